Source: an optimization exercise on an open RTL-to-GDS flow (aim: small area). Production flows keep margins and buffers that such runs may drop. Where RTL was checked, it was by simulation tests only, not by an equivalence proof against the original. The runs stand in the order in which they began. Some may have run side by side, so a run need not build on the results above it, and the first need not be the original design. The series may have gaps, and a smaller design here may also do less where the tests do not look. For runs 2 to 6, 12 and 13, only the layout was checked, not whether the RTL still works.

`flow/config.mk`:
```
export PLATFORM = sky130hd
export DESIGN_NAME = rgb2aled_core
export DESIGN_NICKNAME = rgb2aled_core
export VERILOG_FILES = /design/flow/design.v
export SDC_FILE = /design/flow/constraint.sdc
export NUM_CORES = 4
export LEC_CHECK = 0
export CAP_MARGIN = 20
export CORE_MARGIN = 2
export CORE_UTILIZATION = 40
export SLEW_MARGIN = 20
```
`flow/constraint.sdc`:
```
create_clock -name core_clock -period 10.0 [get_ports {clk}]
set_input_delay 2.0000 -clock core_clock [delete_from_list [all_inputs] [get_ports {clk}]]
set_output_delay 2.0000 -clock core_clock [all_outputs]
set_load 0.01 [all_outputs]
```
`flow/design.v`:
```
module rgb2aled_core (
    input  wire       clk,
    input  wire       rst,
    input  wire       din,
    output reg        dout,
    output wire [7:0] pwm0,
    output wire [7:0] pwm1,
    output wire [7:0] pwm2,
    output wire [7:0] pwm3,
    output wire [7:0] pwm4,
    output wire [7:0] pwm5
);
    localparam integer PIXELS       = 2;      
    localparam integer T_SAMPLE     = 12;     
    localparam integer T_HOLD       = 8;      
    localparam integer T_RESET      = 1000;   
    localparam integer RELAY_BUDGET = 198;    
    localparam integer BUDGET_W     = 8;
    localparam         RESYNC_ANY   = 1'b1;   
    localparam integer CAP_BITS  = 24 * PIXELS;
    localparam integer CAP_BYTES = 3 * PIXELS;
    localparam integer IDLE_W    = $clog2(T_RESET + 1);
    localparam integer CBIT_W    = $clog2(CAP_BITS + 1);
    localparam [1:0] PH_WAIT_RESET = 2'b00;
    localparam [1:0] PH_CAPTURE    = 2'b01;
    localparam [1:0] PH_RELAY      = 2'b10;
    localparam [1:0] PH_COMMIT     = 2'b11;
    localparam [1:0] C_WAIT_HIGH = 2'b00;
    localparam [1:0] C_DELAY     = 2'b01;
    localparam [1:0] C_WAIT_LOW  = 2'b10;
    localparam [1:0] R_WAIT_HIGH = 2'b00;
    localparam [1:0] R_HOLD      = 2'b01;
    localparam [1:0] R_FOLLOW    = 2'b10;
    reg [1:0] phase;
    reg [1:0] sub;
    reg [IDLE_W-1:0]   idle_run;    
    reg [3:0]          dcnt;        
    reg [CBIT_W-1:0]   cbit;        
    reg [7:0]          shreg;       
    reg [7:0]          cap [0:5];   
    reg [3:0]          hcnt;        
    reg [4:0]          rbit;        
    reg [BUDGET_W-1:0] budget;      
    reg [7:0]          pwm [0:5];   
    assign pwm0 = pwm[0];
    assign pwm1 = pwm[1];
    assign pwm2 = pwm[2];
    assign pwm3 = pwm[3];
    assign pwm4 = pwm[4];
    assign pwm5 = pwm[5];
    wire reset_seen = !din && (idle_run + 1'b1 >= T_RESET);
    wire resync     = RESYNC_ANY && reset_seen;
    wire [7:0]        shreg_next = {shreg[6:0], din};
    wire [CBIT_W-1:0] cbit_next  = cbit + 1'b1;
    wire              byte_done  = (cbit_next[2:0] == 3'd0);
    wire [2:0]        byte_idx   = cbit_next[CBIT_W-1:3] - 1'b1;
    wire              pixel_done = (rbit == 5'd23);
    wire              budget_last = (budget == 1);
    integer k;
    always @(posedge clk) begin
        if (rst)
            idle_run <= {IDLE_W{1'b0}};
        else if (din)
            idle_run <= {IDLE_W{1'b0}};
        else if (idle_run != T_RESET)
            idle_run <= idle_run + 1'b1;
    end
    always @(posedge clk) begin
        if (rst) begin
            phase <= PH_WAIT_RESET;
            sub   <= 2'b00;
            dout  <= 1'b0;
            for (k = 0; k < 6; k = k + 1)
                pwm[k] <= 8'hFF;
        end else begin
            case (phase)
                PH_WAIT_RESET: begin
                    if (reset_seen) begin
                        cbit  <= {CBIT_W{1'b0}};
                        shreg <= 8'h00;
                        if (PIXELS == 1)
                            for (k = 3; k < 6; k = k + 1)
                                cap[k] <= 8'hFF;
                        phase <= PH_CAPTURE;
                        sub   <= C_WAIT_HIGH;
                    end
                end
                PH_CAPTURE: begin
                    case (sub)
                        C_WAIT_HIGH: begin
                            if (din) begin
                                dcnt <= T_SAMPLE - 1;
                                sub  <= C_DELAY;
                            end else if (resync) begin
                                cbit  <= {CBIT_W{1'b0}};
                                shreg <= 8'h00;
                                if (PIXELS == 1)
                                    for (k = 3; k < 6; k = k + 1)
                                        cap[k] <= 8'hFF;
                            end
                        end
                        C_DELAY: begin
                            if (dcnt != 0) begin
                                dcnt <= dcnt - 1'b1;
                            end else begin
                                shreg <= shreg_next;
                                cbit  <= cbit_next;
                                if (byte_done)
                                    cap[byte_idx] <= ~shreg_next;
                                sub <= C_WAIT_LOW;
                            end
                        end
                        C_WAIT_LOW: begin
                            if (!din) begin
                                if (cbit == CAP_BITS) begin
                                    rbit   <= 5'd0;
                                    budget <= RELAY_BUDGET;
                                    phase  <= PH_RELAY;
                                    sub    <= R_WAIT_HIGH;
                                end else begin
                                    sub <= C_WAIT_HIGH;
                                end
                            end
                        end
                        default: ;
                    endcase
                end
                PH_RELAY: begin
                    case (sub)
                        R_WAIT_HIGH: begin
                            if (din) begin
                                dout <= 1'b1;
                                hcnt <= T_HOLD - 1;
                                sub  <= R_HOLD;
                            end else if (resync) begin
                                phase <= PH_COMMIT;
                                sub   <= 2'b00;
                            end
                        end
                        R_HOLD, R_FOLLOW: begin
                            if (sub == R_HOLD && hcnt != 0) begin
                                hcnt <= hcnt - 1'b1;
                            end else if (sub == R_HOLD && din) begin
                                sub <= R_FOLLOW;
                            end else if (!din) begin
                                dout <= 1'b0;
                                if (pixel_done) begin
                                    rbit   <= 5'd0;
                                    budget <= budget - 1'b1;
                                    if (budget_last) begin
                                        phase <= PH_COMMIT;
                                        sub   <= 2'b00;
                                    end else begin
                                        sub <= R_WAIT_HIGH;
                                    end
                                end else begin
                                    rbit <= rbit + 1'b1;
                                    sub  <= R_WAIT_HIGH;
                                end
                            end
                        end
                        default: ;
                    endcase
                end
                PH_COMMIT: begin
                    for (k = 0; k < 6; k = k + 1)
                        pwm[k] <= cap[k];
                    phase <= PH_WAIT_RESET;
                    sub   <= 2'b00;
                end
            endcase
        end
    end
endmodule
```
`flow/run.sh`:
```
#!/bin/bash
# synth_recipe.tcl (not shown) runs the flow's synth.tcl, then flattens the netlist and writes it again
# the make line also repeats each setting of config.mk as NAME=value (left out here)
make -C /OpenROAD-flow-scripts/flow DESIGN_CONFIG=/design/flow/config.mk WORK_HOME=/design/flow/orfs CLKGATE_MAP_FILE= SYNTH_SCRIPT=/design/flow/synth_recipe.tcl finish
```
==> metrics.yaml, run 1 <==
gp_congestion: 0.7713
postCtsSetupBuffers: 0
finalCritPeriodShare_pct: 39.81
critPathMaxStageDelay_ns: 0.64
end_kind: "flop"
wirelength_mm: 12.25
areaGrowthSynthToFinish_pct: 19.47
grt_max_degree: 97
num_vias: 4084
dr.pass1.iters: 5
yosysMostFrequentCell: "edfxtp_1"
async_flop_share_pct: 0
path_delay_family: "buffers and inverters"
htreeDepth: 4
fp-row-count: 45
num-nets-final: 606
clock_sinks: 145
overflow: 0
seqCellArea_mm2: 0.003724
synth_area_leaders: "edfxtp_1 39%, dfxtp_1 20%, a211o_1 6.6%"
antenna_violating_nets_post_route: 0
synth-seq-cells: 145
required_ns: 10.08
tns_ns: 0
syn_area_per_cell_um2: 11.62
worst_pin_slew_ns: 1.061
status: "timing/DRC/antenna clean"
hp-class: "reg2reg"
crit_type: "in2reg"
whs_ns: 0.4525
cp_num_buf_inv: 2
synth_top_cells_by_count: "82 x edfxtp_1, 63 x dfxtp_1, 52 x nor2b_1"
dieWidth_um: 129.7
cts.clk_slew.worst_paths_ns: 0.06
root_buffer: "clkbuf_16"
portBuffers: 51
worstPathCellList: "clkdlybuf4s50_1, or2_2, a2111oi_0, buf_4, and2_1"
hold_viol_final: 0
final_layout_size_suffix_gt1_share_pct: 8.208
post-dp-hpwl_mm: 8.008
critPathArrivalTime_ns: 4.06
syn_nets: 566
yosysTopAreaCellShare_pct: 38.94
synth_edf_count: 82
cts_hold_buf: 0
dieArea_mm2: 0.01683
cts_tree: "built"
wire_per_inst_um: 15.16
fmax_mhz: 251.2
max-slew-margin-rel_pct: 29.28
ys_warn_count: 2
crit_fanout: 12
synth_top_cell_by_area: "edfxtp_1"
grt_pass1_wl_mm: 19.91
setup_viol: 0
antenna_found_initial: 0
fillerInstances: 1367
drcViolationCount: 0
viasPerCell: 5.054
ctsLongestPathBuffers: 2
core_area_mm2: 0.01531
finalCriticalPeriod_ns: 3.981
synth_area_mm2: 0.006324
multi_input_area_mm2: 0.002374
grt_util_all_layers_pct: 15.21
yosysSeqAreaShare_pct: 58.88
maxCapViolations: 0
cts_resized: 0
grt_pass1_vias: 3959
die_h_um: 129.7
initialDrtViolationCount: 263
drv_slew: 0
yosysUniqueCellTypes: 62
fin_skew_ns: 0.01402
rsz0062_at_grt: "no"
clk_latency_ns: 0.42
numCtsBuffers: 17
start_util_pct: 41.29
num_io_pins: 52
syn_inst: 544
crit_path_top_delay_cell: "clkdlybuf4s50_1"
synth_ff_type: "edfxtp_1"
start_kind: "primary input"
diodes: 0
## cells by family after synthesis
family / after synthesis / share of synthesized area (%)
AOI/OAI and AO/OA: 113 / 13.57
xor gates and xnor gates: 23 / 3.186
adders and majority gates: 19 / 3.759
buffers and inverters: 59 / 3.779
DFF: 145 / 58.88
muxes: 2 / 0.3166
and+or+nand+nor: 183 / 16.50
## area by class of cell
class,instances,area share [%]
clock buffer,23,6.608
clock inverter,9,0.9109
inverter,26,1.292
multi-input combinational,340,31.42
sequential,145,49.29
tap,211,3.495
timing repair buffer,54,6.989
## through the flow
step           setup WS (ns)  cells  instance area [µm²]  utilization (%)
2_1_floorplan          5.795    544                 6324                -
3_3_place_gp           5.656    776                 6983            45.60
3_5_place_dp           5.622    776                 6983            45.60
4_1_cts                6.045    808                 7551            49.31
5_1_grt                5.800    808                 7555            49.33
6_report               6.019    808                 7555            49.33
## state kept, by name, summed over array words and instances, names as in the netlist
register / count
budget: 8
cap: 48
cbit: 6
dcnt: 4
dout: 1
hcnt: 4
idle_run: 10
phase: 2
pwm: 8
pwm0: 8
pwm1: 8
pwm2: 8
pwm3: 8
pwm4: 8
rbit: 5
shreg: 7
sub: 2
## routing by layer
layer / GRT usage [%] / vias to the layer above / share of wire, %
li1: - / 2051 / -
met5: 0 / - / 0
met3: 4.346 / 8 / 3.7
met1: 19.65 / 1928 / 47
met4: 4.934 / 0 / 0.88
met2: 24.82 / 97 / 48
## worst paths after layout
kind | start | end | depth (start not counted) | slack (ns)
worst max-delay path | din | budget[3]$_SDFFCE_PN0P_ | 5 | 6.02
worst min-delay path | cap[4][4]$_DFFE_PP_ | pwm4[4]$_SDFFE_PP1P_ | 1 | 0.45
worst max register to register | idle_run[1]$_SDFFE_PP0P_ | cbit[0]$_DFFE_PP_ | 7 | 6.92
worst min register to register | cap[4][4]$_DFFE_PP_ | pwm4[4]$_SDFFE_PP1P_ | 1 | 0.45
## layout by cell type (no fill, tap or decap), types with 3 or more instances in the layout
master | netlist | final
a211o_1 | 48 | 48
a211oi_1 | 3 | 3
a21boi_0 | 3 | 3
a21oi_1 | 11 | 10
a31oi_1 | 5 | 5
and2_1 | 4 | 4
and3_1 | 5 | 5
and4b_1 | 3 | 3
buf_4 | 1 | 3
clkbuf_16 | 0 | 18
clkbuf_8 | 0 | 3
clkdlybuf4s50_1 | 0 | 50
clkinv_4 | 0 | 3
dfxtp_1 | 63 | 63
edfxtp_1 | 82 | 82
ha_1 | 19 | 18
inv_1 | 26 | 26
inv_4 | 0 | 3
nand2_1 | 43 | 43
nand3_1 | 9 | 9
nand4b_1 | 4 | 4
nor2_1 | 30 | 30
nor2b_1 | 52 | 52
nor3_1 | 6 | 6
o21ai_0 | 12 | 12
o22ai_1 | 11 | 11
o31ai_1 | 4 | 4
or2_2 | 3 | 3
xnor2_1 | 15 | 15
xor2_1 | 8 | 8
Power of run 1 is not shown: the default activity estimate is doubtful for this run.
==> run 2: changes to the inputs <==
==> flow/design.v (replaced) <==
module rgb2aled_core (
    input  wire       clk,
    input  wire       rst,
    input  wire       din,
    output reg        dout,
    output wire [7:0] pwm0,
    output wire [7:0] pwm1,
    output wire [7:0] pwm2,
    output wire [7:0] pwm3,
    output wire [7:0] pwm4,
    output wire [7:0] pwm5
);
    localparam [1:0] PH_WAIT_RESET = 2'd0;
    localparam [1:0] PH_CAPTURE    = 2'd1;
    localparam [1:0] PH_RELAY      = 2'd2;
    localparam [1:0] PH_COMMIT     = 2'd3;
    reg  [1:0]  phase;
    reg  [3:0]  d;
    reg  [9:0]  idle;
    reg  [12:0] bcnt;
    reg  [47:0] cap;    
    reg  [47:0] pwm;
    assign pwm0 = pwm[47:40];
    assign pwm1 = pwm[39:32];
    assign pwm2 = pwm[31:24];
    assign pwm3 = pwm[23:16];
    assign pwm4 = pwm[15:8];
    assign pwm5 = pwm[7:0];
    localparam [9:0] IDLE_END = 10'b0001111111;
    wire idle_sat   = (idle == IDLE_END);
    wire [9:0]  idle_step = {~idle[8:0], idle[2] ^ idle[9]};
    wire [12:0] bcnt_step = {~bcnt[11:0], bcnt[8] ^ bcnt[12]};
    wire reset_seen = !din && idle_sat;
    wire in_cap  = (phase == PH_CAPTURE);
    wire in_rel  = (phase == PH_RELAY);
    wire sample  = in_cap && (d == 4'd12);
    wire cap_done = bcnt[12] && !bcnt[11];
    wire rel_last = ({bcnt[11:9], bcnt[7:0]} == 11'b010_11010100);
    wire end_bit = in_rel && !din && ((d == 4'd12) || (d == 4'd13));
    always @(posedge clk) begin
        if (rst)
            idle <= 10'd0;
        else if (din)
            idle <= 10'd0;
        else if (!idle_sat)
            idle <= idle_step;
    end
    always @(posedge clk) begin
        if (sample)
            cap <= {cap[46:0], ~din};
    end
    always @(posedge clk) begin
        if ((phase == PH_WAIT_RESET || (in_cap && d == 4'd0 && !din)) && reset_seen)
            bcnt <= 13'd0;
        else if (sample || end_bit)
            bcnt <= bcnt_step;
    end
    always @(posedge clk) begin
        if (rst)
            pwm <= {48{1'b1}};
        else if (phase == PH_COMMIT)
            pwm <= cap;
    end
    always @(posedge clk) begin
        if (rst) begin
            phase <= PH_WAIT_RESET;
            dout  <= 1'b0;
        end else begin
            case (phase)
                PH_WAIT_RESET: if (reset_seen) phase <= PH_CAPTURE;
                PH_CAPTURE: if (d == 4'd13 && !din && cap_done) phase <= PH_RELAY;
                PH_RELAY: begin
                    if (d == 4'd0) begin
                        if (din) dout <= 1'b1;
                        else if (reset_seen) phase <= PH_COMMIT;
                    end else if (end_bit) begin
                        dout <= 1'b0;
                        if (rel_last) phase <= PH_COMMIT;
                    end
                end
                PH_COMMIT: phase <= PH_WAIT_RESET;
            endcase
        end
    end
    always @(posedge clk) begin
        if (!(in_cap || in_rel))
            d <= 4'd0;
        else if (d == 4'd0) begin
            if (din) d <= in_rel ? 4'd5 : 4'd1;
        end else if (d == 4'd13) begin
            if (!din) d <= 4'd0;
        end else if (end_bit)
            d <= 4'd0;
        else
            d <= d + 1'b1;
    end
endmodule
==> metrics.yaml, run 2 <==
ctsLongestPathBuffers: 2  # unchanged
yosysMostFrequentCell: "dfxtp_1"  # was edfxtp_1
fillerInstances: 927  # was 1367
final_layout_size_suffix_gt1_share_pct: 10.07  # was 8.208%
route.met2.wl_mm: 3.484  # was 5.881 mm
synth_edf_count: 48  # was 82
dieArea_mm2: 0.01186  # was 0.01683 mm²
num_vias: 2641  # was 4084
syn_inst: 337  # was 544
max-slew-margin-rel_pct: 40.92  # was 29.28%
hold_viol_final: 0  # unchanged
wl_met3_um: 298  # was 454 µm
final_cell_mix: "78 x dfxtp_1, 52 x nand2_1, 51 x clkdlybuf4s50_1"  # was 82 x edfxtp_1, 63 x dfxtp_1, 52 x nor2b_1
synth-seq-cells: 126  # was 145
wirelength_mm: 7.666  # was 12.25 mm
crit_path_top_delay_cell: "clkinv_1"  # was clkdlybuf4s50_1
dr.pass1.iters: 6  # was 5
worst_pin_slew_ns: 0.8863  # was 1.061 ns
drv_slew: 0  # unchanged
gp_congestion: 0.7660  # was 0.7713
portBuffers: 51  # unchanged
die_h_um: 108.9  # was 129.7 µm
crit_start: "rst"  # was din
root_buffer: "clkbuf_8"  # was clkbuf_16
synth_area_leaders: "dfxtp_1 35%, edfxtp_1 33%, mux2i_1 11%"  # was edfxtp_1 39%, dfxtp_1 20%, a211o_1 6.6%
syn_nets: 347  # was 566
finalInstanceArea_mm2: 0.005620  # was 0.007555 mm²
antenna_found_initial: 0  # unchanged
ys_warn_count: 1  # was 2
cts_tree: "built"  # unchanged
cp_num_buf_inv: 3  # was 2
yosysSeqAreaShare_pct: 68.24  # was 58.88%
r2r_cells: 5  # was 7
crit_fanout: 28  # was 12
grt_util_all_layers_pct: 14.07  # was 15.21%
grt_pass1_wl_mm: 12.80  # was 19.91 mm
worstPathCellList: "clkdlybuf4s50_1, clkinv_1, buf_4, nand2_1, a21oi_1"  # was clkdlybuf4s50_1, or2_2, a2111oi_0, buf_4, and2_1
yosysUniqueCellTypes: 40  # was 62
yosysTopAreaCellShare_pct: 35.48  # was 38.94%
cts_hold_buf: 0  # unchanged
fmax_mhz: 283.2  # was 251.2 MHz
cp.depth: 5  # unchanged
status: "timing/DRC/antenna clean"  # unchanged
crit_type: "in2reg"  # unchanged
post-dp-hpwl_mm: 4.725  # was 8.008 mm
initialDrtViolationCount: 141  # was 263
hp-class: "reg2reg"  # unchanged
start_kind: "primary input"  # unchanged
num_io_pins: 52  # unchanged
mostFrequentLayoutCell: "dfxtp_1"  # was edfxtp_1
fp-row-count: 38  # was 45
rsz0062_at_grt: "no"  # unchanged
antenna_violating_nets_post_route: 0  # unchanged
viasPerCell: 4.828  # was 5.054
cts.clk_slew.worst_paths_ns: 0.06  # about the same
syn_area_per_cell_um2: 13.06  # was 11.62 µm²
synth_top_cells_by_count: "78 x dfxtp_1, 52 x nand2_1, 48 x edfxtp_1, 48 x mux2i_1, 21 x nor2_1"  # was 82 x edfxtp_1, 63 x dfxtp_1, 52 x nor2b_1
async_flop_share_pct: 0  # unchanged
grt_max_degree: 50  # was 97
worst-r2r-setup-slack_ns: 7.86  # was 6.92 ns
path_delay_family: "buffers and inverters"  # unchanged
drcViolationCount: 0  # unchanged
synth_ff_type: "dfxtp_1"  # was edfxtp_1
num-nets-final: 404  # was 606
overflow: 0  # unchanged
dieWidth_um: 108.9  # was 129.7 µm
crit_path_end: "idle[3]$_SDFFE_PP0P_"  # was budget[3]$_SDFFCE_PN0P_
whs_ns: 0.4187  # was 0.4525 ns
synth_area_mm2: 0.004400  # was 0.006324 mm²
fin_skew_ns: 0.007889  # was 0.01402 ns
reg2reg_from: "d[2]$_SDFFE_PP0P_"  # was idle_run[1]$_SDFFE_PP0P_
critPathMaxStageDelay_ns: 0.59  # was 0.64 ns
synth_top_cell_by_area: "dfxtp_1"  # was edfxtp_1
setup_viol: 0  # unchanged
postLayoutCoreUtil_pct: 52.08  # was 49.33%
wire_per_inst_um: 14.01  # was 15.16 µm
start_util_pct: 40.77  # was 41.29%
finalCriticalPeriod_ns: 3.531  # was 3.981 ns
maxCapViolations: 0  # unchanged
grt_pass1_vias: 2612  # was 3959
finalCritPeriodShare_pct: 35.31  # was 39.81%
htreeDepth: 4  # unchanged
end_kind: "flop"  # unchanged
biggestRegsByFlops: "cap (48), pwm (48), bcnt (13)"  # was cap (48), idle_run (10)
required_ns: 10.38  # was 10.08 ns
tns_ns: 0  # unchanged
postCtsSetupBuffers: 0  # unchanged
diodes: 0  # unchanged
clock_sinks: 126  # was 145
numCtsBuffers: 17  # unchanged
placed_area_mm2: 0.005042  # was 0.006983 mm²
clk_latency_ns: 0.50  # was 0.42 ns
cts_resized: 0  # unchanged
areaGrowthSynthToFinish_pct: 27.72  # was 19.47%
r2r-end: "bcnt[11]$_SDFFE_PP0P_"  # was cbit[0]$_DFFE_PP_
core_area_mm2: 0.01079  # was 0.01531 mm²
routedLengthMet1_mm: 3.795  # was 5.802 mm
highest-signal-layer: "met4"  # unchanged
critPathArrivalTime_ns: 3.91  # was 4.06 ns
[run 2: cell count changes in the layout (fill, tap and decap cells not counted), moves of 9 or more]
cell / previous run / this run
dfxtp_1: 63 / 78
nor2_1: 30 / 21
ha_1: 18 / 6
xnor2_1: 15 / 3
nor2b_1: 52 / 0
mux2i_1: 2 / 48
a211oi_1: 3 / 14
a211o_1: 48 / 0
edfxtp_1: 82 / 48
o22ai_1: 11 / 0
inv_1: 26 / 7
nand2_1: 43 / 52
o21ai_0: 12 / 2
[run 2: how the worst min path moves through the flow]
stage / from / end / slack [ns] / cells past startpoint
after floorplan: idle[8]$_SDFFE_PP0P_ / idle[9]$_SDFFE_PP0P_ / 0.38 / 1
after global placement: idle[7]$_SDFFE_PP0P_ / idle[8]$_SDFFE_PP0P_ / 0.39 / 1
after detailed placement: idle[8]$_SDFFE_PP0P_ / idle[9]$_SDFFE_PP0P_ / 0.41 / 1
after CTS: idle[8]$_SDFFE_PP0P_ / idle[9]$_SDFFE_PP0P_ / 0.42 / 1
after global routing: idle[3]$_SDFFE_PP0P_ / idle[4]$_SDFFE_PP0P_ / 0.43 / 1
final: idle[7]$_SDFFE_PP0P_ / idle[8]$_SDFFE_PP0P_ / 0.42 / 1
[run 2: stage by stage]
step                      worst slack, ns  instances
after CTS                           6.445        547
final                               6.469        547
after global placement              5.939        515
after detailed placement            5.913        515
after floorplan                     7.004        337
after global routing                6.286        547
[run 2: logic make-up (layout without fill, tap and decap cells)]
group	Yosys count	after routing	share of synthesized area, %
muxes	48	48	10.92
and+or+nand+nor	92	92	9.781
adders and majority gates	7	7	1.990
buffers and inverters	22	92	2.161
AOI/OAI and AO/OA	39	39	6.313
DFF	126	126	68.24
xor gates and xnor gates	3	3	0.5972
[run 2: metal layers]
| metal | GRT usage (%) | vias up |
|---|---|---|
| li1 | - | 1328 |
| met1 | 19.00 | 1260 |
| met2 | 21.07 | 45 |
| met3 | 5.021 | 8 |
| met4 | 4.670 | 0 |
| met5 | 0 | - |
[run 2: worst register-to-register path: stages, from the launching register on]
cell and delay [ns]:
dfxtp_1 0.46, and2_1 0.25, and3_4 0.64, o21bai_4 0.40, nor2_1 0.08, a211oi_1 0.22
[run 2: final cells by class]
class | instances | area (µm²) | area share, %
multi-input combinational | 189 | 1320 | 23.49
sequential | 126 | 3003 | 53.43
clock inverter | 15 | 160.2 | 2.850
clock buffer | 17 | 414.1 | 7.369
inverter | 8 | 30.03 | 0.5343
tap | 140 | 175.2 | 3.117
timing repair buffer | 52 | 518.0 | 9.216
Power of run 2 is not shown: the default activity estimate is doubtful for this run.
==> run 3: changes to the inputs <==
--- a/flow/config.mk
+++ b/flow/config.mk
@@ -8,4 +8,5 @@
 export CAP_MARGIN = 20
 export CORE_MARGIN = 2
 export CORE_UTILIZATION = 40
+export CTS_BUF_LIST = sky130_fd_sc_hd__clkbuf_4
 export SLEW_MARGIN = 20
==> metrics.yaml, run 3 <==
hold_path_depth: 1  # unchanged
start_kind: "primary input"  # unchanged
required_ns: 10.38  # about the same
num-nets-final: 404  # unchanged
die_h_um: 108.9  # unchanged
crit_fanout: 28  # unchanged
setup_viol: 0  # unchanged
wirelength_mm: 7.601  # was 7.666 mm
grt_pass1_vias: 2616  # was 2612
num_io_pins: 52  # unchanged
syn_inst: 337  # unchanged
ys_warn_count: 1  # unchanged
critPathMaxStageDelay_ns: 0.59  # about the same
yosysTopAreaCellShare_pct: 35.48  # unchanged
root_buffer: "clkbuf_4"  # was clkbuf_8
hp-class: "reg2reg"  # unchanged
yosysUniqueCellTypes: 40  # unchanged
syn_nets: 347  # unchanged
initialDrtViolationCount: 159  # was 141
dp_slack_ns: 5.913  # unchanged
antenna_found_initial: 0  # unchanged
gp_congestion: 0.7660  # unchanged
synth_top_cells_by_count: "78 x dfxtp_1, 52 x nand2_1, 48 x edfxtp_1, 48 x mux2i_1, 21 x nor2_1"  # unchanged
r2r_cells: 5  # unchanged
postCtsSetupBuffers: 0  # unchanged
final_cell_mix: "78 x dfxtp_1, 52 x nand2_1, 51 x clkdlybuf4s50_1"  # unchanged
viasPerCell: 4.779  # was 4.828
critPathArrivalTime_ns: 3.90  # was 3.91 ns
num_vias: 2614  # was 2641
biggestRegsByFlops: "cap (48), pwm (48), bcnt (13)"  # unchanged
portBuffers: 51  # unchanged
synth_top_cell_by_area: "dfxtp_1"  # unchanged
worst-r2r-setup-slack_ns: 7.84  # was 7.86 ns
finalCritPeriodShare_pct: 35.19  # was 35.31%
clk_latency_ns: 0.51  # was 0.50 ns
core_area_mm2: 0.01079  # unchanged
yosysMostFrequentCell: "dfxtp_1"  # unchanged
fmax_mhz: 284.2  # was 283.2 MHz
areaGrowthSynthToFinish_pct: 21.21  # was 27.72%
layout_setup_ws_ns: 6.481  # was 6.469 ns
crit_start: "rst"  # unchanged
cts_tree: "built"  # unchanged
worst_pin_slew_ns: 0.8811  # was 0.8863 ns
tns_ns: 0  # unchanged
finalCriticalPeriod_ns: 3.519  # was 3.531 ns
end_kind: "flop"  # unchanged
htreeDepth: 4  # unchanged
yosysSeqAreaShare_pct: 68.24  # unchanged
post-dp-hpwl_mm: 4.725  # unchanged
fp-row-count: 38  # unchanged
antenna_violating_nets_post_route: 0  # unchanged
synth_area_mm2: 0.004400  # unchanged
final_layout_size_suffix_gt1_share_pct: 10.07  # unchanged
async_flop_share_pct: 0  # unchanged
dr.pass1.iters: 4  # was 6
start_util_pct: 40.77  # unchanged
synth_ff_type: "dfxtp_1"  # unchanged
max-slew-margin-rel_pct: 41.26  # was 40.92%
status: "timing/DRC/antenna clean"  # unchanged
drcViolationCount: 0  # unchanged
overflow: 0  # unchanged
numCtsBuffers: 17  # unchanged
reg2reg_from: "d[2]$_SDFFE_PP0P_"  # unchanged
mostFrequentLayoutCell: "dfxtp_1"  # unchanged
cts_resized: 0  # unchanged
dieWidth_um: 108.9  # unchanged
diodes: 0  # unchanged
r2r-end: "bcnt[11]$_SDFFE_PP0P_"  # unchanged
crit_path_top_delay_cell: "clkinv_1"  # unchanged
rsz0062_at_grt: "no"  # unchanged
worstPathCellList: "clkdlybuf4s50_1, clkinv_1, buf_4, nand2_1, a21oi_1"  # unchanged
cts_hold_buf: 0  # unchanged
dieArea_mm2: 0.01186  # unchanged
grt_max_degree: 50  # unchanged
wire_per_inst_um: 13.90  # was 14.01 µm
crit_type: "in2reg"  # unchanged
drv_slew: 0  # unchanged
grt_util_all_layers_pct: 14.01  # was 14.07%
maxCapViolations: 0  # unchanged
synth_edf_count: 48  # unchanged
synth-seq-cells: 126  # unchanged
grt_pass1_wl_mm: 12.61  # was 12.80 mm
clock_sinks: 126  # unchanged
whs_ns: 0.4148  # was 0.4187 ns
cts.clk_slew.worst_paths_ns: 0.10  # was 0.06 ns
syn_area_per_cell_um2: 13.06  # unchanged
crit_path_end: "idle[3]$_SDFFE_PP0P_"  # unchanged
fin_skew_ns: 0.01865  # was 0.007889 ns
hold_viol_final: 0  # unchanged
ctsLongestPathBuffers: 2  # unchanged
synth_area_leaders: "dfxtp_1 35%, edfxtp_1 33%, mux2i_1 11%"  # unchanged
[run 3: cell types whose count changed in the layout (fill, tap and decap cells not counted)]
cell,delta
clkbuf_4,+17
clkbuf_16,-16
clkbuf_8,-1
[run 3: worst max-delay path, delay by kind of cell]
kind	cells	cell delay, ns
simple gates	1	0.22
compound gates	1	0.07
buf+inv	3	1.60
[run 3: cell families (layout without fill, tap and decap cells)]
group,count (synthesis),count (layout),share of synthesized area [%]
AO/OA/AOI/OAI,39,39,6.313
flip-flops,126,126,68.24
AND/OR/NAND/NOR,92,92,9.781
XOR/XNOR,3,3,0.5972
buffers and inverters,22,92,2.161
adder cells (fa/ha/maj),7,7,1.990
multiplexers,48,48,10.92
[run 3: routing by layer]
metal | up-vias | GRT usage (%) | wire (µm)
li1 | 1325 | - | -
met1 | 1219 | 18.73 | 3796
met2 | 56 | 20.50 | 3349
met3 | 14 | 5.380 | 334
met4 | 0 | 5.495 | 120
met5 | - | 0 | 0
[run 3: worst min path at each step]
stage / startpoint / end / slack, ns
6_report: idle[7]$_SDFFE_PP0P_ / idle[8]$_SDFFE_PP0P_ / 0.41
2_1_floorplan: idle[8]$_SDFFE_PP0P_ / idle[9]$_SDFFE_PP0P_ / 0.38
3_5_place_dp: idle[8]$_SDFFE_PP0P_ / idle[9]$_SDFFE_PP0P_ / 0.41
5_1_grt: idle[3]$_SDFFE_PP0P_ / idle[4]$_SDFFE_PP0P_ / 0.43
4_1_cts: idle[8]$_SDFFE_PP0P_ / idle[9]$_SDFFE_PP0P_ / 0.42
3_3_place_gp: idle[7]$_SDFFE_PP0P_ / idle[8]$_SDFFE_PP0P_ / 0.39
[run 3: cell type report]
cell class	count	area, µm²
clock buffer	17	127.6
clock inverter	15	160.2
fill	963	5459
inverter	8	30.03
multi-input combinational	189	1320
sequential	126	3003
tap	140	175.2
timing repair buffer	52	518.0
[run 3: per-stage QoR]
stage                     cells  util [%]  area (µm²)
after floorplan             337         -        4400
after global placement      515     46.72        5042
after detailed placement    515     46.72        5042
after CTS                   547     49.39        5330
after global routing        547     49.42        5334
final                       547     49.42        5334
Power of run 3 is not shown: the default activity estimate is doubtful for this run.
==> run 4: changes to the inputs <==
--- a/flow/design.v
+++ b/flow/design.v
@@ -31,6 +31,8 @@
     wire [9:0]  idle_step = {~idle[8:0], idle[2] ^ idle[9]};
     wire [12:0] bcnt_step = {~bcnt[11:0], bcnt[8] ^ bcnt[12]};
     wire reset_seen = !din && idle_sat;
+    wire commit_next = !rst && (phase == PH_RELAY) &&
+                       ((d == 4'd0) ? (!din && reset_seen) : (end_bit && rel_last));
     wire in_cap  = (phase == PH_CAPTURE);
     wire in_rel  = (phase == PH_RELAY);
     wire sample  = in_cap && (d == 4'd12);
@@ -55,12 +57,13 @@
         else if (sample || end_bit)
             bcnt <= bcnt_step;
     end
+    reg cm, ncm;
     always @(posedge clk) begin
-        if (rst)
-            pwm <= {48{1'b1}};
-        else if (phase == PH_COMMIT)
-            pwm <= cap;
+        cm  <= commit_next;
+        ncm <= !commit_next;
     end
+    always @(posedge clk)
+        pwm <= (cap & {48{cm}}) | (pwm & {48{ncm}}) | {48{rst}};
     always @(posedge clk) begin
         if (rst) begin
             phase <= PH_WAIT_RESET;
==> flow/flow/run.sh (new file) <==
#!/bin/bash
export BUFFER_PORTS_ARGS="-buffer_cell sky130_fd_sc_hd__buf_1"
export CTS_ARGS="-sink_clustering_enable -repair_clock_nets -dont_use_dummy_load -buf_list sky130_fd_sc_hd__clkbuf_8"
bash standard.sh > standard.log 2>&1
==> flow/standard.sh (new file) <==
#!/bin/bash
# synth_recipe.tcl (not shown) runs the flow's synth.tcl, then flattens the netlist and writes it again
# the make line also repeats each setting of config.mk as NAME=value (left out here)
make -C /OpenROAD-flow-scripts/flow DESIGN_CONFIG=/design/flow/config.mk WORK_HOME=/design/flow/orfs CLKGATE_MAP_FILE= SYNTH_SCRIPT=/design/flow/synth_recipe.tcl "${@:-finish}"
--- a/flow/config.mk
+++ b/flow/config.mk
@@ -8,5 +8,4 @@
 export CAP_MARGIN = 20
 export CORE_MARGIN = 2
 export CORE_UTILIZATION = 40
-export CTS_BUF_LIST = sky130_fd_sc_hd__clkbuf_4
 export SLEW_MARGIN = 20
removed: flow/run.sh
==> metrics.yaml, run 4 <==
status: "timing/DRC/antenna clean"  # unchanged
yosysTopAreaCellShare_pct: 36.94  # was 35.48%
die_h_um: 108.1  # was 108.9 µm
reg2reg_from: "d[0]$_SDFFE_PP0P_"  # was d[2]$_SDFFE_PP0P_
fin_skew_ns: 0.03495  # was 0.01865 ns
yosysSeqAreaShare_pct: 70.19  # was 68.24%
critPathArrivalTime_ns: 3.46  # was 3.90 ns
tns_ns: 0  # unchanged
max-slew-margin-rel_pct: 33.02  # was 41.26%
crit_fanout: 13  # was 28
clk_latency_ns: 0.43  # was 0.51 ns
setup_viol: 0  # unchanged
hold_viol_final: 0  # unchanged
clock_sinks: 128  # was 126
cts.clk_slew.worst_paths_ns: 0.05  # was 0.10 ns
end_kind: "flop"  # unchanged
syn_area_per_cell_um2: 13.90  # was 13.06 µm²
initialDrtViolationCount: 174  # was 159
layout_setup_ws_ns: 6.776  # was 6.481 ns
grt_pass1_wl_mm: 13.30  # was 12.61 mm
wirelength_mm: 7.986  # was 7.601 mm
portBuffers: 51  # unchanged
worst_pin_slew_ns: 1.005  # was 0.8811 ns
dp_slack_ns: 6.334  # was 5.913 ns
drcViolationCount: 0  # unchanged
num-nets-final: 372  # was 404
finalCritPeriodShare_pct: 32.24  # was 35.19%
holdCritStartpoint: "idle[7]$_SDFFE_PP0P_"  # unchanged
synth_area_leaders: "dfxtp_1 37%, edfxtp_1 33%, a221o_1 11%"  # was dfxtp_1 35%, edfxtp_1 33%, mux2i_1 11%
mostFrequentLayoutCell: "dfxtp_1"  # unchanged
required_ns: 10.24  # was 10.38 ns
start_util_pct: 40.53  # was 40.77%
cts_resized: 0  # unchanged
syn_nets: 322  # was 347
drv_slew: 0  # unchanged
dr.pass1.iters: 4  # unchanged
dieWidth_um: 108.1  # was 108.9 µm
overflow: 0  # unchanged
num_io_pins: 52  # unchanged
yosysUniqueCellTypes: 41  # was 40
root_buffer: "clkbuf_8"  # was clkbuf_4
finalCriticalPeriod_ns: 3.224  # was 3.519 ns
dieArea_mm2: 0.01169  # was 0.01186 mm²
synth_top_cells_by_count: "80 x dfxtp_1, 48 x a221o_1, 48 x edfxtp_1"  # was 78 x dfxtp_1, 52 x nand2_1, 48 x edfxtp_1, 48 x mux2i_1, 21 x nor2_1
num_vias: 2708  # was 2614
synth_edf_count: 48  # unchanged
cts_tree: "built"  # unchanged
diodes: 0  # unchanged
biggestRegsByFlops: "cap (48), pwm (48), bcnt (13)"  # unchanged
fillerInstances: 971  # was 963
synth_area_mm2: 0.004335  # was 0.004400 mm²
ctsLongestPathBuffers: 2  # unchanged
fp-row-count: 38  # unchanged
antenna_found_initial: 0  # unchanged
ys_warn_count: 1  # unchanged
grt_max_degree: 52  # was 50
maxCapViolations: 0  # unchanged
fmax_mhz: 310.2  # was 284.2 MHz
whs_ns: 0.4070  # was 0.4148 ns
grt_util_all_layers_pct: 14.71  # was 14.01%
final_layout_size_suffix_gt1_share_pct: 7.778  # was 10.07%
crit_start: "din"  # was rst
synth-seq-cells: 128  # was 126
synth_top_cell_by_area: "dfxtp_1"  # unchanged
antenna_violating_nets_post_route: 0  # unchanged
grt_pass1_vias: 2641  # was 2616
gp_congestion: 0.8229  # was 0.7660
post-dp-hpwl_mm: 4.769  # was 4.725 mm
hp-class: "reg2reg"  # unchanged
async_flop_share_pct: 0  # unchanged
postCtsSetupBuffers: 0  # unchanged
areaGrowthSynthToFinish_pct: 12.41  # was 21.21%
syn_inst: 312  # was 337
rsz0062_at_grt: "no"  # unchanged
final_cell_mix: "78 x dfxtp_1, 50 x buf_1, 48 x a221o_1, 48 x edfxtp_1, 19 x nor2_1"  # was 78 x dfxtp_1, 52 x nand2_1, 51 x clkdlybuf4s50_1
start_kind: "primary input"  # unchanged
synth_ff_type: "dfxtp_1"  # unchanged
wire_per_inst_um: 15.97  # was 13.90 µm
core_area_mm2: 0.01070  # was 0.01079 mm²
numCtsBuffers: 17  # unchanged
viasPerCell: 5.416  # was 4.779
yosysMostFrequentCell: "dfxtp_1"  # unchanged
cts_hold_buf: 0  # unchanged
htreeDepth: 4  # unchanged
crit_type: "in2reg"  # unchanged
## run 4: cell types whose count changed in the layout (fill, tap and decap cells not counted), sizes merged, moves of 8 or more
cell	change
buf	+52
clkinv	-8
a221o	+48
clkdlybuf4s50	-51
mux2i	-46
nand2	-42
## run 4: cells by family (layout without fill, tap and decap cells)
family	count (synthesis)	in the layout	synth area share, %
flip-flops	128	128	70.19
adder cells (fa/ha/maj)	7	7	2.020
AND/OR/NAND/NOR	54	54	6.580
AO/OA/AOI/OAI	87	87	17.23
buffers and inverters	31	79	2.915
XOR/XNOR	3	3	0.6062
multiplexers	2	2	0.4618
## run 4: final timing paths
| path | slack [ns] | endpoint | cells past startpoint |
|---|---|---|---|
| setup / recovery | 6.78 | bcnt[8]$_SDFFE_PP0P_ | 4 |
| hold / removal | 0.41 | idle[8]$_SDFFE_PP0P_ | 1 |
| setup reg to reg | 7.87 | bcnt[8]$_SDFFE_PP0P_ | 6 |
| hold reg to reg | 0.41 | idle[8]$_SDFFE_PP0P_ | 1 |
## run 4: critical path, stage by stage
cell,delay [ns]
buf_1,0.21
nor4_1,0.41
nor2b_1,0.73
a211oi_1,0.11
## run 4: through the flow
stage          std cells  area [µm²]  util [%]
2_1_floorplan        312        4335         -
3_3_place_gp         483        4639     43.37
3_5_place_dp         483        4639     43.37
4_1_cts              500        4873     45.56
5_1_grt              500        4873     45.56
6_report             500        4873     45.56
## run 4: cell type report
type                            instances  area, µm²  area share, %
Inverter                                8      30.03         0.6162
Clock buffer                           17      234.0          4.801
Multi-Input combinational cell        153       1174          24.08
Tap cell                              140      175.2          3.594
Timing Repair Buffer                   54      215.2          4.416
Sequential cell                       128       3045          62.49
## run 4: routing by layer
layer	global-route usage, %	wire [µm]	vias up	share of wire (%)
li1	-	-	1298	-
met2	20.75	3502	63	44
met3	4.702	377	13	4.7
met5	0	0	-	0
met4	6.044	93	0	1.2
met1	20.89	4013	1334	50
Power of run 4 is not shown: the default activity estimate is doubtful for this run.
==> run 5: changes to the inputs <==
--- a/flow/design.v
+++ b/flow/design.v
@@ -15,7 +15,11 @@
     localparam [1:0] PH_RELAY      = 2'd2;
     localparam [1:0] PH_COMMIT     = 2'd3;
     reg  [1:0]  phase;
-    reg  [3:0]  d;
+    reg  [3:0]  t;
+    localparam [3:0] T_S0  = 4'b0000;
+    localparam [3:0] T_S8  = 4'b0100;
+    localparam [3:0] T_S12 = 4'b1011;
+    localparam [3:0] T_S13 = 4'b1000;
     reg  [9:0]  idle;
     reg  [12:0] bcnt;
     reg  [47:0] cap;    
@@ -31,14 +35,17 @@
     wire [9:0]  idle_step = {~idle[8:0], idle[2] ^ idle[9]};
     wire [12:0] bcnt_step = {~bcnt[11:0], bcnt[8] ^ bcnt[12]};
     wire reset_seen = !din && idle_sat;
+    wire [3:0] t_step = {~t[2:0], t[0] ^ t[3]};
+    wire t_idle   = (t == T_S0);
     wire commit_next = !rst && (phase == PH_RELAY) &&
-                       ((d == 4'd0) ? (!din && reset_seen) : (end_bit && rel_last));
+                       (t_idle ? reset_seen : (end_bit && rel_last));
     wire in_cap  = (phase == PH_CAPTURE);
     wire in_rel  = (phase == PH_RELAY);
-    wire sample  = in_cap && (d == 4'd12);
+    wire sample  = in_cap && (t == T_S12);
+    wire wait_low = in_cap ? (t == T_S13) : (t == T_S8);
     wire cap_done = bcnt[12] && !bcnt[11];
     wire rel_last = ({bcnt[11:9], bcnt[7:0]} == 11'b010_11010100);
-    wire end_bit = in_rel && !din && ((d == 4'd12) || (d == 4'd13));
+    wire end_bit = in_rel && !din && (t == T_S8);
     always @(posedge clk) begin
         if (rst)
             idle <= 10'd0;
@@ -52,7 +59,7 @@
             cap <= {cap[46:0], ~din};
     end
     always @(posedge clk) begin
-        if ((phase == PH_WAIT_RESET || (in_cap && d == 4'd0 && !din)) && reset_seen)
+        if ((phase == PH_WAIT_RESET || (in_cap && t_idle)) && reset_seen)
             bcnt <= 13'd0;
         else if (sample || end_bit)
             bcnt <= bcnt_step;
@@ -71,9 +78,9 @@
         end else begin
             case (phase)
                 PH_WAIT_RESET: if (reset_seen) phase <= PH_CAPTURE;
-                PH_CAPTURE: if (d == 4'd13 && !din && cap_done) phase <= PH_RELAY;
+                PH_CAPTURE: if (wait_low && !din && cap_done) phase <= PH_RELAY;
                 PH_RELAY: begin
-                    if (d == 4'd0) begin
+                    if (t_idle) begin
                         if (din) dout <= 1'b1;
                         else if (reset_seen) phase <= PH_COMMIT;
                     end else if (end_bit) begin
@@ -87,14 +94,12 @@
     end
     always @(posedge clk) begin
         if (!(in_cap || in_rel))
-            d <= 4'd0;
-        else if (d == 4'd0) begin
-            if (din) d <= in_rel ? 4'd5 : 4'd1;
-        end else if (d == 4'd13) begin
-            if (!din) d <= 4'd0;
-        end else if (end_bit)
-            d <= 4'd0;
-        else
-            d <= d + 1'b1;
+            t <= T_S0;
+        else if (t_idle) begin
+            if (din) t <= t_step;
+        end else if (wait_low) begin
+            if (!din) t <= T_S0;
+        end else
+            t <= t_step;
     end
 endmodule
==> flow/flow/run.sh (replaced) <==
#!/bin/bash
export BUFFER_PORTS_ARGS="-buffer_cell sky130_fd_sc_hd__buf_1"
export CTS_ARGS="-sink_clustering_enable -repair_clock_nets -dont_use_dummy_load -sink_clustering_size 30 -sink_clustering_max_diameter 150 -buf_list sky130_fd_sc_hd__clkbuf_8"
bash standard.sh > standard.log 2>&1
==> metrics.yaml, run 5 <==
clk_latency_ns: 0.42  # was 0.43 ns
wire_per_inst_um: 16.24  # was 15.97 µm
dieWidth_um: 106.6  # was 108.1 µm
grt_max_degree: 51  # was 52
yosysTopAreaCellShare_pct: 38.02  # was 36.94%
critPathArrivalTime_ns: 3.89  # was 3.46 ns
hp-class: "reg2reg"  # unchanged
biggestRegsByFlops: "cap (48), pwm (48), bcnt (13)"  # unchanged
finalCriticalPeriod_ns: 3.544  # was 3.224 ns
cts_hold_buf: 0  # unchanged
cts_resized: 0  # unchanged
portBuffers: 51  # unchanged
initialDrtViolationCount: 183  # was 174
num-nets-final: 355  # was 372
synth-seq-cells: 128  # unchanged
gp_congestion: 0.7582  # was 0.8229
rsz0062_at_grt: "no"  # unchanged
start_util_pct: 40.99  # was 40.53%
synth_area_leaders: "dfxtp_1 38%, edfxtp_1 34%, a221o_1 11%"  # was dfxtp_1 37%, edfxtp_1 33%, a221o_1 11%
core_area_mm2: 0.01028  # was 0.01070 mm²
mostFrequentLayoutCell: "dfxtp_1"  # unchanged
root_buffer: "clkbuf_8"  # unchanged
fmax_mhz: 282.2  # was 310.2 MHz
drcViolationCount: 0  # unchanged
crit_path_top_delay_cell: "or4_4"  # was nor2b_1
synth_edf_count: 48  # unchanged
cts_tree: "built"  # unchanged
async_flop_share_pct: 0  # unchanged
grt_util_all_layers_pct: 14.92  # was 14.71%
synth_ff_type: "dfxtp_1"  # unchanged
setup_viol: 0  # unchanged
yosysSeqAreaShare_pct: 72.23  # was 70.19%
fp-row-count: 37  # was 38
diodes: 0  # unchanged
drv_slew: 0  # unchanged
ys_warn_count: 1  # unchanged
yosysUniqueCellTypes: 39  # was 41
viasPerCell: 5.419  # was 5.416
yosysMostFrequentCell: "dfxtp_1"  # unchanged
wirelength_mm: 7.826  # was 7.986 mm
syn_nets: 301  # was 322
synth_top_cell_by_area: "dfxtp_1"  # unchanged
end_kind: "flop"  # unchanged
grt_pass1_vias: 2525  # was 2641
synth_area_mm2: 0.004213  # was 0.004335 mm²
tns_ns: 0  # unchanged
worstPathCellList: "buf_1, or3_4, or3_4, or4_4, a31oi_2, mux2i_1"  # was buf_1, nor4_1, nor2b_1, a211oi_1
finalCritPeriodShare_pct: 35.44  # was 32.24%
crit_type: "in2reg"  # unchanged
areaGrowthSynthToFinish_pct: 13.31  # was 12.41%
htreeDepth: 4  # unchanged
cts.clk_slew.worst_paths_ns: 0.06  # was 0.05 ns
synth_top_cells_by_count: "80 x dfxtp_1, 48 x a221o_1, 48 x edfxtp_1"  # unchanged
required_ns: 10.34  # was 10.24 ns
final_layout_size_suffix_gt1_share_pct: 9.249  # was 7.778%
fin_skew_ns: 0.02046  # was 0.03495 ns
clock_sinks: 128  # unchanged
max-slew-margin-rel_pct: 35.21  # was 33.02%
worst_pin_slew_ns: 0.9718  # was 1.005 ns
critPathMaxStageDelay_ns: 0.55  # was 0.73 ns
post-dp-hpwl_mm: 4.579  # was 4.769 mm
crit_fanout: 7  # was 13
syn_inst: 294  # was 312
ctsLongestPathBuffers: 2  # unchanged
grt_pass1_wl_mm: 13.03  # was 13.30 mm
num_vias: 2612  # was 2708
fillerInstances: 937  # was 971
hold_viol_final: 0  # unchanged
start_kind: "primary input"  # unchanged
die_h_um: 106.6  # was 108.1 µm
antenna_violating_nets_post_route: 0  # unchanged
maxCapViolations: 0  # unchanged
antenna_found_initial: 0  # unchanged
postCtsSetupBuffers: 0  # unchanged
final_cell_mix: "78 x dfxtp_1, 50 x buf_1, 48 x a221o_1, 48 x edfxtp_1, 23 x nor2_1"  # was 78 x dfxtp_1, 50 x buf_1, 48 x a221o_1, 48 x edfxtp_1, 19 x nor2_1
dieArea_mm2: 0.01137  # was 0.01169 mm²
path_common_cell: "or3_4"
num_io_pins: 52  # unchanged
status: "timing/DRC/antenna clean"  # unchanged
overflow: 0  # unchanged
numCtsBuffers: 17  # unchanged
syn_area_per_cell_um2: 14.33  # was 13.90 µm²
dr.pass1.iters: 6  # was 4
## run 5: worst paths after layout
check,from,end,slack (ns),cells past startpoint
max,din,phase[1]$_SDFFE_PP0P_,6.46,6
min,idle[7]$_SDFFE_PP0P_,idle[8]$_SDFFE_PP0P_,0.40,1
max reg2reg,t[3]$_SDFFE_PP0P_,phase[1]$_SDFFE_PP0P_,7.79,5
min reg2reg,idle[7]$_SDFFE_PP0P_,idle[8]$_SDFFE_PP0P_,0.40,1
## run 5: routing by layer
layer  up-vias  global-route usage, %  wire length, µm
met3        11                  4.681              314
met5         -                      0                0
li1       1255                      -                -
met4         0                  6.865              116
met2        50                  21.52             3524
met1      1296                  20.53             3871
## run 5: stage by stage
stage	std cells	utilization (%)	hold slack (ns)	setup slack (ns)	area, µm²
after floorplan	294	-	0.3846	6.305	4213
after global placement	465	44.17	0.3951	6.083	4539
after detailed placement	465	44.17	0.4027	6.028	4539
after CTS	482	46.45	0.4086	6.484	4773
after global routing	482	46.45	0.4333	6.431	4773
final	482	46.45	0.4035	6.456	4773
## run 5: worst max-delay path, delay by kind of cell
kind,cells,cell delay [ns]
AO/OA/AOI/OAI,1,0.23
buffers and inverters,1,0.16
multiplexers,1,0.20
AND/OR/NAND/NOR,3,1.30
## run 5: logic make-up (layout without fill, tap and decap cells)
family,Yosys count,in the layout,synth area share [%]
flip-flops,128,128,72.23
buffers and inverters,24,76,2.168
XOR/XNOR,2,2,0.4159
multiplexers,1,1,0.2376
AND/OR/NAND/NOR,57,57,7.366
adder cells (fa/ha/maj),4,4,1.188
AO/OA/AOI/OAI,78,78,16.39
## run 5: cell type report
type / instances / area (µm²) / share of cell area, %
tap: 136 / 170.2 / 3.565
sequential: 128 / 3045 / 63.80
multi-input combinational: 142 / 1086 / 22.75
inverter: 4 / 15.01 / 0.3145
timing repair buffer: 55 / 222.7 / 4.666
clock buffer: 17 / 234.0 / 4.902
Power of run 5 is not shown: the default activity estimate is doubtful for this run.
==> run 6: changes to the inputs <==
==> flow/flow/run.sh (replaced) <==
#!/bin/bash
export BUFFER_PORTS_ARGS="-buffer_cell sky130_fd_sc_hd__buf_1"
export CTS_ARGS="-sink_clustering_enable -repair_clock_nets -dont_use_dummy_load -sink_clustering_size 40 -sink_clustering_max_diameter 150 -buf_list sky130_fd_sc_hd__clkbuf_16"
bash standard.sh > standard.log 2>&1
==> metrics.yaml, run 6 <==
final_layout_size_suffix_gt1_share_pct: 9.249  # unchanged
synth_edf_count: 48  # unchanged
highest-signal-layer: "met4"  # unchanged
end_kind: "flop"  # unchanged
grt_util_all_layers_pct: 15.07  # was 14.92%
tns_ns: 0  # unchanged
cp_num_buf_inv: 1  # unchanged
dieWidth_um: 106.6  # unchanged
overflow: 0  # unchanged
yosysUniqueCellTypes: 39  # unchanged
path_delay_family: "simple AND/OR/NAND/NOR gates"  # unchanged
die_h_um: 106.6  # unchanged
numCtsBuffers: 17  # unchanged
critPathMaxStageDelay_ns: 0.55  # about the same
finalNonFillerCells: 482  # unchanged
path_common_cell: "or3_4"  # unchanged
gp_congestion: 0.7582  # unchanged
grt_pass1_wl_mm: 13.08  # was 13.03 mm
crit_path_top_delay_cell: "or4_4"  # unchanged
cts.clk_slew.worst_paths_ns: 0.05  # was 0.06 ns
viasPerCell: 5.388  # was 5.419
fin_skew_ns: 0.01328  # was 0.02046 ns
areaGrowthSynthToFinish_pct: 17.85  # was 13.31%
ctsLongestPathBuffers: 2  # unchanged
ys_warn_count: 1  # unchanged
postCtsSetupBuffers: 0  # unchanged
cts_hold_buf: 0  # unchanged
syn_nets: 301  # unchanged
crit_fanout: 7  # unchanged
diodes: 0  # unchanged
syn_inst: 294  # unchanged
final_cell_mix: "78 x dfxtp_1, 50 x buf_1, 48 x a221o_1, 48 x edfxtp_1, 23 x nor2_1"  # unchanged
drv_slew: 0  # unchanged
post-dp-hpwl_mm: 4.579  # unchanged
syn_area_per_cell_um2: 14.33  # unchanged
dr.pass1.iters: 4  # was 6
synth_ff_type: "dfxtp_1"  # unchanged
cts_tree: "built"  # unchanged
drcViolationCount: 0  # unchanged
crit_type: "in2reg"  # unchanged
initialDrtViolationCount: 162  # was 183
mostFrequentLayoutCell: "dfxtp_1"  # unchanged
biggestRegsByFlops: "cap (48), pwm (48), bcnt (13)"  # unchanged
grt_max_degree: 51  # unchanged
required_ns: 10.33  # was 10.34 ns
clock_sinks: 128  # unchanged
wl_met3_um: 335  # was 314 µm
fp-row-count: 37  # unchanged
synth_top_cells_by_count: "80 x dfxtp_1, 48 x a221o_1, 48 x edfxtp_1"  # unchanged
hold_viol_final: 0  # unchanged
portBuffers: 51  # unchanged
wire_per_inst_um: 16.39  # was 16.24 µm
grt_pass1_vias: 2522  # was 2525
clk_latency_ns: 0.41  # was 0.42 ns
setup_viol: 0  # unchanged
route.met2.wl_mm: 3.478  # was 3.524 mm
maxCapViolations: 0  # unchanged
hp-class: "reg2reg"  # unchanged
rsz0062_at_grt: "no"  # unchanged
synth_area_leaders: "dfxtp_1 38%, edfxtp_1 34%, a221o_1 11%"  # unchanged
synth_top_cell_by_area: "dfxtp_1"  # unchanged
dieArea_mm2: 0.01137  # unchanged
async_flop_share_pct: 0  # unchanged
antenna_found_initial: 0  # unchanged
worstPathCellList: "buf_1, or3_4, or3_4, or4_4, a31oi_2, mux2i_1"  # unchanged
critPathArrivalTime_ns: 3.89  # about the same
start_util_pct: 40.99  # unchanged
worst_pin_slew_ns: 0.9825  # was 0.9718 ns
cts_resized: 0  # unchanged
finalCriticalPeriod_ns: 3.557  # was 3.544 ns
yosysTopAreaCellShare_pct: 38.02  # unchanged
num-nets-final: 355  # unchanged
yosysMostFrequentCell: "dfxtp_1"  # unchanged
yosysSeqAreaShare_pct: 72.23  # unchanged
num_vias: 2597  # was 2612
fmax_mhz: 281.2  # was 282.2 MHz
start_kind: "primary input"  # unchanged
htreeDepth: 4  # unchanged
finalCritPeriodShare_pct: 35.57  # was 35.44%
core_area_mm2: 0.01028  # unchanged
wirelength_mm: 7.902  # was 7.826 mm
root_buffer: "clkbuf_16"  # was clkbuf_8
post-place-cells: 465  # unchanged
status: "timing/DRC/antenna clean"  # unchanged
num_io_pins: 52  # unchanged
max-slew-margin-rel_pct: 34.50  # was 35.21%
antenna_violating_nets_post_route: 0  # unchanged
synth_area_mm2: 0.004213  # unchanged
routedLengthMet1_mm: 3.958  # was 3.871 mm
synth-seq-cells: 128  # unchanged
run 6: final timing paths:
| check | depth (start not counted) | start | endpoint | slack, ns |
|---|---|---|---|---|
| worst max-delay path | 6 | din | phase[1]$_SDFFE_PP0P_ | 6.44 |
| worst min-delay path | 1 | idle[7]$_SDFFE_PP0P_ | idle[8]$_SDFFE_PP0P_ | 0.40 |
| worst max register to register | 5 | t[3]$_SDFFE_PP0P_ | phase[1]$_SDFFE_PP0P_ | 7.79 |
| worst min register to register | 1 | idle[7]$_SDFFE_PP0P_ | idle[8]$_SDFFE_PP0P_ | 0.40 |
run 6: cell type report:
cell class / count / area, µm²
Tap cell: 136 / 170.2
Fill cell: 923 / 5313
Clock buffer: 17 / 425.4
Sequential cell: 128 / 3045
Timing Repair Buffer: 55 / 222.7
Multi-Input combinational cell: 142 / 1086
Inverter: 4 / 15.01
run 6: routing by layer:
metal	up-vias	global-route usage [%]
met4	0	6.030
met2	51	21.57
met1	1276	20.58
met3	12	5.775
met5	-	0
li1	1258	-
run 6: per-stage QoR:
| step | setup slack [ns] | hold WS, ns | cell area [µm²] | util [%] |
|---|---|---|---|---|
| final | 6.443 | 0.4021 | 4965 | 48.31 |
| after detailed placement | 6.028 | 0.4027 | 4539 | 44.17 |
| after CTS | 6.463 | 0.4071 | 4965 | 48.31 |
| after global placement | 6.083 | 0.3951 | 4539 | 44.17 |
| after floorplan | 6.305 | 0.3846 | 4213 | - |
| after global routing | 6.408 | 0.4314 | 4965 | 48.31 |
run 6: logic make-up after synthesis:
logic type      after synthesis  share of synthesized area, %
flops                       128                         72.23
compound gates               78                         16.39
xor+xnor                      2                        0.4159
simple gates                 57                         7.366
mux                           1                        0.2376
buf+inv                      24                         2.168
fa+ha+maj                     4                         1.188
Power of run 6 is not shown: the default activity estimate is doubtful for this run.
==> run 7: changes to the inputs <==
==> flow/design.v (replaced) <==
module rgb2aled_core (
    input  wire       clk,
    input  wire       rst,
    input  wire       din,
    output reg        dout,
    output wire [7:0] pwm0,
    output wire [7:0] pwm1,
    output wire [7:0] pwm2,
    output wire [7:0] pwm3,
    output wire [7:0] pwm4,
    output wire [7:0] pwm5
);
    reg         in_cap, in_rel, cm, ncm;
    reg  [3:0]  t;
    localparam [3:0] T_S8  = 4'b0100;
    localparam [3:0] T_S12 = 4'b1011;
    localparam [3:0] T_S13 = 4'b1000;
    reg  [9:0]  idle;
    localparam [9:0] IDLE_S999 = 10'b0001111111;
    reg  [12:0] bcnt;
    reg  [47:0] cap;    
    reg  [47:0] pwm;
    assign pwm0 = pwm[47:40];
    assign pwm1 = pwm[39:32];
    assign pwm2 = pwm[31:24];
    assign pwm3 = pwm[23:16];
    assign pwm4 = pwm[15:8];
    assign pwm5 = pwm[7:0];
    wire [9:0]  idle_step = {~idle[8:0], idle[2] ^ idle[9]};
    wire [12:0] bcnt_step = {~bcnt[11:0], bcnt[8] ^ bcnt[12]};
    wire [3:0]  t_step    = {~t[2:0], t[0] ^ t[3]};
    wire idle_sat   = (idle == IDLE_S999);
    wire reset_seen = !din && idle_sat;
    wire in_wr    = !in_cap && !in_rel && !cm;
    wire t_idle   = (t == 4'd0);
    wire sample   = in_cap && (t == T_S12);
    wire wait_low = in_cap ? (t == T_S13) : (t == T_S8);
    wire cap_done = bcnt[12] && !bcnt[11];
    wire rel_last = ({bcnt[11:9], bcnt[7:0]} == 11'b010_11010100);
    wire bit_end  = wait_low && !din;             
    wire end_bit  = in_rel && bit_end;            
    wire cap_clr  = reset_seen && (in_wr || (in_cap && t_idle));
    wire to_rel   = in_cap && bit_end && cap_done;
    wire to_cm    = in_rel && (t_idle ? reset_seen : (bit_end && rel_last));
    always @(posedge clk)
        if (rst || din)
            idle <= 10'd0;
        else if (!idle_sat)
            idle <= idle_step;
    always @(posedge clk)
        if (sample)
            cap <= {cap[46:0], ~din};
    always @(posedge clk)
        if (cap_clr)
            bcnt <= 13'd0;
        else if (sample || end_bit)
            bcnt <= bcnt_step;
    always @(posedge clk)
        pwm <= (cap & {48{cm}}) | (pwm & {48{ncm}}) | {48{rst}};
    always @(posedge clk) begin
        in_cap <= !rst && ((in_wr && reset_seen) || (in_cap && !to_rel));
        in_rel <= !rst && (to_rel || (in_rel && !to_cm));
        cm     <= !rst && to_cm;
        ncm    <= rst || !to_cm;
    end
    always @(posedge clk) begin
        if (rst)
            dout <= 1'b0;
        else if (in_rel && t_idle && din)
            dout <= 1'b1;
        else if (end_bit)
            dout <= 1'b0;
    end
    always @(posedge clk) begin
        if (!(in_cap || in_rel))
            t <= 4'd0;
        else if (t_idle) begin
            if (din) t <= t_step;
        end else if (wait_low) begin
            if (!din) t <= 4'd0;
        end else
            t <= t_step;
    end
endmodule
==> flow/flow/run.sh (replaced) <==
#!/bin/bash
# Own layout flow: the standard flow (standard.sh) with three changes:
#  - synthesis maps the logic with an area-oriented ABC script (area.abc);
#    everything else in synthesis is the standard flow's own script (synth_recipe.tcl),
#    so the registers are the standard synthesis's;
#  - the ports are buffered with sky130_fd_sc_hd__buf_1;
#  - clock tree: clkbuf_8 root, clkbuf_4 leaves, no dummy loads.
# Each tool's output goes to a log file in this folder.
set -euo pipefail
HERE=$(pwd)
FLOWDIR=$HERE/flow
export MY_ABC_SCRIPT=$FLOWDIR/area.abc
export BUFFER_PORTS_ARGS="-buffer_cell sky130_fd_sc_hd__buf_1"
export CTS_ARGS="-sink_clustering_enable -repair_clock_nets -dont_use_dummy_load -root_buf sky130_fd_sc_hd__clkbuf_8 -buf_list sky130_fd_sc_hd__clkbuf_4"
sed "s#SYNTH_SCRIPT=[^ ]*#SYNTH_SCRIPT=$FLOWDIR/area_synth.tcl#" standard.sh > my_standard.sh
bash my_standard.sh > flow_make.log 2>&1
==> flow/flow/area.abc (new file) <==
strash
dc2
&get -n
&dch -f
&nf -R 1000
&put
==> flow/flow/area_synth.tcl (new file) <==
# synth_recipe.tcl with one change: Yosys's abc pass uses the ABC script named
# by MY_ABC_SCRIPT instead of ORFS's speed script.
proc synth {args} { yosys synth -nofsm -noshare {*}$args }
proc abc {args} {
  set i [lsearch $args -script]
  if {$i >= 0} { lset args [expr {$i+1}] $::env(MY_ABC_SCRIPT) }
  yosys abc {*}$args
}
source $::env(SCRIPTS_DIR)/synth.tcl
# left out here: clear keep_hierarchy, flatten, clean up, hide names made inside functions, write 1_2_yosys.v
--- a/flow/config.mk
+++ b/flow/config.mk
@@ -7,5 +7,5 @@
 export LEC_CHECK = 0
 export CAP_MARGIN = 20
 export CORE_MARGIN = 2
-export CORE_UTILIZATION = 40
+export CORE_UTILIZATION = 65
 export SLEW_MARGIN = 20
==> metrics.yaml, run 7 <==
status: "timing/DRC/antenna clean"  # unchanged
root_buffer: "clkbuf_8"  # was clkbuf_16
num_vias: 2520  # was 2597
die_h_um: 82.61  # was 106.6 µm
fp-row-count: 28  # was 37
path_common_cell: "a21oi_1"  # was or3_4
async_flop_share_pct: 0  # unchanged
antenna_violating_nets_post_route: 0  # unchanged
synth_top_cell_by_area: "dfxtp_1"  # unchanged
yosysUniqueCellTypes: 29  # was 39
core_area_mm2: 0.005956  # was 0.01028 mm²
dieArea_mm2: 0.006824  # was 0.01137 mm²
numCtsBuffers: 17  # unchanged
drv_slew: 0  # unchanged
num-nets-final: 344  # was 355
rsz0062_at_grt: "no"  # unchanged
yosysTopAreaCellShare_pct: 39.88  # was 38.02%
syn_area_per_cell_um2: 15.10  # was 14.33 µm²
post-dp-hpwl_mm: 4.188  # was 4.579 mm
required_ns: 10.29  # was 10.33 ns
fin_skew_ns: 0.03429  # was 0.01328 ns
tns_ns: 0  # unchanged
syn_nets: 269  # was 301
grt_util_all_layers_pct: 22.21  # was 15.07%
viasPerCell: 6.087  # was 5.388
grt_pass1_vias: 2295  # was 2522
synth-seq-cells: 128  # unchanged
synth_ff_type: "dfxtp_1"  # unchanged
overflow: 0  # unchanged
antenna_found_initial: 0  # unchanged
ys_warn_count: 1  # unchanged
crit_path_top_delay_cell: "a21oi_1"  # was or4_4
end_kind: "flop"  # unchanged
dp_slack_ns: 6.497  # was 6.028 ns
yosysSeqAreaShare_pct: 75.76  # was 72.23%
final_cell_mix: "80 x dfxtp_1, 50 x buf_1, 48 x a221o_1, 48 x edfxtp_1, 22 x a21oi_1"  # was 78 x dfxtp_1, 50 x buf_1, 48 x a221o_1, 48 x edfxtp_1, 23 x nor2_1
hold_viol_final: 0  # unchanged
grt_max_degree: 54  # was 51
syn_inst: 266  # was 294
whs_ns: 0.4114  # was 0.4021 ns
dr.pass1.iters: 4  # unchanged
finalCritPeriodShare_pct: 31.40  # was 35.57%
synth_area_leaders: "dfxtp_1 40%, edfxtp_1 36%, a221o_1 12%"  # was dfxtp_1 38%, edfxtp_1 34%, a221o_1 11%
hp-class: "reg2reg"  # unchanged
areaGrowthSynthToFinish_pct: 11.59  # was 17.85%
num_io_pins: 52  # unchanged
max-slew-margin-rel_pct: 53.34  # was 34.50%
crit_type: "in2reg"  # unchanged
dieWidth_um: 82.61  # was 106.6 µm
crit_fanout: 13  # was 7
initialDrtViolationCount: 198  # was 162
worst_pin_slew_ns: 0.6999  # was 0.9825 ns
yosysMostFrequentCell: "dfxtp_1"  # unchanged
critPathMaxStageDelay_ns: 0.57  # was 0.55 ns
worstPathCellList: "buf_1, clkinv_1, nand2_1, nor2_1, a21oi_1, o21ai_0, a21oi_1"  # was buf_1, or3_4, or3_4, or4_4, a31oi_2, mux2i_1
fillerInstances: 406  # was 923
cts.clk_slew.worst_paths_ns: 0.07  # was 0.05 ns
start_util_pct: 67.44  # was 40.99%
htreeDepth: 4  # unchanged
wirelength_mm: 6.983  # was 7.902 mm
grt_pass1_wl_mm: 10.98  # was 13.08 mm
cts_hold_buf: 0  # unchanged
clock_sinks: 128  # unchanged
postLayoutCoreUtil_pct: 75.25  # was 48.31%
mostFrequentLayoutCell: "dfxtp_1"  # unchanged
postCtsSetupBuffers: 0  # unchanged
clk_latency_ns: 0.39  # was 0.41 ns
cts_tree: "built"  # unchanged
biggestRegsByFlops: "cap (48), pwm (48), bcnt (13)"  # unchanged
synth_top_cells_by_count: "80 x dfxtp_1, 48 x a221o_1, 48 x edfxtp_1"  # unchanged
start_kind: "primary input"  # unchanged
portBuffers: 51  # unchanged
cts_resized: 0  # unchanged
critPathArrivalTime_ns: 3.43  # was 3.89 ns
maxCapViolations: 0  # unchanged
synth_edf_count: 48  # unchanged
finalCriticalPeriod_ns: 3.140  # was 3.557 ns
fmax_mhz: 318.4  # was 281.2 MHz
layout_setup_ws_ns: 6.860  # was 6.443 ns
diodes: 0  # unchanged
ctsLongestPathBuffers: 2  # unchanged
synth_area_mm2: 0.004016  # was 0.004213 mm²
drcViolationCount: 0  # unchanged
setup_viol: 0  # unchanged
wire_per_inst_um: 16.87  # was 16.39 µm
gp_congestion: 0.8076  # was 0.7582
final_layout_size_suffix_gt1_share_pct: 7.080  # was 9.249%
## run 7: kinds of logic after synthesis
family | synth area share [%]
compound gates | 17.69
xor+xnor | 0.4362
buf+inv | 0.1870
simple gates | 5.920
flops | 75.76
## run 7: area by class of cell
class / instances / area [µm²] / area share (%)
Tap cell: 75 / 93.84 / 2.094
Inverter: 2 / 7.507 / 0.1675
Timing Repair Buffer: 56 / 230.2 / 5.137
Clock buffer: 17 / 133.9 / 2.987
Multi-Input combinational cell: 136 / 973.4 / 21.72
Sequential cell: 128 / 3043 / 67.90
## run 7: metal layers
metal	wire (µm)	vias to the layer above	global-route usage (%)
met5	0	-	0
met4	45	0	9.836
met3	327	4	6.848
met2	3258	70	32.18
met1	3352	1221	31.07
li1	-	1225	-
## run 7: final timing paths
| check | startpoint | to | slack (ns) | cells after the start |
|---|---|---|---|---|
| setup / recovery | din | bcnt[1]$_SDFFE_PP0P_ | 6.86 | 7 |
| hold reg to reg | idle[6]$_SDFFE_PP0P_ | idle[7]$_SDFFE_PP0P_ | 0.41 | 1 |
| setup reg to reg | in_cap$_DFF_P_ | bcnt[1]$_SDFFE_PP0P_ | 7.84 | 9 |
| hold / removal | idle[6]$_SDFFE_PP0P_ | idle[7]$_SDFFE_PP0P_ | 0.41 | 1 |
## run 7: worst max-delay path, delay by kind of cell
family                 cells  cell delay [ns]
and+or+nand+nor            2             0.20
AOI/OAI and AO/OA          3             0.93
buffers and inverters      2             0.30
## run 7: stage by stage
stage / area, µm² / instances
CTS: 4482 / 414
finish: 4482 / 414
global route: 4482 / 414
detailed placement: 4348 / 397
global placement: 4348 / 397
floorplan: 4016 / 266
Power of run 7 is not shown: the default activity estimate is doubtful for this run.
==> run 8: changes to the inputs <==
==> flow/flow/area.abc (replaced) <==
strash
&get -n
&deepsyn -T 20
&put
&get -n
&dch -f
&nf -R 1000
&put
--- a/flow/config.mk
+++ b/flow/config.mk
@@ -7,5 +7,6 @@
 export LEC_CHECK = 0
 export CAP_MARGIN = 20
 export CORE_MARGIN = 2
-export CORE_UTILIZATION = 65
+export CORE_UTILIZATION = 85
+export PLACE_DENSITY = 0.9
 export SLEW_MARGIN = 20
==> metrics.yaml, run 8 <==
cts_hold_buf: 0  # unchanged
synth_edf_count: 48  # unchanged
start_util_pct: 89.68  # was 67.44%
synth-seq-cells: 128  # unchanged
synth_ff_type: "dfxtp_1"  # unchanged
ys_warn_count: 1  # unchanged
synth_area_mm2: 0.003959  # was 0.004016 mm²
yosysMostFrequentCell: "dfxtp_1"  # unchanged
dieWidth_um: 72.25  # was 82.61 µm
postCtsSetupBuffers: 0  # unchanged
post-dp-hpwl_mm: 6.184  # was 4.188 mm
synth_top_cell_by_area: "dfxtp_1"  # unchanged
htreeDepth: 4  # unchanged
syn_area_per_cell_um2: 15.11  # was 15.10 µm²
fp-row-count: 24  # was 28
root_buffer: "clkbuf_8"  # unchanged
gp_congestion: 0.8296  # was 0.8076
stop_stage: "clock tree synthesis"
syn_inst: 262  # was 266
yosysTopAreaCellShare_pct: 40.46  # was 39.88%
synth_area_leaders: "dfxtp_1 40%, edfxtp_1 36%, a221o_1 12%"  # unchanged
cts_resized: 0  # unchanged
clock_sinks: 128  # unchanged
num_io_pins: 52  # unchanged
status: "did not finish"  # was timing/DRC/antenna clean
async_flop_share_pct: 0  # unchanged
yosysUniqueCellTypes: 25  # was 29
die_h_um: 72.25  # was 82.61 µm
numCtsBuffers: 17  # unchanged
post-place-cells: 365  # was 397
yosysSeqAreaShare_pct: 76.86  # was 75.76%
toolErrorMsg: "[ERROR DPL-0033] detailed placement checks failed during check placement."
ctsLongestPathBuffers: 2  # unchanged
synth_top_cells_by_count: "80 x dfxtp_1, 48 x a221o_1, 48 x edfxtp_1"  # unchanged
syn_nets: 265  # was 269
portBuffers: 51  # unchanged
run 8: worst max-delay path by stage:
stage | slack (ns) | startpoint | depth (start not counted) | end
floorplan | 6.60 | din | 5 | bcnt[0]$_SDFFE_PP0P_
global placement | 6.17 | din | 6 | bcnt[5]$_SDFFE_PP0P_
detailed placement | 5.89 | din | 6 | bcnt[3]$_SDFFE_PP0P_
run 8: cell families after synthesis:
family          after synthesis  share of synthesized area [%]
buf+inv                       4                         0.3792
simple gates                 53                          6.511
flops                       128                          76.86
compound gates               75                          15.80
xor+xnor                      2                         0.4426
run 8: per-stage QoR:
step	util [%]	worst slack (ns)	instance area (µm²)
detailed placement	95.61	5.889	4220
global placement	95.61	6.175	4220
floorplan	-	6.602	3959
==> run 9: changes to the inputs <==
--- a/flow/config.mk
+++ b/flow/config.mk
@@ -7,6 +7,5 @@
 export LEC_CHECK = 0
 export CAP_MARGIN = 20
 export CORE_MARGIN = 2
-export CORE_UTILIZATION = 85
-export PLACE_DENSITY = 0.9
+export CORE_UTILIZATION = 75
 export SLEW_MARGIN = 20
==> metrics.yaml, run 9 <==
mostFrequentLayoutCell: "dfxtp_1"
final_layout_size_suffix_gt1_share_pct: 6.928
dieArea_mm2: 0.005875
start_util_pct: 77.51  # was 89.68%
antenna_found_initial: 0
worst_pin_slew_ns: 0.9394
areaGrowthSynthToFinish_pct: 10.94
hold_viol_final: 0
viasPerCell: 6.403
syn_area_per_cell_um2: 15.11  # unchanged
grt_pass1_vias: 2408
post-dp-hpwl_mm: 4.462  # was 6.184 mm
overflow: 0
initialDrtViolationCount: 334
drcViolationCount: 0
fillerInstances: 273
yosysSeqAreaShare_pct: 76.86  # unchanged
portBuffers: 51  # unchanged
root_buffer: "clkbuf_8"  # unchanged
clk_latency_ns: 0.39
finalNonFillerCells: 402
numCtsBuffers: 17  # unchanged
htreeDepth: 4  # unchanged
synth_ff_type: "dfxtp_1"  # unchanged
rsz0062_at_grt: "no"
cts_resized: 0  # unchanged
synthAdderAreaFrac_pct: 0  # unchanged
finalCritPeriodShare_pct: 36.59
synth_area_mm2: 0.003959  # unchanged
fp-row-count: 26  # was 24
crit_type: "in2reg"
synth_xor_area_share_pct: 0.4425  # unchanged
cp_num_buf_inv: 1
syn_inst: 262  # unchanged
end_kind: "flop"
finalCriticalPeriod_ns: 3.659
synth_comb_area_leader: "compound AO/OA/AOI/OAI gates"  # unchanged
antenna_violating_nets_post_route: 0
postCtsSetupBuffers: 0  # unchanged
fin_skew_ns: 0.02053
async_flop_share_pct: 0  # unchanged
num-nets-final: 337
tns_ns: 0
setup_viol: 0
synth_top_cell_by_area: "dfxtp_1"  # unchanged
yosysUniqueCellTypes: 25  # unchanged
cts_hold_buf: 0  # unchanged
final_cell_mix: "78 x dfxtp_1, 50 x buf_1, 48 x a221o_1, 48 x edfxtp_1, 16 x clkbuf_4"
crit_fanout: 14
maxCapViolations: 0
die_h_um: 76.65  # was 72.25 µm
ctsLongestPathBuffers: 2  # unchanged
ys_warn_count: 1  # unchanged
synth_edf_count: 48  # unchanged
hp-class: "reg2reg"
grt_pass1_wl_mm: 12.10
grt_max_degree: 54
critPathMaxStageDelay_ns: 0.72
crit_path_top_delay_cell: "nor2b_1"
yosysTopAreaCellShare_pct: 40.46  # unchanged
cts.clk_slew.worst_paths_ns: 0.09
num_io_pins: 52  # unchanged
core_area_mm2: 0.005107
syn_nets: 265  # unchanged
start_kind: "primary input"
dieWidth_um: 76.65  # was 72.25 µm
gp_congestion: 0.7908  # was 0.8296
cts_tree: "built"
required_ns: 10.31
synth_top_cells_by_count: "80 x dfxtp_1, 48 x a221o_1, 48 x edfxtp_1"  # unchanged
biggestRegsByFlops: "cap (48), pwm (48), bcnt (13)"
yosysMostFrequentCell: "dfxtp_1"  # unchanged
synthSimpleGateAreaFrac_pct: 6.511  # unchanged
max-slew-margin-rel_pct: 37.37
synth_compound_area_share_pct: 15.80  # unchanged
status: "timing/DRC/antenna clean"  # was did not finish
synth-seq-cells: 128  # unchanged
num_vias: 2574
critPathArrivalTime_ns: 3.96
wire_per_inst_um: 18.37
grt_util_all_layers_pct: 27.51
worstPathCellList: "buf_1, nor4_1, a21oi_1, nor2b_1, nand2_1, o21ai_0"
diodes: 0
synth_area_leaders: "dfxtp_1 40%, edfxtp_1 36%, a221o_1 12%"  # unchanged
clock_sinks: 128  # unchanged
path_delay_family: "simple AND/OR/NAND/NOR gates"
post-place-cells: 385  # was 365
drv_slew: 0
synthMuxAreaShare_pct: 0  # unchanged
dr.pass1.iters: 4
fmax_mhz: 273.3
wirelength_mm: 7.383
## run 9: cell families after synthesis
logic type,count (synthesis)
AND/OR/NAND/NOR,53
XOR/XNOR,2
flip-flops,128
buffers and inverters,4
AO/OA/AOI/OAI,75
## run 9: area by class of cell
| type | count | area (µm²) | share of cell area, % |
|---|---|---|---|
| repair buffers | 53 | 207.7 | 4.729 |
| well taps | 70 | 87.58 | 1.994 |
| flip-flops and latches | 128 | 3045 | 69.34 |
| inverters | 4 | 15.01 | 0.3419 |
| multi-input cells | 130 | 902.1 | 20.54 |
| clock buffers | 17 | 133.9 | 3.048 |
## run 9: worst register-to-register path: cells and delay by family (launching register included)
kind / cells / cell delay, ns
AOI/OAI and AO/OA: 3 / 1.00
and+or+nand+nor: 4 / 1.05
DFF: 1 / 0.48
## run 9: stage by stage
step | instance area (µm²) | util (%) | hold WS [ns] | worst slack (ns)
5_1_grt | 4392 | 85.99 | 0.4308 | 6.088
2_1_floorplan | 3959 | - | 0.3928 | 6.602
3_5_place_dp | 4258 | 83.37 | 0.4059 | 5.904
6_report | 4392 | 85.99 | 0.4208 | 6.341
3_3_place_gp | 4258 | 83.37 | 0.4025 | 6.159
4_1_cts | 4392 | 85.99 | 0.4233 | 6.327
## run 9: path summary, 6_finish.rpt
path	startpoint	endpoint	cells past startpoint	slack [ns]
worst min-delay path	idle[7]$_SDFFE_PP0P_	idle[8]$_SDFFE_PP0P_	1	0.42
worst min register to register	idle[7]$_SDFFE_PP0P_	idle[8]$_SDFFE_PP0P_	1	0.42
worst max register to register	in_cap$_DFF_P_	bcnt[2]$_SDFFE_PP0P_	7	7.40
worst max-delay path	din	bcnt[2]$_SDFFE_PP0P_	6	6.34
## run 9: metal layers
metal / up-vias / global-route usage, % / share of wire, %
met5: - / 0 / 0
met4: 0 / 14.36 / 1.5
met3: 14 / 6.824 / 5.6
met2: 105 / 42.30 / 49
met1: 1269 / 36.92 / 44
li1: 1186 / - / -
Power of run 9 is not shown: the default activity estimate is doubtful for this run.
==> run 10: changes to the inputs <==
--- a/flow/config.mk
+++ b/flow/config.mk
@@ -7,5 +7,5 @@
 export LEC_CHECK = 0
 export CAP_MARGIN = 20
 export CORE_MARGIN = 2
-export CORE_UTILIZATION = 75
+export CORE_UTILIZATION = 80
 export SLEW_MARGIN = 20
==> metrics.yaml, run 10 <==
status: "timing/DRC/antenna clean"  # unchanged
ys_warn_count: 1  # unchanged
dieArea_mm2: 0.005527  # was 0.005875 mm²
postCtsSetupBuffers: 0  # unchanged
synth_top_cell_by_area: "dfxtp_1"  # unchanged
num_vias: 2610  # was 2574
synth_area_leaders: "dfxtp_1 40%, edfxtp_1 36%, a221o_1 12%"  # unchanged
gp_congestion: 0.7948  # was 0.7908
fillerInstances: 181  # was 273
hold_viol_final: 0  # unchanged
drcViolationCount: 0  # unchanged
post-dp-hpwl_mm: 4.855  # was 4.462 mm
synth_top_cells_by_count: "80 x dfxtp_1, 48 x a221o_1, 48 x edfxtp_1"  # unchanged
maxCapViolations: 0  # unchanged
grt_util_all_layers_pct: 30.80  # was 27.51%
holdCritStartpoint: "idle[8]$_SDFFE_PP0P_"  # was idle[7]$_SDFFE_PP0P_
die_h_um: 74.35  # was 76.65 µm
synth_edf_count: 48  # unchanged
fp-row-count: 25  # was 26
syn_area_per_cell_um2: 15.11  # unchanged
worst_pin_slew_ns: 1.125  # was 0.9394 ns
required_ns: 10.29  # was 10.31 ns
portBuffers: 51  # unchanged
reg2reg_from: "in_cap$_DFF_P_"  # unchanged
finalCritPeriodShare_pct: 36.80  # was 36.59%
wirelength_mm: 7.957  # was 7.383 mm
root_buffer: "clkbuf_8"  # unchanged
cts_resized: 0  # unchanged
max-slew-margin-rel_pct: 24.98  # was 37.37%
final_cell_mix: "78 x dfxtp_1, 50 x buf_1, 48 x a221o_1, 48 x edfxtp_1, 16 x clkbuf_4"  # unchanged
initialDrtViolationCount: 345  # was 334
grt_pass1_wl_mm: 11.91  # was 12.10 mm
tns_ns: 0  # unchanged
syn_inst: 262  # unchanged
cts.clk_slew.worst_paths_ns: 0.09  # about the same
crit_start: "din"  # unchanged
viasPerCell: 6.574  # was 6.403
clk_latency_ns: 0.39  # about the same
yosysSeqAreaShare_pct: 76.86  # unchanged
cts_tree: "built"  # unchanged
numCtsBuffers: 17  # unchanged
wire_per_inst_um: 20.04  # was 18.37 µm
grt_pass1_vias: 2451  # was 2408
synth_ff_type: "dfxtp_1"  # unchanged
antenna_found_initial: 0  # unchanged
clock_sinks: 128  # unchanged
crit_fanout: 14  # unchanged
async_flop_share_pct: 0  # unchanged
dr.pass1.iters: 5  # was 4
hp-class: "reg2reg"  # unchanged
htreeDepth: 4  # unchanged
final_layout_size_suffix_gt1_share_pct: 6.364  # was 6.928%
start_util_pct: 83.26  # was 77.51%
yosysTopAreaCellShare_pct: 40.46  # unchanged
yosysUniqueCellTypes: 25  # unchanged
cts_hold_buf: 0  # unchanged
end_kind: "flop"  # unchanged
overflow: 0  # unchanged
mostFrequentLayoutCell: "dfxtp_1"  # unchanged
rsz0062_at_grt: "no"  # unchanged
fin_skew_ns: 0.01875  # was 0.02053 ns
fmax_mhz: 271.8  # was 273.3 MHz
finalCriticalPeriod_ns: 3.680  # was 3.659 ns
antenna_violating_nets_post_route: 0  # unchanged
num_io_pins: 52  # unchanged
critPathArrivalTime_ns: 3.97  # was 3.96 ns
num-nets-final: 335  # was 337
crit_type: "in2reg"  # unchanged
core_area_mm2: 0.004755  # was 0.005107 mm²
start_kind: "primary input"  # unchanged
diodes: 0  # unchanged
biggestRegsByFlops: "cap (48), pwm (48), bcnt (13)"  # unchanged
ctsLongestPathBuffers: 2  # unchanged
dieWidth_um: 74.35  # was 76.65 µm
synth_area_mm2: 0.003959  # unchanged
drv_slew: 0  # unchanged
setup_viol: 0  # unchanged
grt_max_degree: 54  # unchanged
yosysMostFrequentCell: "dfxtp_1"  # unchanged
areaGrowthSynthToFinish_pct: 10.56  # was 10.94%
synth-seq-cells: 128  # unchanged
syn_nets: 265  # unchanged
## run 10: cell counts after synthesis
Identical to the previous run, type by type.
## run 10: through the flow
step                hold slack [ns]  std cells  worst slack (ns)  cell area [µm²]  utilization [%]
global route                 0.4423        397             6.093             4377            92.05
CTS                          0.4205        397             6.358             4373            91.97
floorplan                    0.3928        262             6.602             3959                -
detailed placement           0.4062        380             5.963             4239            89.16
global placement             0.4014        380             6.173             4239            89.16
finish                       0.4209        397             6.320             4377            92.05
## run 10: kinds of logic after synthesis
group                  share of synthesized area [%]
AO/OA/AOI/OAI                                  15.80
XOR/XNOR                                      0.4426
buffers and inverters                         0.3792
flip-flops                                     76.86
AND/OR/NAND/NOR                                6.511
## run 10: path summary, 6_finish.rpt
kind,end,slack [ns],cells past startpoint
worst max-delay path,bcnt[10]$_SDFFE_PP0P_,6.32,6
worst min-delay path,idle[9]$_SDFFE_PP0P_,0.42,1
worst max register to register,bcnt[10]$_SDFFE_PP0P_,7.28,7
worst min register to register,idle[9]$_SDFFE_PP0P_,0.42,1
## run 10: final cells by class
cell class	count	area, µm²	share of cell area [%]
Sequential cell	128	3045	69.58
Timing Repair Buffer	51	192.7	4.403
Clock buffer	17	133.9	3.059
Tap cell	67	83.83	1.915
Multi-Input combinational cell	130	905.9	20.70
Inverter	4	15.01	0.3431
## run 10: critical path: stages
cell and delay [ns]:
buf_1 0.17, nor4_1 0.13, a21oi_1 0.63, nor2b_1 0.74, nand2_1 0.17, o21ai_0 0.13
## run 10: layer usage
layer	GRT usage (%)	share of wire, %	vias up	routed length [µm]
met5	0	0	-	0
met4	11.71	2.4	0	191
met3	13.01	6.7	19	533
met2	46.83	49	142	3926
met1	40.35	42	1268	3306
li1	-	-	1181	-
Power of run 10 is not shown: the default activity estimate is doubtful for this run.
==> run 11: changes to the inputs <==
==> flow/flow/run.sh (replaced) <==
#!/bin/bash
# Own layout flow: the standard flow (standard.sh) with three changes:
#  - synthesis maps the logic with an area-oriented ABC script (area.abc);
#    everything else in synthesis is the standard flow's own script (synth_recipe.tcl),
#    so the registers are the standard synthesis's;
#  - the ports are buffered with sky130_fd_sc_hd__buf_1;
#  - clock tree: clkbuf_2 root, clkbuf_4 leaves, no dummy loads.
# Each tool's output goes to a log file in this folder.
set -euo pipefail
HERE=$(pwd)
FLOWDIR=$HERE/flow
export MY_ABC_SCRIPT=$FLOWDIR/area.abc
export BUFFER_PORTS_ARGS="-buffer_cell sky130_fd_sc_hd__buf_1"
export CTS_ARGS="-sink_clustering_enable -repair_clock_nets -dont_use_dummy_load -root_buf sky130_fd_sc_hd__clkbuf_2 -buf_list sky130_fd_sc_hd__clkbuf_4"
sed "s#SYNTH_SCRIPT=[^ ]*#SYNTH_SCRIPT=$FLOWDIR/area_synth.tcl#" standard.sh > my_standard.sh
bash my_standard.sh > flow_make.log 2>&1
==> metrics.yaml, run 11 <==
drcViolationCount: 0  # unchanged
hold_path_depth: 1  # unchanged
wirelength_mm: 7.946  # was 7.957 mm
core_area_mm2: 0.004755  # unchanged
areaGrowthSynthToFinish_pct: 10.34  # was 10.56%
postCtsSetupBuffers: 0  # unchanged
root_buffer: "clkbuf_2"  # was clkbuf_8
dieArea_mm2: 0.005527  # unchanged
required_ns: 10.52  # was 10.29 ns
synth_area_mm2: 0.003959  # unchanged
finalCriticalPeriod_ns: 3.451  # was 3.680 ns
initialDrtViolationCount: 328  # was 345
cts_hold_buf: 0  # unchanged
start_kind: "primary input"  # unchanged
maxCapViolations: 0  # unchanged
finalInstanceArea_mm2: 0.004368  # was 0.004377 mm²
syn_nets: 265  # unchanged
drv_slew: 0  # unchanged
hp-class: "reg2reg"  # unchanged
post-dp-hpwl_mm: 4.855  # unchanged
rsz0062_at_grt: "no"  # unchanged
end_kind: "flop"  # unchanged
fmax_mhz: 289.8  # was 271.8 MHz
yosysMostFrequentCell: "dfxtp_1"  # unchanged
clk_latency_ns: 0.62  # was 0.39 ns
r2r-end: "bcnt[10]$_SDFFE_PP0P_"  # unchanged
num_vias: 2613  # was 2610
final_layout_size_suffix_gt1_share_pct: 6.364  # unchanged
portBuffers: 51  # unchanged
numCtsBuffers: 17  # unchanged
syn_area_per_cell_um2: 15.11  # unchanged
yosysUniqueCellTypes: 25  # unchanged
num-nets-final: 335  # unchanged
overflow: 0  # unchanged
crit_fanout: 14  # unchanged
synth_area_leaders: "dfxtp_1 40%, edfxtp_1 36%, a221o_1 12%"  # unchanged
critPathArrivalTime_ns: 3.97  # about the same
reg2reg_from: "in_cap$_DFF_P_"  # unchanged
diodes: 0  # unchanged
antenna_found_initial: 0  # unchanged
ys_warn_count: 1  # unchanged
yosysSeqAreaShare_pct: 76.86  # unchanged
synth-seq-cells: 128  # unchanged
hold_end: "idle[9]$_SDFFE_PP0P_"  # unchanged
grt_pass1_wl_mm: 11.92  # was 11.91 mm
die_h_um: 74.35  # unchanged
viasPerCell: 6.582  # was 6.574
grt_pass1_vias: 2448  # was 2451
synth_top_cell_by_area: "dfxtp_1"  # unchanged
num_io_pins: 52  # unchanged
hold_viol_final: 0  # unchanged
layout_setup_ws_ns: 6.549  # was 6.320 ns
gp_congestion: 0.7948  # unchanged
r2r_cells: 7  # unchanged
final_cell_mix: "78 x dfxtp_1, 50 x buf_1, 48 x a221o_1, 48 x edfxtp_1, 16 x clkbuf_4"  # unchanged
fin_skew_ns: 0.01998  # was 0.01875 ns
clock_sinks: 128  # unchanged
ctsLongestPathBuffers: 2  # unchanged
crit_type: "in2reg"  # unchanged
fillerInstances: 187  # was 181
grt_util_all_layers_pct: 30.73  # was 30.80%
cts_resized: 0  # unchanged
max-slew-margin-rel_pct: 27.15  # was 24.98%
start_util_pct: 83.26  # unchanged
fp-row-count: 25  # unchanged
async_flop_share_pct: 0  # unchanged
worst-r2r-setup-slack_ns: 7.27  # was 7.28 ns
holdCritStartpoint: "idle[8]$_SDFFE_PP0P_"  # unchanged
finalCritPeriodShare_pct: 34.51  # was 36.80%
antenna_violating_nets_post_route: 0  # unchanged
synth_edf_count: 48  # unchanged
status: "timing/DRC/antenna clean"  # unchanged
setup_viol: 0  # unchanged
syn_inst: 262  # unchanged
cts_tree: "built"  # unchanged
wire_per_inst_um: 20.02  # was 20.04 µm
mostFrequentLayoutCell: "dfxtp_1"  # unchanged
biggestRegsByFlops: "cap (48), pwm (48), bcnt (13)"  # unchanged
synth_top_cells_by_count: "80 x dfxtp_1, 48 x a221o_1, 48 x edfxtp_1"  # unchanged
worst_pin_slew_ns: 1.093  # was 1.125 ns
dr.pass1.iters: 5  # unchanged
cts.clk_slew.worst_paths_ns: 0.10  # was 0.09 ns
tns_ns: 0  # unchanged
placed_area_mm2: 0.004239  # unchanged
synth_ff_type: "dfxtp_1"  # unchanged
grt_max_degree: 54  # unchanged
dp_slack_ns: 5.963  # unchanged
htreeDepth: 4  # unchanged
dieWidth_um: 74.35  # unchanged
yosysTopAreaCellShare_pct: 40.46  # unchanged
## run 11: cell counts after synthesis
No cell type changed its count.
## run 11: worst max-delay path by stage
stage | startpoint | endpoint | slack, ns | depth (start not counted)
final | din | bcnt[10]$_SDFFE_PP0P_ | 6.55 | 6
after global routing | din | bcnt[10]$_SDFFE_PP0P_ | 6.38 | 6
after CTS | din | bcnt[10]$_SDFFE_PP0P_ | 6.62 | 6
after detailed placement | din | bcnt[10]$_SDFFE_PP0P_ | 5.96 | 6
after global placement | din | bcnt[11]$_SDFFE_PP0P_ | 6.17 | 6
after floorplan | din | bcnt[0]$_SDFFE_PP0P_ | 6.60 | 5
## run 11: worst max-delay path, cell delays in order
cell and delay [ns]:
buf_1 0.17, nor4_1 0.14, a21oi_1 0.63, nor2b_1 0.74, nand2_1 0.17, o21ai_0 0.13
## run 11: metal layers
layer / part of all wire [%] / global-route usage (%) / up-vias
met2: 50 / 46.53 / 131
met1: 41 / 40.08 / 1275
met3: 6.4 / 13.01 / 23
met4: 2.7 / 12.30 / 0
met5: 0 / 0 / -
li1: - / - / 1184
## run 11: kinds of logic (layout without fill, tap and decap cells)
| family | after synthesis | in the layout | synth area share (%) |
|---|---|---|---|
| buffers and inverters | 4 | 72 | 0.3792 |
| AND/OR/NAND/NOR | 53 | 53 | 6.511 |
| XOR/XNOR | 2 | 2 | 0.4426 |
| flip-flops | 128 | 128 | 76.86 |
| AO/OA/AOI/OAI | 75 | 75 | 15.80 |
## run 11: metrics by stage
step                util (%)  hold slack [ns]  std cells
floorplan                  -           0.3928        262
global placement       89.16           0.4014        380
detailed placement     89.16           0.4062        380
CTS                    91.79           0.4213        397
global route           91.87           0.4431        397
finish                 91.87           0.4220        397
## run 11: area by class of cell
type | instances | area [µm²] | area share (%)
multi-input combinational | 130 | 905.9 | 20.74
timing repair buffer | 51 | 192.7 | 4.411
clock buffer | 17 | 125.1 | 2.865
inverter | 4 | 15.01 | 0.3437
sequential | 128 | 3045 | 69.72
tap | 67 | 83.83 | 1.919
Power of run 11 is not shown: the default activity estimate is doubtful for this run.
==> run 12: changes to the inputs <==
--- a/flow/design.v
+++ b/flow/design.v
@@ -13,6 +13,7 @@
     reg         in_cap, in_rel, cm, ncm;
     reg  [3:0]  t;
     localparam [3:0] T_S8  = 4'b0100;
+    localparam [3:0] T_S11 = 4'b1010;
     localparam [3:0] T_S12 = 4'b1011;
     localparam [3:0] T_S13 = 4'b1000;
     reg  [9:0]  idle;
@@ -33,7 +34,7 @@
     wire reset_seen = !din && idle_sat;
     wire in_wr    = !in_cap && !in_rel && !cm;
     wire t_idle   = (t == 4'd0);
-    wire sample   = in_cap && (t == T_S12);
+    wire sample   = smp;
     wire wait_low = in_cap ? (t == T_S13) : (t == T_S8);
     wire cap_done = bcnt[12] && !bcnt[11];
     wire rel_last = ({bcnt[11:9], bcnt[7:0]} == 11'b010_11010100);
@@ -47,9 +48,14 @@
             idle <= 10'd0;
         else if (!idle_sat)
             idle <= idle_step;
+    reg smp, nsmp;
+    wire smp_next = !rst && in_cap && (t == T_S11);
+    always @(posedge clk) begin
+        smp  <= smp_next;
+        nsmp <= !smp_next;
+    end
     always @(posedge clk)
-        if (sample)
-            cap <= {cap[46:0], ~din};
+        cap <= ({cap[46:0], ~din} & {48{smp}}) | (cap & {48{nsmp}});
     always @(posedge clk)
         if (cap_clr)
             bcnt <= 13'd0;
==> metrics.yaml, run 12 <==
drv_slew: 0  # unchanged
wire_per_inst_um: 20.03  # was 20.02 µm
overflow: 0  # unchanged
gp_congestion: 0.8765  # was 0.7948
synth_area_leaders: "dfxtp_1 66%, a221o_1 12%, a22o_1 10%"  # was dfxtp_1 40%, edfxtp_1 36%, a221o_1 12%
worst_pin_slew_ns: 0.9439  # was 1.093 ns
max-slew-margin-rel_pct: 37.07  # was 27.15%
end_kind: "primary output"  # was flop
diodes: 0  # unchanged
antenna_violating_nets_post_route: 0  # unchanged
wirelength_mm: 9.074  # was 7.946 mm
hp-class: "reg2reg"  # unchanged
crit_path_end: "pwm5[3]"  # was bcnt[10]$_SDFFE_PP0P_
r2r_cells: 7  # unchanged
reg2reg_from: "idle[9]$_SDFFE_PP0P_"  # was in_cap$_DFF_P_
final_cell_mix: "127 x dfxtp_1, 50 x buf_1, 48 x a221o_1"  # was 78 x dfxtp_1, 50 x buf_1, 48 x a221o_1, 48 x edfxtp_1, 16 x clkbuf_4
finalCriticalPeriod_ns: 3.202  # was 3.451 ns
drcViolationCount: 0  # unchanged
crit_path_top_delay_cell: "dfxtp_1"  # was nor2b_1
setup_viol: 0  # unchanged
num-nets-final: 391  # was 335
synth_top_cell_by_area: "dfxtp_1"  # unchanged
biggestRegsByFlops: "cap (48), pwm (48), bcnt (13)"  # unchanged
start_kind: "flop"  # was primary input
required_ns: 8.00  # was 10.52 ns
synth_ff_type: "dfxtp_1"  # unchanged
worst-r2r-setup-slack_ns: 7.52  # was 7.27 ns
path_delay_family: "flip-flops"  # was simple AND/OR/NAND/NOR gates
finalCritPeriodShare_pct: 32.02  # was 34.51%
yosysSeqAreaShare_pct: 65.93  # was 76.86%
core_area_mm2: 0.004755  # unchanged
synth_area_mm2: 0.003948  # was 0.003959 mm²
syn_area_per_cell_um2: 12.49  # was 15.11 µm²
synth_top_cells_by_count: "130 x dfxtp_1, 48 x a221o_1, 47 x a22o_1"  # was 80 x dfxtp_1, 48 x a221o_1, 48 x edfxtp_1
worstPathCellList: "buf_1"  # was buf_1, nor4_1, a21oi_1, nor2b_1, nand2_1, o21ai_0
clock_sinks: 130  # was 128
htreeDepth: 4  # unchanged
grt_max_degree: 55  # was 54
crit_fanout: 2  # was 14
start_util_pct: 83.03  # was 83.26%
dieArea_mm2: 0.005512  # was 0.005527 mm²
syn_inst: 316  # was 262
wl_met3_um: 729  # was 507 µm
fp-row-count: 25  # unchanged
post-dp-hpwl_mm: 5.267  # was 4.855 mm
clk_latency_ns: 0.64  # was 0.62 ns
grt_pass1_wl_mm: 14.30  # was 11.92 mm
grt_pass1_vias: 2917  # was 2448
crit_type: "reg2out"  # was in2reg
async_flop_share_pct: 0  # unchanged
cts.clk_slew.worst_paths_ns: 0.11  # was 0.10 ns
hold_viol_final: 0  # unchanged
route.met2.wl_mm: 4.472  # was 3.983 mm
grt_util_all_layers_pct: 35.25  # was 30.73%
initialDrtViolationCount: 373  # was 328
highest-signal-layer: "met4"  # unchanged
fin_skew_ns: 0.03585  # was 0.01998 ns
cp_num_buf_inv: 1  # unchanged
synth-seq-cells: 130  # was 128
crit_start: "pwm[3]$_DFF_P_"  # was din
tns_ns: 0  # unchanged
fmax_mhz: 312.3  # was 289.8 MHz
areaGrowthSynthToFinish_pct: 10.78  # was 10.34%
rsz0062_at_grt: "no"  # unchanged
dr.pass1.iters: 5  # unchanged
synth_edf_count: 0  # was 48
yosysMostFrequentCell: "dfxtp_1"  # unchanged
postCtsSetupBuffers: 0  # unchanged
viasPerCell: 6.998  # was 6.582
antenna_found_initial: 0  # unchanged
r2r-end: "bcnt[9]$_SDFFE_PP0P_"  # was bcnt[10]$_SDFFE_PP0P_
cts_hold_buf: 0  # unchanged
critPathMaxStageDelay_ns: 0.38  # was 0.74 ns
numCtsBuffers: 17  # unchanged
cts_resized: 0  # unchanged
critPathArrivalTime_ns: 1.20  # was 3.97 ns
num_io_pins: 52  # unchanged
root_buffer: "clkbuf_2"  # unchanged
syn_nets: 319  # was 265
portBuffers: 51  # unchanged
routedLengthMet1_mm: 3.556  # was 3.237 mm
final_layout_size_suffix_gt1_share_pct: 6.218  # was 6.364%
yosysTopAreaCellShare_pct: 65.93  # was 40.46%
yosysUniqueCellTypes: 26  # was 25
mostFrequentLayoutCell: "dfxtp_1"  # unchanged
ys_warn_count: 1  # unchanged
maxCapViolations: 0  # unchanged
cts_tree: "built"  # unchanged
dieWidth_um: 74.25  # was 74.35 µm
cp.depth: 1  # was 6
die_h_um: 74.25  # was 74.35 µm
num_vias: 3170  # was 2613
status: "timing/DRC/antenna clean"  # unchanged
ctsLongestPathBuffers: 2  # unchanged
run 12: cell families after synthesis:
family / after synthesis / share of synthesized area (%)
AO/OA/AOI/OAI: 126 / 26.97
flip-flops: 130 / 65.93
XOR/XNOR: 1 / 0.2219
AND/OR/NAND/NOR: 54 / 6.402
buffers and inverters: 5 / 0.4755
run 12: worst min path at each step:
stage	start	end	slack, ns	cells after the start
finish	idle[8]$_SDFFE_PP0P_	idle[9]$_SDFFE_PP0P_	0.45	1
CTS	idle[7]$_SDFFE_PP0P_	idle[8]$_SDFFE_PP0P_	0.43	1
floorplan	idle[6]$_SDFFE_PP0P_	idle[7]$_SDFFE_PP0P_	0.39	1
global placement	idle[7]$_SDFFE_PP0P_	idle[8]$_SDFFE_PP0P_	0.41	1
detailed placement	idle[8]$_SDFFE_PP0P_	idle[9]$_SDFFE_PP0P_	0.42	1
global route	idle[7]$_SDFFE_PP0P_	idle[8]$_SDFFE_PP0P_	0.46	1
run 12: per-layer routing:
layer	track usage (%)	up-vias
met2	56.45	194
met1	42.44	1541
li1	-	1399
met5	0	-
met3	12.74	36
met4	17.46	0
run 12: layout make-up:
class,instances,area [µm²]
clock buffers,17,125.1
fillers,190,381.6
inverters,5,18.77
multi-input cells,181,1331
flip-flops and latches,130,2606
well taps,67,83.83
repair buffers,53,207.7
run 12: stage by stage:
| stage | worst slack (ns) | std cells | area [µm²] | hold slack (ns) | utilization [%] |
|---|---|---|---|---|---|
| after floorplan | 6.681 | 316 | 3948 | 0.3932 | - |
| after global placement | 6.317 | 436 | 4243 | 0.4087 | 89.24 |
| after detailed placement | 6.180 | 436 | 4243 | 0.4195 | 89.24 |
| after CTS | 6.723 | 453 | 4368 | 0.4319 | 91.87 |
| after global routing | 6.709 | 453 | 4373 | 0.4551 | 91.97 |
| final | 6.798 | 453 | 4373 | 0.4455 | 91.97 |
Power of run 12 is not shown: the default activity estimate is doubtful for this run.
==> run 13: changes to the inputs <==
==> flow/design.v: back to that of run 5 <==
==> metrics.yaml, run 13 <==
status: "timing/DRC/antenna clean"  # unchanged
antenna_violating_nets_post_route: 0  # unchanged
final_layout_size_suffix_gt1_share_pct: 6.452  # was 6.218%
htreeDepth: 4  # unchanged
root_buffer: "clkbuf_2"  # unchanged
yosysTopAreaCellShare_pct: 39.56  # was 65.93%
max-slew-margin-rel_pct: 24.17  # was 37.07%
fp-row-count: 25  # unchanged
critPathArrivalTime_ns: 1.21  # was 1.20 ns
numCtsBuffers: 17  # unchanged
syn_nets: 278  # was 319
crit_fanout: 2  # unchanged
r2r_cells: 10  # was 7
setup_viol: 0  # unchanged
drv_slew: 0  # unchanged
fmax_mhz: 311.3  # was 312.3 MHz
fillerInstances: 156  # was 190
grt_util_all_layers_pct: 36.58  # was 35.25%
diodes: 0  # unchanged
dr.pass1.iters: 5  # unchanged
cp_num_buf_inv: 1  # unchanged
synth_edf_count: 48  # was 0
yosysSeqAreaShare_pct: 75.15  # was 65.93%
biggestRegsByFlops: "cap (48), pwm (48), bcnt (13)"  # unchanged
clk_latency_ns: 0.62  # was 0.64 ns
clock_sinks: 128  # was 130
placed_area_mm2: 0.004343  # was 0.004243 mm²
syn_inst: 271  # was 316
portBuffers: 51  # unchanged
synth_ff_type: "dfxtp_1"  # unchanged
r2r-end: "bcnt[11]$_SDFFE_PP0P_"  # was bcnt[9]$_SDFFE_PP0P_
hold_end: "idle[8]$_SDFFE_PP0P_"  # was idle[9]$_SDFFE_PP0P_
ctsLongestPathBuffers: 2  # unchanged
initialDrtViolationCount: 385  # was 373
drcViolationCount: 0  # unchanged
num-nets-final: 350  # was 391
cts.clk_slew.worst_paths_ns: 0.12  # was 0.11 ns
finalInstanceArea_mm2: 0.004468  # was 0.004373 mm²
cts_resized: 0  # unchanged
num_vias: 2825  # was 3170
die_h_um: 75.14  # was 74.25 µm
async_flop_share_pct: 0  # unchanged
synth_top_cells_by_count: "80 x dfxtp_1, 48 x a221o_1, 48 x edfxtp_1"  # was 130 x dfxtp_1, 48 x a221o_1, 47 x a22o_1
fin_skew_ns: 0.04002  # was 0.03585 ns
grt_pass1_wl_mm: 14.43  # was 14.30 mm
ys_warn_count: 1  # unchanged
gp_congestion: 0.8180  # was 0.8765
start_kind: "flop"  # unchanged
required_ns: 8.00  # about the same
num_io_pins: 52  # unchanged
synth_top_cell_by_area: "dfxtp_1"  # unchanged
antenna_found_initial: 0  # unchanged
path_delay_family: "flip-flops"  # unchanged
grt_max_degree: 54  # was 55
crit_type: "reg2out"  # unchanged
cp.depth: 1  # unchanged
hp-class: "reg2reg"  # unchanged
synth_area_mm2: 0.004049  # was 0.003948 mm²
yosysUniqueCellTypes: 25  # was 26
postCtsSetupBuffers: 0  # unchanged
maxCapViolations: 0  # unchanged
dieArea_mm2: 0.005646  # was 0.005512 mm²
dieWidth_um: 75.14  # was 74.25 µm
synth-seq-cells: 128  # was 130
areaGrowthSynthToFinish_pct: 10.35  # was 10.78%
core_area_mm2: 0.004817  # was 0.004755 mm²
reg2reg_from: "phase[1]$_SDFFE_PP0P_"  # was idle[9]$_SDFFE_PP0P_
syn_area_per_cell_um2: 14.94  # was 12.49 µm²
wirelength_mm: 9.407  # was 9.074 mm
viasPerCell: 6.924  # was 6.998
worstPathCellList: "buf_1"  # unchanged
synth_area_leaders: "dfxtp_1 40%, edfxtp_1 36%, a221o_1 12%"  # was dfxtp_1 66%, a221o_1 12%, a22o_1 10%
rsz0062_at_grt: "no"  # unchanged
crit_path_top_delay_cell: "dfxtp_1"  # unchanged
finalCriticalPeriod_ns: 3.212  # was 3.202 ns
grt_pass1_vias: 2727  # was 2917
holdCritStartpoint: "idle[7]$_SDFFE_PP0P_"  # was idle[8]$_SDFFE_PP0P_
hold_path_depth: 1  # unchanged
overflow: 0  # unchanged
worst_pin_slew_ns: 1.137  # was 0.9439 ns
mostFrequentLayoutCell: "dfxtp_1"  # unchanged
post-dp-hpwl_mm: 5.115  # was 5.267 mm
end_kind: "primary output"  # unchanged
cts_tree: "built"  # unchanged
tns_ns: 0  # unchanged
wire_per_inst_um: 23.06  # was 20.03 µm
hold_viol_final: 0  # unchanged
start_util_pct: 84.05  # was 83.03%
cts_hold_buf: 0  # unchanged
critPathMaxStageDelay_ns: 0.39  # was 0.38 ns
yosysMostFrequentCell: "dfxtp_1"  # unchanged
worst-r2r-setup-slack_ns: 7.14  # was 7.52 ns
final_cell_mix: "79 x dfxtp_1, 50 x buf_1, 48 x a221o_1, 48 x edfxtp_1, 18 x nand2_1"  # was 127 x dfxtp_1, 50 x buf_1, 48 x a221o_1
finalCritPeriodShare_pct: 32.12  # was 32.02%
## run 13: cell types whose count changed after synthesis, sizes merged, moves of 3 or more
cell / before / now
a22o: 47 / 0
dfxtp: 130 / 80
edfxtp: 0 / 48
nand2: 22 / 18
nor4b: 0 / 3
ha: 0 / 4
## run 13: logic make-up after synthesis
group / synth area share [%]
muxes: 0.2472
xor gates and xnor gates: 0.6491
DFF: 75.15
AOI/OAI and AO/OA: 15.08
adders and majority gates: 1.236
and+or+nand+nor: 7.262
buffers and inverters: 0.3707
## run 13: cell type report
| class | count | area [µm²] | area share (%) |
|---|---|---|---|
| clock buffers | 17 | 125.1 | 2.800 |
| inverters | 4 | 15.01 | 0.3360 |
| multi-input cells | 139 | 992.2 | 22.21 |
| flip-flops and latches | 128 | 3044 | 68.13 |
| well taps | 67 | 83.83 | 1.876 |
| repair buffers | 53 | 207.7 | 4.649 |
## run 13: how the worst max path moves through the flow
stage          slack (ns)                     to       startpoint
2_1_floorplan        7.02  bcnt[10]$_SDFFE_PP0P_              din
3_3_place_gp         6.45   idle[8]$_SDFFE_PP0P_              rst
3_5_place_dp         6.34   idle[4]$_SDFFE_PP0P_              rst
4_1_cts              6.78                pwm3[6]  pwm[22]$_DFF_P_
5_1_grt              6.70                pwm3[6]  pwm[22]$_DFF_P_
6_report             6.79                pwm3[6]  pwm[22]$_DFF_P_
## run 13: per-stage QoR
step           worst slack [ns]  hold slack (ns)  utilization (%)  std cells
6_report                  6.788           0.4222            92.75        408
4_1_cts                   6.782           0.4245            92.75        408
5_1_grt                   6.696           0.4398            92.75        408
3_5_place_dp              6.343           0.4312            90.16        391
3_3_place_gp              6.454           0.4019            90.16        391
2_1_floorplan             7.022           0.3853                -        271
## run 13: metal layers
metal  GRT usage [%]  part of all wire, %  vias up
li1                -                    -     1221
met1           45.45                   38     1390
met2           57.80                   51      185
met3           12.85                  7.8       29
met4           17.93                  3.7        0
met5               0                    0        -
Power of run 13 is not shown: the default activity estimate is doubtful for this run.

==> what the ideal ports hide <==
In the flow no input, the clock included, has a driving cell. The finished layouts below were timed again as built, in two steps. Step 1 assumes that a clkbuf_16 drives the clock port and a buf_2 every other input. Step 2 moves the port delays by t, midway between the first and last clock arrival at a register: inputs arrive t later, outputs are due t later. That takes back most of the time a late clock gives input paths. Slacks: ideal ports / drivers / drivers and shift; pairs: ideal ports / drivers.
run | t, ns | setup slack, ns | hold WS [ns] | worst slew at a driven data input, ns
run 1 | 0.454 | 6.019 / 6.038 / 5.584 | 0.453 / 0.453 / 0.453 | 0.03
run 2 | 0.532 | 6.469 / 6.469 / 5.937 | 0.419 / 0.419 / 0.419 | 0.03
run 3 | 0.527 | 6.481 / 6.477 / 5.950 | 0.415 / 0.415 / 0.415 | 0.03
run 4 | 0.441 | 6.776 / 6.785 / 6.345 | 0.407 / 0.407 / 0.407 | 0.03
run 5 | 0.442 | 6.456 / 6.468 / 6.026 | 0.404 / 0.404 / 0.404 | 0.03
run 6 | 0.439 | 6.443 / 6.459 / 6.021 | 0.402 / 0.402 / 0.402 | 0.03
run 7 | 0.400 | 6.860 / 6.868 / 6.467 | 0.411 / 0.411 / 0.411 | 0.03
run 9 | 0.412 | 6.341 / 6.350 / 5.938 | 0.421 / 0.421 / 0.421 | 0.03
run 10 | 0.411 | 6.320 / 6.326 / 5.915 | 0.421 / 0.421 / 0.421 | 0.03
run 11 | 0.637 | 6.549 / 6.554 / 5.917 | 0.422 / 0.422 / 0.422 | 0.03
run 12 | 0.651 | 6.798 / 6.770 / 6.353 | 0.445 / 0.445 / 0.445 | 0.03
run 13 | 0.629 | 6.788 / 6.758 / 6.253 | 0.422 / 0.422 / 0.422 | 0.03
After both steps every run listed still meets setup and hold. The setup slack of run 11, which loses most, moves by +0.005 ns with the drivers and by -0.632 ns with both steps.
